Source: an optimization exercise on an open RTL-to-GDS flow (aim: small area, a short achievable clock period and few clock cycles). Production flows keep margins and buffers that such runs may drop.
In this exercise RTL edits were held to simulation tests only and were not proved equivalent to the original.
Order is by start time. A run may have started before the one above it ended, and the first run may already hold edits.
Not every run is shown, and edits may drop behaviour that the tests do not exercise.
Power is estimated from default activity; no workload was simulated.

## config.mk

```make
export PLATFORM = sky130hd
export DESIGN_NAME = fscv
export DESIGN_NICKNAME = fscv
export VERILOG_FILES = /design/flow/design.v
export SDC_FILE = /design/flow/constraint.sdc
export NUM_CORES = 4
export LEC_CHECK = 0
export CAP_MARGIN = 20
export CORE_MARGIN = 2
export CORE_UTILIZATION = 40
export PLACE_DENSITY = 0.6
export SLEW_MARGIN = 20
```

## constraint.sdc

```tcl
create_clock -name core_clock -period 10.0 [get_ports {clk}]
set_input_delay 2.0000 -clock core_clock [delete_from_list [all_inputs] [get_ports {clk}]]
set_output_delay 2.0000 -clock core_clock [all_outputs]
set_load 0.01 [all_outputs]
```

## design.v

```verilog
module fscv (
    input  wire        clk,
    input  wire        rst,
    input  wire        bus_wr,
    input  wire [17:0] bus_addr,
    input  wire [31:0] bus_wdata,
    output reg  [31:0] bus_rdata,
    input  wire        rx_valid,
    input  wire [7:0]  rx_data,
    output wire        rx_ready,
    output wire        tx_valid,
    output reg  [7:0]  tx_data,
    input  wire        tx_ready,
    input  wire        tick,
    output wire        irq
);
    localparam integer CAP = 64;           
    localparam [7:0] OP_NOP   = 8'h00, OP_LCS  = 8'h01, OP_DCS   = 8'h02,
                     OP_PSTEP = 8'h03, OP_PCLR = 8'h04, OP_READ  = 8'h05,
                     OP_WRITE = 8'h06, OP_FIND = 8'h07, OP_ABORT = 8'h0F;
    localparam [3:0] E_OK = 4'd0, E_TIMEOUT = 4'd1, E_SHORT = 4'd2, E_LCS = 4'd3,
                     E_DCS = 4'd4, E_OVF = 4'd5, E_NOTFOUND = 4'd6, E_RANGE = 4'd7,
                     E_ILLEGAL = 4'd8, E_ABORTED = 4'd9;
    localparam [3:0] PH_IDLE = 4'd0, PH_SYNC = 4'd1, PH_LENH = 4'd2, PH_LENL = 4'd3,
                     PH_LCS = 4'd4, PH_ACKPOST = 4'd5, PH_PAY = 4'd6, PH_DCS = 4'd7,
                     PH_POST = 4'd8;
    localparam [1:0] TS_TAG = 2'd0, TS_TAG2 = 2'd1, TS_LEN = 2'd2;
    reg [7:0]  txbuf [0:CAP-1];
    reg [7:0]  rxbuf [0:CAP-1];
    reg        cfg_ie;
    reg [7:0]  cfg_marker;
    reg        busy, done, is_ack, bwe;
    reg [1:0]  sync;
    reg [3:0]  err;
    reg [3:0]  phase;
    reg [7:0]  op;
    reg [23:0] arg;
    reg [3:0]  pend_err;
    reg [31:0] deadline;
    reg [31:0] elapsed;
    reg [15:0] tx_len;
    reg [16:0] tx_cnt;
    reg [15:0] rx_len;
    reg [15:0] rx_cnt;
    reg [7:0]  lcs_rx, dcs_rx, post_rx, dcs_calc;
    reg [31:0] rx_total;
    reg [15:0] win_base;
    reg [15:0] win_len;
    reg [7:0]  res;
    reg [15:0] tlv_off;
    reg [7:0]  tlv_len;
    reg        tlv_found;
    reg [8:0]  eng_idx;      
    reg [16:0] eng_rem;      
    reg [7:0]  eng_acc;      
    reg [6:0]  eng_end;      
    reg [1:0]  tlv_st;       
    reg        tlv_two;      
    reg [7:0]  tlv_tag;      
    reg [7:0]  tx_acc;       
    function [7:0] lcs_of;
        input [15:0] len;
        lcs_of = 8'd0 - (len[15:8] + len[7:0]);
    endfunction
    function [1:0] delta;
        input [1:0] s;
        input [7:0] b;
        begin
            if (b == 8'h00)
                delta = (s == 2'd1 || s == 2'd2) ? 2'd2 : 2'd1;
            else if (b == 8'hFF && s == 2'd2)
                delta = 2'd3;
            else
                delta = 2'd0;
        end
    endfunction
    wire [31:0] status_word = {8'd0, op, phase, err, 2'b00, sync, bwe, is_ack, done, busy};
    assign rx_ready = busy && (op == OP_READ) && (pend_err == 4'd0) && (elapsed < deadline);
    assign tx_valid = busy && (op == OP_WRITE) && (pend_err == 4'd0);
    assign irq      = cfg_ie && done;
    wire [16:0] tx_pay_idx = tx_cnt - 17'd6;
    wire [7:0]  tx_pay_byte = txbuf[tx_pay_idx[5:0]];
    wire [7:0]  eng_byte = arg[8] ? rxbuf[eng_idx[5:0]] : txbuf[eng_idx[5:0]];
    always @(*) begin
        tx_data = 8'h00;
        if (tx_valid) begin
            if (tx_cnt == 17'd2)
                tx_data = 8'hFF;
            else if (tx_cnt == 17'd3)
                tx_data = tx_len[15:8];
            else if (tx_cnt == 17'd4)
                tx_data = tx_len[7:0];
            else if (tx_cnt == 17'd5)
                tx_data = lcs_of(tx_len);
            else if (tx_cnt >= 17'd6 && tx_cnt < {1'b0, tx_len} + 17'd6)
                tx_data = tx_pay_byte;
            else if (tx_cnt == {1'b0, tx_len} + 17'd6)
                tx_data = tx_acc;
            else
                tx_data = 8'h00;
        end
    end
    wire        reg_region = (bus_addr[17:16] == 2'd0);
    wire        txb_region = (bus_addr[17:16] == 2'd1);
    wire        rxb_region = (bus_addr[17:16] == 2'd2);
    wire        buf_inrange = (bus_addr[15:6] == 10'd0);
    wire [3:0]  buf_word = bus_addr[5:2];
    wire        reg_hit = reg_region && (bus_addr[15:7] == 9'd0);
    wire [4:0]  reg_idx = bus_addr[6:2];
    always @(*) begin
        bus_rdata = 32'd0;
        if (reg_hit) begin
            case (reg_idx)
                5'd0:  bus_rdata = 32'h46530001;
                5'd1:  bus_rdata = {16'd0, cfg_marker, 7'd0, cfg_ie};
                5'd2:  bus_rdata = 32'd0;
                5'd3:  bus_rdata = status_word;
                5'd4:  bus_rdata = deadline;
                5'd5:  bus_rdata = elapsed;
                5'd6:  bus_rdata = {16'd0, tx_len};
                5'd7:  bus_rdata = {15'd0, tx_cnt};
                5'd8:  bus_rdata = {16'd0, rx_len};
                5'd9:  bus_rdata = {16'd0, rx_cnt};
                5'd10: bus_rdata = {dcs_calc, post_rx, dcs_rx, lcs_rx};
                5'd11: bus_rdata = rx_total;
                5'd12: bus_rdata = {16'd0, win_base};
                5'd13: bus_rdata = {16'd0, win_len};
                5'd14: bus_rdata = {24'd0, res};
                5'd15: bus_rdata = {7'd0, tlv_found, tlv_len, tlv_off};
                5'd16: bus_rdata = 32'h00400040;     
                default: bus_rdata = 32'd0;
            endcase
        end else if (txb_region && buf_inrange) begin
            bus_rdata = {txbuf[{buf_word, 2'd3}], txbuf[{buf_word, 2'd2}],
                         txbuf[{buf_word, 2'd1}], txbuf[{buf_word, 2'd0}]};
        end else if (rxb_region && buf_inrange) begin
            bus_rdata = {rxbuf[{buf_word, 2'd3}], rxbuf[{buf_word, 2'd2}],
                         rxbuf[{buf_word, 2'd1}], rxbuf[{buf_word, 2'd0}]};
        end
    end
    wire [31:0] w = bus_wdata;
    reg         w_defined;
    always @(*) begin
        case (w[7:0])
            OP_NOP, OP_PCLR, OP_READ, OP_WRITE, OP_ABORT:
                     w_defined = (w[31:8] == 24'd0);
            OP_LCS:  w_defined = (w[31:24] == 8'd0);
            OP_DCS:  w_defined = (w[31:17] == 15'd0) && (w[15:8] == 8'd0);
            OP_PSTEP: w_defined = (w[31:16] == 16'd0);
            OP_FIND: w_defined = (w[31:17] == 15'd0);
            default: w_defined = 1'b0;
        endcase
    end
    wire [16:0] win_end17 = {1'b0, win_base} + {1'b0, win_len};
    wire        win_bad   = (win_end17 > CAP);
    wire        txlen_bad = (tx_len > CAP);
    reg [3:0] w_check;
    always @(*) begin
        if (!w_defined)
            w_check = E_ILLEGAL;
        else if ((w[7:0] == OP_DCS || w[7:0] == OP_FIND) && win_bad)
            w_check = E_RANGE;
        else if (w[7:0] == OP_WRITE && txlen_bad)
            w_check = E_RANGE;
        else
            w_check = E_OK;
    end
    wire wr_reg   = bus_wr && reg_hit;
    wire wr_cfg   = wr_reg && reg_idx == 5'd1;
    wire wr_cmd   = wr_reg && reg_idx == 5'd2;
    wire wr_stat  = wr_reg && reg_idx == 5'd3;
    wire wr_dl    = wr_reg && reg_idx == 5'd4;
    wire wr_txlen = wr_reg && reg_idx == 5'd6;
    wire wr_wbase = wr_reg && reg_idx == 5'd12;
    wire wr_wlen  = wr_reg && reg_idx == 5'd13;
    wire wr_buf   = bus_wr && (txb_region || rxb_region);
    wire is_abort = (bus_wdata == 32'h0000000F);
    reg        fin;
    reg [3:0]  fin_code;
    wire [1:0] s_next = delta(sync, rx_data);
    wire [8:0] i1     = eng_idx + 9'd1;
    wire [9:0] i_end  = {1'b0, i1} + {2'b00, eng_byte};
    always @(posedge clk) begin
        fin      = 1'b0;
        fin_code = E_OK;
        if (rst) begin
            cfg_ie     <= 1'b0;
            cfg_marker <= 8'h5F;
            busy       <= 1'b0;
            done       <= 1'b0;
            is_ack     <= 1'b0;
            bwe        <= 1'b0;
            sync       <= 2'd0;
            err        <= E_OK;
            phase      <= PH_IDLE;
            op         <= 8'd0;
            arg        <= 24'd0;
            pend_err   <= 4'd0;
            deadline   <= 32'd1000;
            elapsed    <= 32'd0;
            tx_len     <= 16'd0;
            tx_cnt     <= 17'd0;
            rx_len     <= 16'd0;
            rx_cnt     <= 16'd0;
            lcs_rx     <= 8'd0;
            dcs_rx     <= 8'd0;
            post_rx    <= 8'd0;
            dcs_calc   <= 8'd0;
            rx_total   <= 32'd0;
            win_base   <= 16'd0;
            win_len    <= 16'd0;
            res        <= 8'd0;
            tlv_off    <= 16'd0;
            tlv_len    <= 8'd0;
            tlv_found  <= 1'b0;
        end else begin
            if (wr_cfg) begin
                cfg_ie <= bus_wdata[0];
                if (!busy)
                    cfg_marker <= bus_wdata[15:8];
            end
            if (wr_stat) begin
                if (bus_wdata[1]) done <= 1'b0;
                if (bus_wdata[3]) bwe <= 1'b0;
            end
            if (busy) begin
                if (wr_dl || wr_txlen || wr_wbase || wr_wlen || wr_buf || (wr_cmd && !is_abort))
                    bwe <= 1'b1;
            end else begin
                if (wr_dl)    deadline <= bus_wdata;
                if (wr_txlen) tx_len   <= bus_wdata[15:0];
                if (wr_wbase) win_base <= bus_wdata[15:0];
                if (wr_wlen)  win_len  <= bus_wdata[15:0];
                if (wr_buf && buf_inrange) begin
                    if (txb_region) begin
                        txbuf[{buf_word, 2'd0}] <= bus_wdata[7:0];
                        txbuf[{buf_word, 2'd1}] <= bus_wdata[15:8];
                        txbuf[{buf_word, 2'd2}] <= bus_wdata[23:16];
                        txbuf[{buf_word, 2'd3}] <= bus_wdata[31:24];
                    end else begin
                        rxbuf[{buf_word, 2'd0}] <= bus_wdata[7:0];
                        rxbuf[{buf_word, 2'd1}] <= bus_wdata[15:8];
                        rxbuf[{buf_word, 2'd2}] <= bus_wdata[23:16];
                        rxbuf[{buf_word, 2'd3}] <= bus_wdata[31:24];
                    end
                end
                if (wr_cmd && !is_abort) begin
                    busy     <= 1'b1;
                    done     <= 1'b0;
                    err      <= E_OK;
                    is_ack   <= 1'b0;
                    op       <= bus_wdata[7:0];
                    arg      <= bus_wdata[31:8];
                    pend_err <= w_check;
                    if (w_check == E_OK) begin
                        if (bus_wdata[7:0] == OP_READ) begin
                            phase    <= PH_SYNC;
                            sync     <= 2'd0;
                            elapsed  <= 32'd0;
                            rx_len   <= 16'd0;
                            rx_cnt   <= 16'd0;
                            lcs_rx   <= 8'd0;
                            dcs_rx   <= 8'd0;
                            post_rx  <= 8'd0;
                            dcs_calc <= 8'd0;
                            rx_total <= 32'd0;
                        end
                        if (bus_wdata[7:0] == OP_WRITE) begin
                            tx_cnt <= 17'd0;
                            tx_acc <= 8'd0;
                        end
                    end
                    eng_idx <= {1'b0, win_base[7:0]};
                    eng_rem <= {1'b0, win_len};
                    eng_acc <= 8'd0;
                    eng_end <= win_end17[6:0];
                    tlv_st  <= TS_TAG;
                    tlv_two <= 1'b0;
                    tlv_tag <= 8'd0;
                end
            end
            if (busy) begin
                if (pend_err != E_OK) begin
                    fin      = 1'b1;
                    fin_code = pend_err;
                end else begin
                    case (op)
                        OP_NOP: begin
                            fin = 1'b1;
                        end
                        OP_LCS: begin
                            res <= lcs_of(arg[15:0]);
                            fin = 1'b1;
                        end
                        OP_PSTEP: begin
                            sync <= delta(sync, arg[7:0]);
                            fin = 1'b1;
                        end
                        OP_PCLR: begin
                            sync <= 2'd0;
                            fin = 1'b1;
                        end
                        OP_DCS: begin
                            if (eng_rem == 17'd0) begin
                                res <= 8'd0 - eng_acc;
                                fin = 1'b1;
                            end else begin
                                eng_acc <= eng_acc + eng_byte;
                                eng_idx <= eng_idx + 9'd1;
                                eng_rem <= eng_rem - 17'd1;
                            end
                        end
                        OP_FIND: begin
                            if (eng_idx >= {2'b00, eng_end}) begin
                                tlv_off   <= 16'd0;
                                tlv_len   <= 8'd0;
                                tlv_found <= 1'b0;
                                fin      = 1'b1;
                                fin_code = E_NOTFOUND;
                            end else begin
                                case (tlv_st)
                                    TS_TAG: begin
                                        tlv_tag <= eng_byte;
                                        tlv_two <= (eng_byte == cfg_marker);
                                        tlv_st  <= (eng_byte == cfg_marker) ? TS_TAG2 : TS_LEN;
                                        eng_idx <= i1;
                                    end
                                    TS_TAG2: begin
                                        tlv_st  <= TS_LEN;
                                        eng_idx <= i1;
                                    end
                                    default: begin
                                        if (!tlv_two && tlv_tag == arg[7:0]) begin
                                            fin = 1'b1;
                                            if (i_end > {3'b000, eng_end}) begin
                                                tlv_off   <= 16'd0;
                                                tlv_len   <= 8'd0;
                                                tlv_found <= 1'b0;
                                                fin_code = E_NOTFOUND;
                                            end else begin
                                                tlv_off   <= {7'd0, i1};
                                                tlv_len   <= eng_byte;
                                                tlv_found <= 1'b1;
                                            end
                                        end else begin
                                            eng_idx <= i_end[8:0];
                                            tlv_st  <= TS_TAG;
                                        end
                                    end
                                endcase
                            end
                        end
                        OP_READ: begin
                            if (elapsed >= deadline) begin
                                fin = 1'b1;
                                fin_code = (phase == PH_LENH || phase == PH_LENL || phase == PH_LCS)
                                           ? E_SHORT : E_TIMEOUT;
                            end else begin
                                if (rx_valid) begin
                                    if (rx_total != 32'hFFFFFFFF)
                                        rx_total <= rx_total + 32'd1;
                                    case (phase)
                                        PH_SYNC: begin
                                            sync <= s_next;
                                            if (s_next == 2'd3)
                                                phase <= PH_LENH;
                                        end
                                        PH_LENH: begin
                                            rx_len <= {rx_data, 8'h00};
                                            phase  <= PH_LENL;
                                        end
                                        PH_LENL: begin
                                            rx_len[7:0] <= rx_data;
                                            phase <= PH_LCS;
                                        end
                                        PH_LCS: begin
                                            lcs_rx <= rx_data;
                                            if (rx_len == 16'd0 && rx_data == 8'hFF)
                                                phase <= PH_ACKPOST;
                                            else if (rx_data != lcs_of(rx_len)) begin
                                                fin = 1'b1;
                                                fin_code = E_LCS;
                                            end else if (rx_len > CAP) begin
                                                fin = 1'b1;
                                                fin_code = E_OVF;
                                            end else if (rx_len == 16'd0)
                                                phase <= PH_DCS;
                                            else
                                                phase <= PH_PAY;
                                        end
                                        PH_ACKPOST: begin
                                            post_rx <= rx_data;
                                            is_ack  <= 1'b1;
                                            fin = 1'b1;
                                        end
                                        PH_PAY: begin
                                            rxbuf[rx_cnt[5:0]] <= rx_data;
                                            dcs_calc <= dcs_calc - rx_data;
                                            rx_cnt   <= rx_cnt + 16'd1;
                                            if (rx_cnt + 16'd1 == rx_len)
                                                phase <= PH_DCS;
                                        end
                                        PH_DCS: begin
                                            dcs_rx <= rx_data;
                                            phase  <= PH_POST;
                                        end
                                        PH_POST: begin
                                            post_rx <= rx_data;
                                            fin = 1'b1;
                                            fin_code = (dcs_rx == dcs_calc) ? E_OK : E_DCS;
                                        end
                                        default: ;
                                    endcase
                                end
                                if (tick && !fin && !(wr_cmd && is_abort))
                                    elapsed <= elapsed + 32'd1;
                            end
                        end
                        OP_WRITE: begin
                            if (tx_ready) begin
                                tx_cnt <= tx_cnt + 17'd1;
                                if (tx_cnt >= 17'd6 && tx_cnt < {1'b0, tx_len} + 17'd6)
                                    tx_acc <= tx_acc - tx_pay_byte;
                                if (tx_cnt == {1'b0, tx_len} + 17'd7)
                                    fin = 1'b1;
                            end
                        end
                        default: begin
                            fin = 1'b1;
                        end
                    endcase
                end
                if (wr_cmd && is_abort && !fin) begin
                    fin      = 1'b1;
                    fin_code = E_ABORTED;
                end
                if (fin) begin
                    busy <= 1'b0;
                    done <= 1'b1;
                    err  <= fin_code;
                end
            end
        end
    end
endmodule
```

## run.sh

```bash
#!/bin/bash
# synth_recipe.tcl (not shown) runs the flow's synth.tcl, then flattens the netlist and writes it again
# the make line also repeats each setting of config.mk as NAME=value (left out here)
make -C /OpenROAD-flow-scripts/flow DESIGN_CONFIG=/design/flow/config.mk WORK_HOME=/design/flow/orfs CLKGATE_MAP_FILE= SYNTH_SCRIPT=/design/flow/synth_recipe.tcl finish
```

==> results of run 1 <==
==> flip-flops by register name, summed over array words and instances, names as in the netlist, 16 cells and up, named ones only <==
name / flops
rx_len: 16
rx_cnt: 16
txbuf: 512
deadline: 32
rxbuf: 512
tx_len: 16
tx_cnt: 17
win_len: 16
arg: 16
eng_rem: 17
win_base: 16
rx_total: 32
elapsed: 32
==> cell usage in the layout (no fill, tap or decap), types with 34 or more instances in the layout <==
master | synthesis | final
mux4_2 | 680 | 680
xor2_1 | 55 | 54
nor3_1 | 71 | 63
ha_1 | 166 | 165
o22ai_1 | 45 | 45
nor2_1 | 306 | 279
or3_1 | 42 | 42
mux2_2 | 428 | 428
inv_1 | 163 | 162
clkbuf_16 | 0 | 165
buf_4 | 19 | 237
a22o_1 | 50 | 50
mux2i_1 | 211 | 211
and3_1 | 57 | 57
nand3_1 | 226 | 225
dfxtp_1 | 306 | 298
a21oi_1 | 348 | 345
nor2b_1 | 43 | 40
a32oi_1 | 38 | 38
buf_2 | 61 | 39
a22oi_1 | 160 | 160
edfxtp_1 | 1084 | 1084
xnor2_1 | 115 | 113
a221oi_1 | 35 | 35
a31oi_1 | 34 | 34
clkdlybuf4s50_1 | 0 | 60
nand2_1 | 626 | 626
o21ai_0 | 341 | 337
nand4_1 | 81 | 81
==> worst max-delay path, delay by kind of cell <==
kind | cells | cell delay [ns]
AO/OA/AOI/OAI | 2 | 1.17
AND/OR/NAND/NOR | 4 | 1.78
buffers and inverters | 3 | 1.50
==> final timing paths <==
kind / slack [ns] / start / to
setup / recovery: 1.52 / bus_addr[10] / bus_rdata[4]
hold / removal: 0.46 / tlv_off[6]$_SDFFE_PP0P_ / tlv_off[6]$_SDFFE_PP0P_
setup reg to reg: 2.11 / register / err[1]$_SDFF_PP0_
hold reg to reg: 0.46 / tlv_off[6]$_SDFFE_PP0P_ / tlv_off[6]$_SDFFE_PP0P_
==> logic make-up after synthesis <==
logic type,count (synthesis),share of synthesized area
xor+xnor,170,0.01773
simple gates,1705,0.09804
buf+inv,755,0.03604
mux,1319,0.2649
fa+ha+maj,174,0.02664
compound gates,1276,0.09619
flops,1390,0.4605
==> routing by layer <==
| layer | vias to the layer above | routed length, um |
|---|---|---|
| li1 | 26510 | - |
| met5 | - | 125 |
| met2 | 4952 | 145000 |
| met4 | 16 | 25310 |
| met1 | 32960 | 122500 |
| met3 | 874 | 43250 |
==> through the flow <==
step	setup WS (ns)	cells	util	cell area [um^2]
final	1.521	9657	0.4475	93600
after global routing	1.576	9649	0.4474	93580
after CTS	1.771	9645	0.4471	93510
after detailed placement	2.035	9352	0.4216	88180
after global placement	2.049	9352	0.4216	88170
after floorplan	3.393	6789	-	83990
==> where the power goes <==
part,internal [mW],leakage (nW),switching (mW)
clock network,3.46,2.59,2.60
registers,6.23,12.3,0.0396
logic,0.538,16.0,0.954
==> area by class of cell <==
class                   instances  area (um^2)
diodes                         10        25.02
clock buffers                 209         4404
clock inverters                84        930.9
fillers                     18790       115600
inverters                     166        624.3
multi-input cells            4644        42610
flip-flops and latches       1390        38700
well taps                    2805         3510
repair buffers                349         2798
==> flow_metrics.env, run 1 <==
export IMPL_yosys_area_top_type="edfxtp_1"
export IMPL_wirelength_um=336200
export IMPL_relSlewSlack=0.1788
export IMPL_critPathArrivalTime_ns=6.48
export IMPL_yosys_warnings=1
export IMPL_dr_first_iter_drc_count=10460
export IMPL_drt_first_pass_iters=8
export IMPL_critPathMaxStageDelay_ns=0.95
export IMPL_antenna_found_initial=21
export IMPL_final_hold_violation_count=0
export IMPL_clk_pin_slew_ns=0.06
export IMPL_grt_max_degree=131
export IMPL_dieArea_mm2=0.2137
export IMPL_drive_gt1_frac=0.2590
export IMPL_place_congestion=1.032
export IMPL_drc=0
export IMPL_vias=65310
export IMPL_htree_levels=4
export IMPL_synthTopCellsByCount="edfxtp_1 (1084), mux4_2 (680), nand2_1 (626)"
export IMPL_area_delta_synth_final_pct=11.44
export IMPL_worst_pin_slew_ns=1.230
export IMPL_cts_setup_buffers=0
export IMPL_grt_ovfl_total=0
export IMPL_max_vdd_ir_drop_mv=0.1202
export IMPL_grtUsageMet2=0.4579
export IMPL_grt_pass1_vias=61530
export IMPL_clk_latency_ns=0.85
export IMPL_grt_met3_usage=0.09371
export IMPL_synth_main_ff_cell="edfxtp_1"
export IMPL_io_buffers=104
export IMPL_crit_fanout=15
export IMPL_netlist_area_mm2=0.08399
export IMPL_setup_tns_ns=0
export IMPL_cp_required_ns=8.00
export IMPL_holdWs_ns=0.4578
export IMPL_path_cells="clkdlybuf4s50_1 > nor4_1 > nand3_1 > nor2_1 > and2_1 > buf_4 > a32oi_1 > o22ai_1 > clkdlybuf4s50_1"
export IMPL_via_per_inst=6.763
export IMPL_reg2reg_depth=19
export IMPL_root_buffer="clkbuf_16"
export IMPL_cts_hold_buf=0
export IMPL_synth_area_top_cells="edfxtp_1 (39%), mux4_2 (18%), dfxtp_1 (7.3%), mux2_2 (5.7%), nand2_1 (2.8%)"
export IMPL_timing_final_crit_period_ns=8.479
export IMPL_synth_edf_count=1084
export IMPL_num_rows=168
export IMPL_leakage_nw=30.81
export IMPL_cts_tree="done"
export IMPL_whs_path_depth=2
export IMPL_max_cap_viol_count=0
export IMPL_cpMostUsedCell="clkdlybuf4s50_1"
export IMPL_synth_most_common_cell="edfxtp_1"
export IMPL_die_x_um=462.2
export IMPL_crit_slowest_cell="o22ai_1"
export IMPL_status="finished clean"
export IMPL_critPathCaptureType="output port"
export IMPL_fin_skew_ns=0.05598
export IMPL_fin_crit_sh=0.8479
export IMPL_io_pins=107
export IMPL_syn_num_nets=7027
export IMPL_top_usage_layer="met2"
export IMPL_grt_pass1_wl_um=471100
export IMPL_cp_start_kind="input port"
export IMPL_power_mw=13.82
export IMPL_fmax_ghz=0.1179
export IMPL_cts_buffers=158
export IMPL_clockBufferDepth=3
export IMPL_ys_async_sr_fraction=0
export IMPL_drtAntennaViolNets=0
export IMPL_hold_path_class="reg2reg"
export IMPL_rsz0062_at_grt="no"
export IMPL_syn_area_per_cell_um2=12.37
export IMPL_post_drt_wl_per_cell_um=34.82
export IMPL_die_y_um=462.2
export IMPL_dp_final_hpwl_um=231300
export IMPL_drv_slew=0
export IMPL_track_usage=0.3099
export IMPL_nets=6947
export IMPL_p_per_area_mw_per_mm2=147.7
export IMPL_clock_sinks=1390
export IMPL_ys_types=90
export IMPL_initial_core_util=0.4016
export IMPL_gr_usage_met1=0.3977
export IMPL_core_area_mm2=0.2092
export IMPL_synth_seq_cells=1390
export IMPL_synthCells=6789
export IMPL_setup_viol=0
export IMPL_synth_seq_area_share=0.4605
export IMPL_cts_resized=0
export IMPL_crit_type="in2out"
export IMPL_synth_top_area_frac=0.3876
Testbench counts, summed over its fixed seeds: cycles 39,469.
==> inputs of run 2 (changes only) <==
--- a/design.v
+++ b/design.v
@@ -25,8 +25,8 @@
                      PH_LCS = 4'd4, PH_ACKPOST = 4'd5, PH_PAY = 4'd6, PH_DCS = 4'd7,
                      PH_POST = 4'd8;
     localparam [1:0] TS_TAG = 2'd0, TS_TAG2 = 2'd1, TS_LEN = 2'd2;
-    reg [7:0]  txbuf [0:CAP-1];
-    reg [7:0]  rxbuf [0:CAP-1];
+    reg [511:0] txm;         
+    reg [511:0] rxm;         
     reg        cfg_ie;
     reg [7:0]  cfg_marker;
     reg        busy, done, is_ack, bwe;
@@ -34,34 +34,37 @@
     reg [3:0]  err;
     reg [3:0]  phase;
     reg [7:0]  op;
-    reg [23:0] arg;
-    reg [3:0]  pend_err;
+    reg        a_sel;        
+    reg [7:0]  a_byte;       
+    reg        p_ill;        
+    reg        p_rng;        
     reg [31:0] deadline;
     reg [31:0] elapsed;
     reg [15:0] tx_len;
-    reg [16:0] tx_cnt;
+    reg [6:0]  tx_cnt;       
     reg [15:0] rx_len;
-    reg [15:0] rx_cnt;
+    reg [6:0]  rx_cnt;       
     reg [7:0]  lcs_rx, dcs_rx, post_rx, dcs_calc;
     reg [31:0] rx_total;
     reg [15:0] win_base;
     reg [15:0] win_len;
     reg [7:0]  res;
-    reg [15:0] tlv_off;
+    reg [6:0]  tlv_off;      
     reg [7:0]  tlv_len;
     reg        tlv_found;
     reg [8:0]  eng_idx;      
-    reg [16:0] eng_rem;      
     reg [7:0]  eng_acc;      
-    reg [6:0]  eng_end;      
     reg [1:0]  tlv_st;       
     reg        tlv_two;      
     reg [7:0]  tlv_tag;      
     reg [7:0]  tx_acc;       
-    function [7:0] lcs_of;
-        input [15:0] len;
-        lcs_of = 8'd0 - (len[15:8] + len[7:0]);
-    endfunction
+    reg [7:0]  dmask;        
+    reg        dlast;        
+    reg        wr_act;       
+    reg        rd_act;       
+    reg        exp_r;        
+    wire pend = p_ill | p_rng;
+    wire [3:0] pend_code = p_ill ? E_ILLEGAL : E_RANGE;
     function [1:0] delta;
         input [1:0] s;
         input [7:0] b;
@@ -75,30 +78,38 @@
         end
     endfunction
     wire [31:0] status_word = {8'd0, op, phase, err, 2'b00, sync, bwe, is_ack, done, busy};
-    assign rx_ready = busy && (op == OP_READ) && (pend_err == 4'd0) && (elapsed < deadline);
-    assign tx_valid = busy && (op == OP_WRITE) && (pend_err == 4'd0);
+    wire op_read  = (op == OP_READ);
+    wire op_write = (op == OP_WRITE);
+    wire op_dcs   = (op == OP_DCS);
+    wire op_find  = (op == OP_FIND);
+    wire expired  = exp_r;
+    assign rx_ready = rd_act && !exp_r;
+    assign tx_valid = wr_act;
     assign irq      = cfg_ie && done;
-    wire [16:0] tx_pay_idx = tx_cnt - 17'd6;
-    wire [7:0]  tx_pay_byte = txbuf[tx_pay_idx[5:0]];
-    wire [7:0]  eng_byte = arg[8] ? rxbuf[eng_idx[5:0]] : txbuf[eng_idx[5:0]];
+    wire [2:0]  ech      = eng_idx[5:3];
+    wire [63:0] tx_chunk = txm[ech * 64 +: 64];
+    wire [63:0] rx_chunk = rxm[ech * 64 +: 64];
+    wire [63:0] chunk    = a_sel ? rx_chunk : tx_chunk;
+    wire [7:0]  eng_byte = chunk[eng_idx[2:0] * 8 +: 8];
+    wire [6:0] tlen7   = tx_len[6:0];
+    wire [6:0] tend    = tlen7 + 7'd6;
+    wire [6:0] tcn     = tx_cnt + 7'd1;
+    wire       tx_pay  = (tx_cnt >= 7'd6) && (tx_cnt < tend);
+    wire       tn_pay  = (tcn >= 7'd6) && (tcn < tend);
+    wire [7:0] tx_acc_n = tx_pay ? tx_acc - tx_data : tx_acc;
+    reg  [7:0] tx_next;
     always @(*) begin
-        tx_data = 8'h00;
-        if (tx_valid) begin
-            if (tx_cnt == 17'd2)
-                tx_data = 8'hFF;
-            else if (tx_cnt == 17'd3)
-                tx_data = tx_len[15:8];
-            else if (tx_cnt == 17'd4)
-                tx_data = tx_len[7:0];
-            else if (tx_cnt == 17'd5)
-                tx_data = lcs_of(tx_len);
-            else if (tx_cnt >= 17'd6 && tx_cnt < {1'b0, tx_len} + 17'd6)
-                tx_data = tx_pay_byte;
-            else if (tx_cnt == {1'b0, tx_len} + 17'd6)
-                tx_data = tx_acc;
-            else
-                tx_data = 8'h00;
-        end
+        tx_next = 8'h00;
+        if (tcn == 7'd2)
+            tx_next = 8'hFF;
+        else if (tcn == 7'd4)
+            tx_next = tx_len[7:0];
+        else if (tcn == 7'd5)
+            tx_next = 8'd0 - tx_len[7:0];
+        else if (tn_pay)
+            tx_next = eng_byte;
+        else if (tcn == tend)
+            tx_next = tx_acc_n;
     end
     wire        reg_region = (bus_addr[17:16] == 2'd0);
     wire        txb_region = (bus_addr[17:16] == 2'd1);
@@ -107,35 +118,42 @@
     wire [3:0]  buf_word = bus_addr[5:2];
     wire        reg_hit = reg_region && (bus_addr[15:7] == 9'd0);
     wire [4:0]  reg_idx = bus_addr[6:2];
+    reg  [31:0] tx_word, rx_word;
+    integer k;
+    always @(*) begin
+        tx_word = 32'd0;
+        rx_word = 32'd0;
+        for (k = 0; k < 16; k = k + 1) begin
+            tx_word = tx_word | ({32{buf_word == k}} & txm[k * 32 +: 32]);
+            rx_word = rx_word | ({32{buf_word == k}} & rxm[k * 32 +: 32]);
+        end
+    end
     always @(*) begin
         bus_rdata = 32'd0;
         if (reg_hit) begin
             case (reg_idx)
                 5'd0:  bus_rdata = 32'h46530001;
                 5'd1:  bus_rdata = {16'd0, cfg_marker, 7'd0, cfg_ie};
-                5'd2:  bus_rdata = 32'd0;
                 5'd3:  bus_rdata = status_word;
                 5'd4:  bus_rdata = deadline;
                 5'd5:  bus_rdata = elapsed;
                 5'd6:  bus_rdata = {16'd0, tx_len};
-                5'd7:  bus_rdata = {15'd0, tx_cnt};
+                5'd7:  bus_rdata = {25'd0, tx_cnt};
                 5'd8:  bus_rdata = {16'd0, rx_len};
-                5'd9:  bus_rdata = {16'd0, rx_cnt};
+                5'd9:  bus_rdata = {25'd0, rx_cnt};
                 5'd10: bus_rdata = {dcs_calc, post_rx, dcs_rx, lcs_rx};
                 5'd11: bus_rdata = rx_total;
                 5'd12: bus_rdata = {16'd0, win_base};
                 5'd13: bus_rdata = {16'd0, win_len};
                 5'd14: bus_rdata = {24'd0, res};
-                5'd15: bus_rdata = {7'd0, tlv_found, tlv_len, tlv_off};
+                5'd15: bus_rdata = {7'd0, tlv_found, tlv_len, 9'd0, tlv_off};
                 5'd16: bus_rdata = 32'h00400040;     
                 default: bus_rdata = 32'd0;
             endcase
         end else if (txb_region && buf_inrange) begin
-            bus_rdata = {txbuf[{buf_word, 2'd3}], txbuf[{buf_word, 2'd2}],
-                         txbuf[{buf_word, 2'd1}], txbuf[{buf_word, 2'd0}]};
+            bus_rdata = tx_word;
         end else if (rxb_region && buf_inrange) begin
-            bus_rdata = {rxbuf[{buf_word, 2'd3}], rxbuf[{buf_word, 2'd2}],
-                         rxbuf[{buf_word, 2'd1}], rxbuf[{buf_word, 2'd0}]};
+            bus_rdata = rx_word;
         end
     end
     wire [31:0] w = bus_wdata;
@@ -154,17 +172,8 @@
     wire [16:0] win_end17 = {1'b0, win_base} + {1'b0, win_len};
     wire        win_bad   = (win_end17 > CAP);
     wire        txlen_bad = (tx_len > CAP);
-    reg [3:0] w_check;
-    always @(*) begin
-        if (!w_defined)
-            w_check = E_ILLEGAL;
-        else if ((w[7:0] == OP_DCS || w[7:0] == OP_FIND) && win_bad)
-            w_check = E_RANGE;
-        else if (w[7:0] == OP_WRITE && txlen_bad)
-            w_check = E_RANGE;
-        else
-            w_check = E_OK;
-    end
+    wire        w_range   = ((w[7:0] == OP_DCS || w[7:0] == OP_FIND) && win_bad) ||
+                            (w[7:0] == OP_WRITE && txlen_bad);
     wire wr_reg   = bus_wr && reg_hit;
     wire wr_cfg   = wr_reg && reg_idx == 5'd1;
     wire wr_cmd   = wr_reg && reg_idx == 5'd2;
@@ -175,11 +184,60 @@
     wire wr_wlen  = wr_reg && reg_idx == 5'd13;
     wire wr_buf   = bus_wr && (txb_region || rxb_region);
     wire is_abort = (bus_wdata == 32'h0000000F);
+    wire host_bw  = !rst && bus_wr && !busy && buf_inrange;
+    wire rx_go    = busy && op_read && !pend && !expired && rx_valid;
+    wire rx_store = !rst && rx_go && (phase == PH_PAY);
+    genvar gi;
+    generate
+        for (gi = 0; gi < 16; gi = gi + 1) begin : g_txw
+            always @(posedge clk)
+                if (host_bw && txb_region && buf_word == gi)
+                    txm[gi * 32 +: 32] <= bus_wdata;
+        end
+        for (gi = 0; gi < 64; gi = gi + 1) begin : g_rxb
+            wire hw = host_bw && rxb_region && buf_word == gi / 4;
+            wire sw = rx_store && rx_cnt[5:0] == gi;
+            always @(posedge clk)
+                if (hw || sw)
+                    rxm[gi * 8 +: 8] <= busy ? rx_data : bus_wdata[(gi % 4) * 8 +: 8];
+        end
+    endgenerate
+    wire [6:0] wend   = win_end17[6:0];
+    wire [5:0] wlast  = wend[5:0] - 6'd1;            
+    wire       wzero  = (win_len[6:0] == 7'd0);
+    reg  [7:0] fmask, lmask;
+    integer j;
+    always @(*)
+        for (j = 0; j < 8; j = j + 1) begin
+            fmask[j] = (j >= win_base[2:0]);
+            lmask[j] = (j <= wlast[2:0]);
+        end
+    wire       w_single = (win_base[5:3] == wlast[5:3]);
+    wire [2:0] ech_n    = ech + 3'd1;
+    wire       n_last   = (ech_n == wlast[5:3]);
+    function [15:0] csa;         
+        input [7:0] a, b, c;
+        begin
+            csa[7:0]  = a ^ b ^ c;
+            csa[15:8] = {((a[6:0] & b[6:0]) | (a[6:0] & c[6:0]) | (b[6:0] & c[6:0])), 1'b0};
+        end
+    endfunction
+    wire [7:0]  mb0 = chunk[7:0]   & {8{dmask[0]}};
+    wire [7:0]  mb1 = chunk[15:8]  & {8{dmask[1]}};
+    wire [7:0]  mb2 = chunk[23:16] & {8{dmask[2]}};
+    wire [7:0]  mb3 = chunk[31:24] & {8{dmask[3]}};
+    wire [7:0]  mb4 = chunk[39:32] & {8{dmask[4]}};
+    wire [7:0]  mb5 = chunk[47:40] & {8{dmask[5]}};
+    wire [7:0]  mb6 = chunk[55:48] & {8{dmask[6]}};
+    wire [7:0]  mb7 = chunk[63:56] & {8{dmask[7]}};
+    wire [7:0]  dsum = eng_acc + mb0 + mb1 + mb2 + mb3 + mb4 + mb5 + mb6 + mb7;
     reg        fin;
     reg [3:0]  fin_code;
     wire [1:0] s_next = delta(sync, rx_data);
     wire [8:0] i1     = eng_idx + 9'd1;
     wire [9:0] i_end  = {1'b0, i1} + {2'b00, eng_byte};
+    wire [7:0] lcs_w  = 8'd0 - (w[23:16] + w[15:8]);
+    wire [7:0] lcs_rl = 8'd0 - (rx_len[15:8] + rx_len[7:0]);
     always @(posedge clk) begin
         fin      = 1'b0;
         fin_code = E_OK;
@@ -194,14 +252,12 @@
             err        <= E_OK;
             phase      <= PH_IDLE;
             op         <= 8'd0;
-            arg        <= 24'd0;
-            pend_err   <= 4'd0;
             deadline   <= 32'd1000;
             elapsed    <= 32'd0;
             tx_len     <= 16'd0;
-            tx_cnt     <= 17'd0;
+            tx_cnt     <= 7'd0;
             rx_len     <= 16'd0;
-            rx_cnt     <= 16'd0;
+            rx_cnt     <= 7'd0;
             lcs_rx     <= 8'd0;
             dcs_rx     <= 8'd0;
             post_rx    <= 8'd0;
@@ -210,9 +266,12 @@
             win_base   <= 16'd0;
             win_len    <= 16'd0;
             res        <= 8'd0;
-            tlv_off    <= 16'd0;
+            tlv_off    <= 7'd0;
             tlv_len    <= 8'd0;
             tlv_found  <= 1'b0;
+            wr_act     <= 1'b0;
+            rd_act     <= 1'b0;
+            tx_data    <= 8'h00;
         end else begin
             if (wr_cfg) begin
                 cfg_ie <= bus_wdata[0];
@@ -231,34 +290,23 @@
                 if (wr_txlen) tx_len   <= bus_wdata[15:0];
                 if (wr_wbase) win_base <= bus_wdata[15:0];
                 if (wr_wlen)  win_len  <= bus_wdata[15:0];
-                if (wr_buf && buf_inrange) begin
-                    if (txb_region) begin
-                        txbuf[{buf_word, 2'd0}] <= bus_wdata[7:0];
-                        txbuf[{buf_word, 2'd1}] <= bus_wdata[15:8];
-                        txbuf[{buf_word, 2'd2}] <= bus_wdata[23:16];
-                        txbuf[{buf_word, 2'd3}] <= bus_wdata[31:24];
-                    end else begin
-                        rxbuf[{buf_word, 2'd0}] <= bus_wdata[7:0];
-                        rxbuf[{buf_word, 2'd1}] <= bus_wdata[15:8];
-                        rxbuf[{buf_word, 2'd2}] <= bus_wdata[23:16];
-                        rxbuf[{buf_word, 2'd3}] <= bus_wdata[31:24];
-                    end
-                end
                 if (wr_cmd && !is_abort) begin
                     busy     <= 1'b1;
                     done     <= 1'b0;
                     err      <= E_OK;
                     is_ack   <= 1'b0;
                     op       <= bus_wdata[7:0];
-                    arg      <= bus_wdata[31:8];
-                    pend_err <= w_check;
-                    if (w_check == E_OK) begin
+                    a_sel    <= bus_wdata[16];
+                    a_byte   <= (bus_wdata[7:0] == OP_LCS) ? lcs_w : bus_wdata[15:8];
+                    p_ill    <= !w_defined;
+                    p_rng    <= w_defined && w_range;
+                    if (w_defined && !w_range) begin
                         if (bus_wdata[7:0] == OP_READ) begin
                             phase    <= PH_SYNC;
                             sync     <= 2'd0;
                             elapsed  <= 32'd0;
                             rx_len   <= 16'd0;
-                            rx_cnt   <= 16'd0;
+                            rx_cnt   <= 7'd0;
                             lcs_rx   <= 8'd0;
                             dcs_rx   <= 8'd0;
                             post_rx  <= 8'd0;
@@ -266,34 +314,37 @@
                             rx_total <= 32'd0;
                         end
                         if (bus_wdata[7:0] == OP_WRITE) begin
-                            tx_cnt <= 17'd0;
+                            tx_cnt <= 7'd0;
                             tx_acc <= 8'd0;
                         end
                     end
-                    eng_idx <= {1'b0, win_base[7:0]};
-                    eng_rem <= {1'b0, win_len};
-                    eng_acc <= 8'd0;
-                    eng_end <= win_end17[6:0];
+                    eng_idx <= (bus_wdata[7:0] == OP_WRITE) ? 9'h1FB : {1'b0, win_base[7:0]};
+                    eng_acc <= 8'hFF;
+                    dmask   <= wzero ? 8'd0 : (fmask & (w_single ? lmask : 8'hFF));
+                    dlast   <= wzero || w_single;
+                    wr_act  <= (bus_wdata[7:0] == OP_WRITE) && w_defined && !w_range;
+                    rd_act  <= (bus_wdata[7:0] == OP_READ) && w_defined && !w_range;
+                    exp_r   <= (deadline == 32'd0);
                     tlv_st  <= TS_TAG;
                     tlv_two <= 1'b0;
                     tlv_tag <= 8'd0;
                 end
             end
             if (busy) begin
-                if (pend_err != E_OK) begin
+                if (pend) begin
                     fin      = 1'b1;
-                    fin_code = pend_err;
+                    fin_code = pend_code;
                 end else begin
                     case (op)
                         OP_NOP: begin
                             fin = 1'b1;
                         end
                         OP_LCS: begin
-                            res <= lcs_of(arg[15:0]);
+                            res <= a_byte;
                             fin = 1'b1;
                         end
                         OP_PSTEP: begin
-                            sync <= delta(sync, arg[7:0]);
+                            sync <= delta(sync, a_byte);
                             fin = 1'b1;
                         end
                         OP_PCLR: begin
@@ -301,18 +352,19 @@
                             fin = 1'b1;
                         end
                         OP_DCS: begin
-                            if (eng_rem == 17'd0) begin
-                                res <= 8'd0 - eng_acc;
+                            if (dlast) begin
+                                res <= ~dsum;
                                 fin = 1'b1;
                             end else begin
-                                eng_acc <= eng_acc + eng_byte;
-                                eng_idx <= eng_idx + 9'd1;
-                                eng_rem <= eng_rem - 17'd1;
+                                eng_acc <= dsum;
+                                eng_idx[5:3] <= ech_n;
+                                dmask   <= n_last ? lmask : 8'hFF;
+                                dlast   <= n_last;
                             end
                         end
                         OP_FIND: begin
-                            if (eng_idx >= {2'b00, eng_end}) begin
-                                tlv_off   <= 16'd0;
+                            if (eng_idx >= {2'b00, wend}) begin
+                                tlv_off   <= 7'd0;
                                 tlv_len   <= 8'd0;
                                 tlv_found <= 1'b0;
                                 fin      = 1'b1;
@@ -330,15 +382,15 @@
                                         eng_idx <= i1;
                                     end
                                     default: begin
-                                        if (!tlv_two && tlv_tag == arg[7:0]) begin
+                                        if (!tlv_two && tlv_tag == a_byte) begin
                                             fin = 1'b1;
-                                            if (i_end > {3'b000, eng_end}) begin
-                                                tlv_off   <= 16'd0;
+                                            if (i_end > {3'b000, wend}) begin
+                                                tlv_off   <= 7'd0;
                                                 tlv_len   <= 8'd0;
                                                 tlv_found <= 1'b0;
                                                 fin_code = E_NOTFOUND;
                                             end else begin
-                                                tlv_off   <= {7'd0, i1};
+                                                tlv_off   <= i1[6:0];
                                                 tlv_len   <= eng_byte;
                                                 tlv_found <= 1'b1;
                                             end
@@ -351,7 +403,7 @@
                             end
                         end
                         OP_READ: begin
-                            if (elapsed >= deadline) begin
+                            if (expired) begin
                                 fin = 1'b1;
                                 fin_code = (phase == PH_LENH || phase == PH_LENL || phase == PH_LCS)
                                            ? E_SHORT : E_TIMEOUT;
@@ -377,7 +429,7 @@
                                             lcs_rx <= rx_data;
                                             if (rx_len == 16'd0 && rx_data == 8'hFF)
                                                 phase <= PH_ACKPOST;
-                                            else if (rx_data != lcs_of(rx_len)) begin
+                                            else if (rx_data != lcs_rl) begin
                                                 fin = 1'b1;
                                                 fin_code = E_LCS;
                                             end else if (rx_len > CAP) begin
@@ -394,10 +446,9 @@
                                             fin = 1'b1;
                                         end
                                         PH_PAY: begin
-                                            rxbuf[rx_cnt[5:0]] <= rx_data;
                                             dcs_calc <= dcs_calc - rx_data;
-                                            rx_cnt   <= rx_cnt + 16'd1;
-                                            if (rx_cnt + 16'd1 == rx_len)
+                                            rx_cnt   <= rx_cnt + 7'd1;
+                                            if (rx_cnt + 7'd1 == rx_len[6:0])
                                                 phase <= PH_DCS;
                                         end
                                         PH_DCS: begin
@@ -412,16 +463,20 @@
                                         default: ;
                                     endcase
                                 end
-                                if (tick && !fin && !(wr_cmd && is_abort))
+                                if (tick && !fin && !(wr_cmd && is_abort)) begin
                                     elapsed <= elapsed + 32'd1;
+                                    if (elapsed + 32'd1 == deadline)
+                                        exp_r <= 1'b1;
+                                end
                             end
                         end
                         OP_WRITE: begin
                             if (tx_ready) begin
-                                tx_cnt <= tx_cnt + 17'd1;
-                                if (tx_cnt >= 17'd6 && tx_cnt < {1'b0, tx_len} + 17'd6)
-                                    tx_acc <= tx_acc - tx_pay_byte;
-                                if (tx_cnt == {1'b0, tx_len} + 17'd7)
+                                tx_cnt  <= tcn;
+                                eng_idx <= i1;
+                                tx_acc  <= tx_acc_n;
+                                tx_data <= tx_next;
+                                if (tx_cnt == tend + 7'd1)
                                     fin = 1'b1;
                             end
                         end
@@ -435,9 +490,12 @@
                     fin_code = E_ABORTED;
                 end
                 if (fin) begin
-                    busy <= 1'b0;
-                    done <= 1'b1;
-                    err  <= fin_code;
+                    busy    <= 1'b0;
+                    done    <= 1'b1;
+                    err     <= fin_code;
+                    wr_act  <= 1'b0;
+                    rd_act  <= 1'b0;
+                    tx_data <= 8'h00;
                 end
             end
         end
--- a/config.mk
+++ b/config.mk
@@ -9,4 +9,5 @@
 export CORE_MARGIN = 2
 export CORE_UTILIZATION = 40
 export PLACE_DENSITY = 0.6
+export SETUP_SLACK_MARGIN = 3
 export SLEW_MARGIN = 20
==> flow_metrics.env, run 2 <==
export IMPL_status="finished clean"
export IMPL_cp_start_kind="input port"
export IMPL_place_ws_ns=1.333
export IMPL_clockPowerShare=0.426
export IMPL_setup_ws_ns=2.878
export IMPL_final_common_cell="edfxtp_1"
export IMPL_synth_compound_area_frac=0.1707
export IMPL_dp_final_hpwl_um=224600
export IMPL_via_per_inst=7.087
export IMPL_synth_most_common_cell="edfxtp_1"
export IMPL_cp_required_ns=8.00
export IMPL_p_per_area_mw_per_mm2=160.9
export IMPL_synthCells=5864
export IMPL_antenna_found_initial=31
export IMPL_switching_power_mw=3.488
export IMPL_fmax_ghz=0.1404
export IMPL_fin_skew_ns=0.09300
export IMPL_setup_tns_ns=0
export IMPL_clk_latency_ns=0.86
export IMPL_io_buffers=104
export IMPL_synth_main_ff_cell="edfxtp_1"
export IMPL_die_x_um=422.4
export IMPL_grt_pass1_vias=56560
export IMPL_dieArea_mm2=0.1784
export IMPL_root_buffer="clkbuf_16"
export IMPL_io_pins=107
export IMPL_drc=0
export IMPL_max_cap_viol_count=0
export IMPL_clockBufferDepth=3
export IMPL_synth_fa_ha_area_frac=0.03692
export IMPL_grt_max_degree=91
export IMPL_dr_first_iter_drc_count=11720
export IMPL_internal_power_mw=9.769
export IMPL_max_vdd_ir_drop_mv=0.2257
export IMPL_final_cell_area_mm2=0.08238
export IMPL_drtAntennaViolNets=0
export IMPL_vias=60750
export IMPL_critPathCaptureType="output port"
export IMPL_rsz0062_at_grt="yes"
export IMPL_synth_comb_area_leader="compound AO/OA/AOI/OAI gates"
export IMPL_htree_levels=4
export IMPL_crit_type="in2out"
export IMPL_synth_seq_cells=1352
export IMPL_ys_async_sr_fraction=0
export IMPL_pwr_share_comb=0.114
export IMPL_clock_sinks=1352
export IMPL_critPathArrivalTime_ns=5.12
export IMPL_syn_area_per_cell_um2=11.94
export IMPL_synth_top_area_frac=0.4636
export IMPL_synth_seq_area_share=0.5411
export IMPL_synthTopCellsByCount="edfxtp_1 (1081), nand2_1 (464), a22oi_1 (421)"
export IMPL_cts_tree="done"
export IMPL_grt_ovfl_total=0
export IMPL_crit_fanout=12
export IMPL_p_sw_frac=0.2631
export IMPL_post_drt_wl_per_cell_um=39.96
export IMPL_nets=6353
export IMPL_p_seq_frac=0.460
export IMPL_top_regs="rxm: 512 flops, txm: 512 flops"
export IMPL_synth_edf_count=1081
export IMPL_track_usage=0.3724
export IMPL_drt_first_pass_iters=9
export IMPL_syn_num_nets=6104
export IMPL_grt_pass1_wl_um=462900
export IMPL_die_y_um=422.4
export IMPL_drv_slew=0
export IMPL_yosys_area_top_type="edfxtp_1"
export IMPL_setup_viol=0
export IMPL_final_hold_violation_count=0
export IMPL_placed_cell_area_mm2=0.07514
export IMPL_ys_types=91
export IMPL_netlist_area_mm2=0.07002
export IMPL_final_cell_mix="edfxtp_1 (1081), nand2_1 (450), a22oi_1 (418), a21oi_1 (326), buf_4 (312)"
export IMPL_worst_pin_slew_ns=1.233
export IMPL_wirelength_um=342500
export IMPL_synthMuxAreaShare=0.08787
export IMPL_num_rows=153
export IMPL_cts_hold_buf=0
export IMPL_place_congestion=1.042
export IMPL_yosys_area_share_simple=0.1016
export IMPL_initial_core_util=0.4028
export IMPL_cts_buffers=147
export IMPL_drive_gt1_frac=0.1710
export IMPL_power_mw=13.26
export IMPL_hold_path_class="reg2reg"
export IMPL_area_delta_synth_final_pct=17.65
export IMPL_core_area_mm2=0.1738
export IMPL_clk_pin_slew_ns=0.06
export IMPL_synth_area_top_cells="edfxtp_1 (46%), dfxtp_1 (7.7%), mux4_2 (7.2%), a22oi_1 (4.5%), nand2_1 (2.5%)"
export IMPL_fin_crit_sh=0.7122
export IMPL_yosys_warnings=1
export IMPL_relSlewSlack=0.1761
export IMPL_leakage_nw=27.58
export IMPL_timing_final_crit_period_ns=7.122
export IMPL_synth_xor_area_frac=0.02536
run 2: cell families after synthesis:
kind of cell	Yosys count
AO/OA/AOI/OAI	1723
AND/OR/NAND/NOR	1487
adder cells (fa/ha/maj)	176
flip-flops	1352
XOR/XNOR	198
buffers and inverters	598
multiplexers	330
run 2: per-layer routing:
layer  vias to the layer above  track usage  routed length [um]
li1                      23590            -                   -
met1                     29950       0.4692              119000
met2                      5807       0.5238              140800
met3                      1383       0.1323               51850
met4                        24       0.2785               30650
met5                         -            0                 146
run 2: power by group through the flow:
stage / logic [mW] / registers (mW) / clock network [mW]
after floorplan: 0.831 / 6.20 / 0
after global placement: 1.35 / 6.21 / 0
after detailed placement: 1.36 / 6.21 / 0
after CTS: 1.44 / 6.09 / 5.66
after global routing: 1.59 / 6.09 / 5.88
final: 1.52 / 6.09 / 5.65
run 2: final cells by class:
| cell class | instances | area, um^2 |
|---|---|---|
| Fill cell | 15590 | 91450 |
| Multi-Input combinational cell | 3915 | 30510 |
| Sequential cell | 1352 | 37890 |
| Timing Repair Buffer | 517 | 5390 |
| Antenna cell | 12 | 30.03 |
| Clock buffer | 174 | 3842 |
| Inverter | 180 | 675.6 |
| Clock inverter | 97 | 1134 |
| Tap cell | 2325 | 2909 |
run 2: stage by stage:
stage	cells	util	hold slack, ns
6_report	8572	0.4739	0.4596
5_1_grt	8563	0.4738	0.4710
4_1_cts	8545	0.4710	0.4567
3_5_place_dp	8185	0.4323	0.4470
3_3_place_gp	8183	0.4321	0.4408
2_1_floorplan	5864	-	0.4286
run 2: path summary, 6_finish.rpt:
| check | endpoint | cells past startpoint | startpoint | slack (ns) |
|---|---|---|---|---|
| max | bus_rdata[6] | 12 | bus_addr[2] | 2.88 |
| min | rd_act$_SDFF_PP0_ | 2 | rd_act$_SDFF_PP0_ | 0.46 |
| max reg2reg | res[7]$_SDFFE_PP0P_ | 24 | eng_idx[4]$_DFFE_PN_ | 3.12 |
| min reg2reg | rd_act$_SDFF_PP0_ | 2 | rd_act$_SDFF_PP0_ | 0.46 |
run 2: repair_timing:
item                                    in CTS  in global routing
setup buffers                               74                 10
cloned                                      15                  4
endpoints found under the setup margin      53                 28
pin swaps                                   35                 13
resized for setup                          163                 57
run 2: worst max-delay path, cell delays in order:
cell and delay, ns:
clkdlybuf4s15_2 0.27, buf_12 0.19, nand2b_4 0.19, nor2_4 0.26, buf_4 0.18, buf_4 0.30
a22oi_1 0.19, nand3_1 0.12, a221oi_1 0.05, o21ai_0 0.41, a22o_1 0.33, clkdlybuf4s50_1 0.58
Testbench counts for the RTL of run 2, summed over its fixed seeds: cycles 27,616.
==> inputs of run 3 (changes only) <==
--- a/design.v
+++ b/design.v
@@ -87,8 +87,16 @@
     assign tx_valid = wr_act;
     assign irq      = cfg_ie && done;
     wire [2:0]  ech      = eng_idx[5:3];
-    wire [63:0] tx_chunk = txm[ech * 64 +: 64];
-    wire [63:0] rx_chunk = rxm[ech * 64 +: 64];
+    reg  [63:0] tx_chunk, rx_chunk;
+    integer c;
+    always @(*) begin
+        tx_chunk = 64'd0;
+        rx_chunk = 64'd0;
+        for (c = 0; c < 8; c = c + 1) begin
+            tx_chunk = tx_chunk | ({64{ech == c}} & txm[c * 64 +: 64]);
+            rx_chunk = rx_chunk | ({64{ech == c}} & rxm[c * 64 +: 64]);
+        end
+    end
     wire [63:0] chunk    = a_sel ? rx_chunk : tx_chunk;
     wire [7:0]  eng_byte = chunk[eng_idx[2:0] * 8 +: 8];
     wire [6:0] tlen7   = tx_len[6:0];
@@ -118,7 +126,9 @@
     wire [3:0]  buf_word = bus_addr[5:2];
     wire        reg_hit = reg_region && (bus_addr[15:7] == 9'd0);
     wire [4:0]  reg_idx = bus_addr[6:2];
-    reg  [31:0] tx_word, rx_word;
+    wire        txb_hit = txb_region && buf_inrange;
+    wire        rxb_hit = rxb_region && buf_inrange;
+    reg  [31:0] tx_word, rx_word, reg_word;
     integer k;
     always @(*) begin
         tx_word = 32'd0;
@@ -127,34 +137,27 @@
             tx_word = tx_word | ({32{buf_word == k}} & txm[k * 32 +: 32]);
             rx_word = rx_word | ({32{buf_word == k}} & rxm[k * 32 +: 32]);
         end
-    end
-    always @(*) begin
-        bus_rdata = 32'd0;
-        if (reg_hit) begin
-            case (reg_idx)
-                5'd0:  bus_rdata = 32'h46530001;
-                5'd1:  bus_rdata = {16'd0, cfg_marker, 7'd0, cfg_ie};
-                5'd3:  bus_rdata = status_word;
-                5'd4:  bus_rdata = deadline;
-                5'd5:  bus_rdata = elapsed;
-                5'd6:  bus_rdata = {16'd0, tx_len};
-                5'd7:  bus_rdata = {25'd0, tx_cnt};
-                5'd8:  bus_rdata = {16'd0, rx_len};
-                5'd9:  bus_rdata = {25'd0, rx_cnt};
-                5'd10: bus_rdata = {dcs_calc, post_rx, dcs_rx, lcs_rx};
-                5'd11: bus_rdata = rx_total;
-                5'd12: bus_rdata = {16'd0, win_base};
-                5'd13: bus_rdata = {16'd0, win_len};
-                5'd14: bus_rdata = {24'd0, res};
-                5'd15: bus_rdata = {7'd0, tlv_found, tlv_len, 9'd0, tlv_off};
-                5'd16: bus_rdata = 32'h00400040;     
-                default: bus_rdata = 32'd0;
-            endcase
-        end else if (txb_region && buf_inrange) begin
-            bus_rdata = tx_word;
-        end else if (rxb_region && buf_inrange) begin
-            bus_rdata = rx_word;
-        end
+        case (reg_idx)
+            5'd0:  reg_word = 32'h46530001;
+            5'd1:  reg_word = {16'd0, cfg_marker, 7'd0, cfg_ie};
+            5'd3:  reg_word = status_word;
+            5'd4:  reg_word = deadline;
+            5'd5:  reg_word = elapsed;
+            5'd6:  reg_word = {16'd0, tx_len};
+            5'd7:  reg_word = {25'd0, tx_cnt};
+            5'd8:  reg_word = {16'd0, rx_len};
+            5'd9:  reg_word = {25'd0, rx_cnt};
+            5'd10: reg_word = {dcs_calc, post_rx, dcs_rx, lcs_rx};
+            5'd11: reg_word = rx_total;
+            5'd12: reg_word = {16'd0, win_base};
+            5'd13: reg_word = {16'd0, win_len};
+            5'd14: reg_word = {24'd0, res};
+            5'd15: reg_word = {7'd0, tlv_found, tlv_len, 9'd0, tlv_off};
+            5'd16: reg_word = 32'h00400040;     
+            default: reg_word = 32'd0;
+        endcase
+        bus_rdata = ({32{reg_hit}} & reg_word) | ({32{txb_hit}} & tx_word) |
+                    ({32{rxb_hit}} & rx_word);
     end
     wire [31:0] w = bus_wdata;
     reg         w_defined;
--- a/config.mk
+++ b/config.mk
@@ -7,7 +7,8 @@
 export LEC_CHECK = 0
 export CAP_MARGIN = 20
 export CORE_MARGIN = 2
-export CORE_UTILIZATION = 40
+export CORE_UTILIZATION = 50
 export PLACE_DENSITY = 0.6
-export SETUP_SLACK_MARGIN = 3
+export SETUP_SLACK_MARGIN = 4
 export SLEW_MARGIN = 20
+export TNS_END_PERCENT = 0
==> flow_metrics.env, run 3 <==
export IMPL_status="finished clean"
export IMPL_grt_ovfl_total=0
export IMPL_setup_viol=0
export IMPL_nets=6558
export IMPL_final_common_cell="edfxtp_1"
export IMPL_fill_cells=11340
export IMPL_synth_seq_area_share=0.5508
export IMPL_netlist_area_mm2=0.06879
export IMPL_synth_seq_cells=1352
export IMPL_r2r_end="err[2]$_SDFF_PP0_"
export IMPL_clk_pin_slew_ns=0.06
export IMPL_hold_path_class="reg2reg"
export IMPL_initial_core_util=0.5022
export IMPL_placed_cell_area_mm2=0.07313
export IMPL_cts_buffers=149
export IMPL_synthCells=6126
export IMPL_area_delta_synth_final_pct=17.94
export IMPL_top_regs="rxm: 512 flops, txm: 512 flops"
export IMPL_ys_async_sr_fraction=0
export IMPL_fin_skew_ns=0.04770
export IMPL_fin_crit_sh=0.6814
export IMPL_drc=0
export IMPL_crit_type="in2out"
export IMPL_cp_required_ns=8.00
export IMPL_switching_power_mw=3.625
export IMPL_p_sw_frac=0.2651
export IMPL_max_vdd_ir_drop_mv=0.2013
export IMPL_p_seq_frac=0.445
export IMPL_critPathCaptureType="output port"
export IMPL_drt_first_pass_iters=13
export IMPL_post_drt_wl_per_cell_um=41.65
export IMPL_drive_gt1_frac=0.1419
export IMPL_synth_top_area_frac=0.4719
export IMPL_max_cap_viol_count=0
export IMPL_fmax_ghz=0.1468
export IMPL_io_pins=107
export IMPL_crit_slowest_cell="o21ai_2"
export IMPL_whs_path_depth=2
export IMPL_critPathArrivalTime_ns=4.81
export IMPL_ys_types=97
export IMPL_wirelength_um=343800
export IMPL_drtAntennaViolNets=0
export IMPL_reg2reg_depth=26
export IMPL_cts_hold_buf=0
export IMPL_p_per_area_mw_per_mm2=168.6
export IMPL_pwr_share_comb=0.137
export IMPL_path_cells="buf_6 > nand2b_4 > nor2_4 > buf_12 > a22oi_1 > nand4_1 > o21ai_2 > o211ai_1 > buf_2"
export IMPL_worst_pin_slew_ns=1.253
export IMPL_syn_area_per_cell_um2=11.23
export IMPL_clockPowerShare=0.418
export IMPL_die_x_um=374.9
export IMPL_synth_area_top_cells="edfxtp_1 (47%), dfxtp_1 (7.9%), a221oi_1 (4.4%), a22oi_1 (3.6%), a22o_1 (3.3%)"
export IMPL_dieArea_mm2=0.1406
export IMPL_final_cell_area_mm2=0.08113
export IMPL_worstSetupStartpoint="bus_addr[5]"
export IMPL_dr_first_iter_drc_count=13330
export IMPL_synth_most_common_cell="edfxtp_1"
export IMPL_synthTopCellsByCount="edfxtp_1 (1081), nand2_1 (568), a21oi_1 (372)"
export IMPL_rsz0062_at_grt="yes"
export IMPL_regToRegSetupSlack_ns=3.22
export IMPL_grt_pass1_vias=58250
export IMPL_cp_start_kind="input port"
export IMPL_internal_power_mw=10.05
export IMPL_root_buffer="clkbuf_16"
export IMPL_synth_main_ff_cell="edfxtp_1"
export IMPL_grt_pass1_wl_um=464000
export IMPL_track_usage=0.4756
export IMPL_relSlewSlack=0.1645
export IMPL_final_cell_mix="edfxtp_1 (1081), nand2_1 (564), a21oi_1 (358), a221oi_1 (337), a22oi_1 (321)"
export IMPL_place_congestion=1.033
export IMPL_antenna_found_initial=33
export IMPL_die_y_um=374.9
export IMPL_cts_tree="done"
export IMPL_place_ws_ns=1.471
export IMPL_critPathMaxStageDelay_ns=0.64
export IMPL_setup_ws_ns=3.186
export IMPL_syn_num_nets=6371
export IMPL_yosys_warnings=1
export IMPL_htree_levels=4
export IMPL_setup_tns_ns=0
export IMPL_via_per_inst=7.755
export IMPL_io_buffers=104
export IMPL_vias=64010
export IMPL_final_hold_violation_count=0
export IMPL_clock_sinks=1352
export IMPL_grt_max_degree=89
export IMPL_dp_final_hpwl_um=217200
export IMPL_synth_edf_count=1081
export IMPL_final_cells=8254
export IMPL_yosys_area_top_type="edfxtp_1"
export IMPL_dp_cells=7830
export IMPL_drv_slew=0
export IMPL_crit_fanout=58
export IMPL_num_rows=136
export IMPL_timing_final_crit_period_ns=6.814
export IMPL_clockBufferDepth=3
export IMPL_leakage_nw=27.06
export IMPL_core_area_mm2=0.1370
export IMPL_clk_latency_ns=0.83
export IMPL_r2r_start="eng_idx[3]$_DFFE_PN_"
export IMPL_crit_end="bus_rdata[27]"
==> run 3: cell count changes in the layout (fill, tap and decap cells not counted), moves of 86 or more <==
cell	previous run	this run
a22oi_1	418	321
a221o_1	0	88
a222oi_1	9	95
mux4_2	223	2
a221oi_1	166	337
nand2_1	450	564
==> run 3: critical path, delay by kind of cell <==
kind	cells	cell delay (ns)
compound gates	3	1.45
simple gates	3	0.49
buf+inv	3	0.77
==> run 3: metrics by stage <==
stage               power (mW)  hold WS (ns)    util
global route             13.91        0.4832  0.5919
CTS                      13.55        0.4632  0.5910
global placement         7.724        0.4490  0.5335
floorplan                7.093        0.4315       -
detailed placement       7.736        0.4512  0.5339
finish                   13.67        0.4606  0.5923
==> run 3: layout make-up <==
type | count | area, um^2 | area share
Clock buffer | 192 | 4036 | 0.04975
Multi-Input combinational cell | 4114 | 29840 | 0.3678
Tap cell | 1794 | 2245 | 0.02767
Clock inverter | 82 | 974.7 | 0.01201
Timing Repair Buffer | 517 | 5409 | 0.06667
Antenna cell | 24 | 60.06 | 0.0007402
Sequential cell | 1352 | 37890 | 0.4670
Inverter | 179 | 679.4 | 0.008374
==> run 3: routing by layer <==
metal	wire length, um	GRT usage	part of all wire
met3	59830	0.2190	0.17
met4	26050	0.2886	0.076
met2	136100	0.6458	0.40
met5	774	0.02401	0.0023
met1	121000	0.6124	0.35
==> run 3: cells by family (layout without fill, tap and decap cells) <==
logic type	Yosys count	in the layout	synth area share
fa+ha+maj	181	181	0.03849
compound gates	2167	2167	0.2319
flops	1352	1352	0.5508
buf+inv	660	970	0.03685
simple gates	1478	1478	0.1030
mux	85	85	0.01295
xor+xnor	203	203	0.02605
other cells	0	24	0
==> run 3: what timing repair did <==
| action | 4_1_cts | 5_1_grt |
|---|---|---|
| pin swaps | 59 | 9 |
| gates resized for setup | 367 | 17 |
| endpoints found under the setup margin | 154 | 96 |
| setup buffers | 110 | 0 |
| gates cloned | 16 | 0 |
==> run 3: worst min-delay path by stage <==
stage	startpoint	slack, ns	endpoint
finish	rd_act$_SDFF_PP0_	0.46	rd_act$_SDFF_PP0_
global placement	rd_act$_SDFF_PP0_	0.45	rd_act$_SDFF_PP0_
floorplan	tlv_off[2]$_SDFFE_PP0P_	0.43	tlv_off[2]$_SDFFE_PP0P_
global route	post_rx[0]$_SDFF_PP0_	0.48	post_rx[0]$_SDFF_PP0_
detailed placement	rd_act$_SDFF_PP0_	0.45	rd_act$_SDFF_PP0_
CTS	rd_act$_SDFF_PP0_	0.46	rd_act$_SDFF_PP0_
==> run 3: power groups by stage <==
stage | sequential, mW | combinational (mW) | clock, mW
6_report | 6.09 | 1.87 | 5.71
5_1_grt | 6.09 | 1.90 | 5.92
3_5_place_dp | 6.21 | 1.53 | 0
4_1_cts | 6.09 | 1.76 | 5.71
2_1_floorplan | 6.20 | 0.889 | 0
3_3_place_gp | 6.21 | 1.51 | 0
Testbench counts for the RTL of run 3, summed over its fixed seeds: cycles 27,616.
==> inputs of run 4 (changes only) <==
--- a/design.v
+++ b/design.v
@@ -239,6 +239,7 @@
     wire [1:0] s_next = delta(sync, rx_data);
     wire [8:0] i1     = eng_idx + 9'd1;
     wire [9:0] i_end  = {1'b0, i1} + {2'b00, eng_byte};
+    wire [6:0] f_room = wend - eng_idx[6:0] - 7'd1;
     wire [7:0] lcs_w  = 8'd0 - (w[23:16] + w[15:8]);
     wire [7:0] lcs_rl = 8'd0 - (rx_len[15:8] + rx_len[7:0]);
     always @(posedge clk) begin
@@ -387,7 +388,7 @@
                                     default: begin
                                         if (!tlv_two && tlv_tag == a_byte) begin
                                             fin = 1'b1;
-                                            if (i_end > {3'b000, wend}) begin
+                                            if (eng_byte > {1'b0, f_room}) begin
                                                 tlv_off   <= 7'd0;
                                                 tlv_len   <= 8'd0;
                                                 tlv_found <= 1'b0;
==> flow/run.sh (new file) <==
#!/bin/bash
# The standard layout (standard.sh: standard synthesis, floorplan,
# placement, routing), with one change: clock tree synthesis builds larger
# sink clusters and inserts no dummy loads, so the clock tree takes less area.
set -euo pipefail
CTS="-sink_clustering_enable -repair_clock_nets -dont_use_dummy_load -sink_clustering_size 25 -sink_clustering_max_diameter 90"
bash standard.sh "CTS_ARGS=$CTS" finish > standard.log 2>&1
==> standard.sh (new file) <==
#!/bin/bash
# synth_recipe.tcl (not shown) runs the flow's synth.tcl, then flattens the netlist and writes it again
# the make line also repeats each setting of config.mk as NAME=value (left out here)
make -C /OpenROAD-flow-scripts/flow DESIGN_CONFIG=/design/flow/config.mk WORK_HOME=/design/flow/orfs CLKGATE_MAP_FILE= SYNTH_SCRIPT=/design/flow/synth_recipe.tcl "${@:-finish}"
removed: run.sh
==> flow_metrics.env, run 4 <==
export IMPL_dieArea_mm2=0.1396
export IMPL_synth_seq_area_share=0.5545
export IMPL_synthTopCellsByCount="edfxtp_1 (1081), nand2_1 (520), a22oi_1 (441)"
export IMPL_netlist_area_mm2=0.06832
export IMPL_synth_top_area_frac=0.4751
export IMPL_fill_cells=11350
export IMPL_post_drt_wl_per_cell_um=41.45
export IMPL_htree_levels=3
export IMPL_syn_area_per_cell_um2=11.06
export IMPL_grt_ovfl_total=0
export IMPL_drt_met1_wl_um=118500
export IMPL_setup_tns_ns=0
export IMPL_top_layer="met5"
export IMPL_cts_buffers=69
export IMPL_dp_final_hpwl_um=208400
export IMPL_setup_viol=0
export IMPL_final_hold_violation_count=0
export IMPL_fin_skew_ns=0.09066
export IMPL_fmax_ghz=0.1525
export IMPL_clock_sinks=1352
export IMPL_synthCells=6178
export IMPL_worst_pin_slew_ns=1.245
export IMPL_max_cap_viol_count=0
export IMPL_synth_area_top_cells="edfxtp_1 (48%), dfxtp_1 (7.9%), a221oi_1 (5.0%), a22oi_1 (4.8%), nand2_1 (2.9%)"
export IMPL_drt_first_pass_iters=9
export IMPL_antenna_found_initial=28
export IMPL_timing_final_crit_period_ns=6.558
export IMPL_ys_types=82
export IMPL_synth_seq_cells=1352
export IMPL_io_buffers=104
export IMPL_cp_required_ns=8.00
export IMPL_track_usage=0.4630
export IMPL_dr_first_iter_drc_count=12840
export IMPL_dr_wl_met2_um=133400
export IMPL_syn_num_nets=6429
export IMPL_fin_crit_sh=0.6558
export IMPL_initial_core_util=0.5044
export IMPL_root_buffer="clkbuf_16"
export IMPL_leakage_nw=25.72
export IMPL_fin_util=0.5798
export IMPL_dp_cells=7844
export IMPL_critPathArrivalTime_ns=4.56
export IMPL_grt_max_degree=78
export IMPL_place_congestion=1.005
export IMPL_clk_pin_slew_ns=0.09
export IMPL_hold_path_class="reg2reg"
export IMPL_die_x_um=373.7
export IMPL_clk_latency_ns=0.75
export IMPL_yosys_area_top_type="edfxtp_1"
export IMPL_core_area_mm2=0.1355
export IMPL_drv_slew=0
export IMPL_synth_most_common_cell="edfxtp_1"
export IMPL_final_common_cell="edfxtp_1"
export IMPL_status="finished clean"
export IMPL_final_cell_mix="edfxtp_1 (1081), nand2_1 (508), a22oi_1 (439), a221oi_1 (363), a21oi_1 (349)"
export IMPL_drive_gt1_frac=0.1380
export IMPL_drc=0
export IMPL_wirelength_um=336600
export IMPL_placed_cell_area_mm2=0.07257
export IMPL_critPathCaptureType="output port"
export IMPL_final_cells=8119
export IMPL_holdWs_ns=0.4674
export IMPL_drtAntennaViolNets=0
export IMPL_ys_async_sr_fraction=0
export IMPL_top_regs="rxm: 512 flops, txm: 512 flops"
export IMPL_crit_fanout=7
export IMPL_cp_start_kind="input port"
export IMPL_synth_main_ff_cell="edfxtp_1"
export IMPL_synth_edf_count=1081
export IMPL_max_vdd_ir_drop_mv=0.1649
export IMPL_die_y_um=373.7
export IMPL_grt_pass1_wl_um=452700
export IMPL_p_per_area_mw_per_mm2=139.9
export IMPL_io_pins=107
export IMPL_clockBufferDepth=3
export IMPL_crit_type="in2out"
export IMPL_area_delta_synth_final_pct=14.95
export IMPL_vias=62640
export IMPL_grt_pass1_vias=56330
export IMPL_via_per_inst=7.715
export IMPL_final_cell_area_mm2=0.07854
export IMPL_rsz0062_at_grt="yes"
export IMPL_nets=6578
export IMPL_dr_wl_met3_um=56760
export IMPL_yosys_warnings=1
export IMPL_cts_tree="done"
export IMPL_relSlewSlack=0.1672
export IMPL_num_rows=135
run 4: cells by family (layout without fill, tap and decap cells):
| kind of cell | after synthesis | after routing | share of synthesized area |
|---|---|---|---|
| AOI/OAI and AO/OA | 2215 | 2215 | 0.2333 |
| and+or+nand+nor | 1522 | 1528 | 0.1055 |
| DFF | 1352 | 1352 | 0.5545 |
| buffers and inverters | 682 | 823 | 0.03805 |
| xor gates and xnor gates | 199 | 199 | 0.02551 |
| adders and majority gates | 188 | 188 | 0.04011 |
| muxes | 20 | 20 | 0.002948 |
| other | 0 | 13 | 0 |
run 4: cell type report:
class	count	area (um^2)	area share
sequential	1352	37890	0.4824
timing repair buffer	551	6163	0.07848
inverter	203	768.2	0.009782
multi-input combinational	4150	29730	0.3786
clock buffer	69	1727	0.02198
tap	1781	2228	0.02837
antenna	13	32.53	0.0004142
run 4: layer usage:
metal | vias up | track usage
met5 | - | 0
met4 | 16 | 0.3017
met3 | 1360 | 0.1903
met2 | 5912 | 0.6304
met1 | 30750 | 0.6037
li1 | 24600 | -
run 4: where the power goes:
part	internal, mW	switching (mW)
sequential	6.07	0.0136
combinational	0.669	1.15
clock	1.24	1.85
total	7.98	3.01
run 4: final timing paths:
check,from,to,slack (ns),cells after the start
max,bus_addr[5],bus_rdata[6],3.44,11
max reg2reg,eng_idx[3]$_DFFE_PN_,res[7]$_SDFFE_PP0P_,3.50,24
min,rd_act$_SDFF_PP0_,rd_act$_SDFF_PP0_,0.47,2
min reg2reg,rd_act$_SDFF_PP0_,rd_act$_SDFF_PP0_,0.47,2
run 4: repair_timing:
action / CTS / global route
setup buffers: 141 / 23
hold buffers: 0 / 0
endpoints found under the setup margin: 346 / 222
resized for setup: 463 / 84
gates cloned: 24 / 5
pin swaps: 79 / 33
run 4: critical path: stages:
cell and delay, ns:
buf_6 0.12, buf_12 0.15, buf_12 0.13, nor2b_4 0.16
nand2_8 0.16, nor2_4 0.08, buf_4 0.19, a222oi_1 0.31
nand4_1 0.48, a221o_2 0.60, buf_6 0.17
run 4: per-stage QoR:
| step | setup WS, ns | power, mW |
|---|---|---|
| 2_1_floorplan | 3.999 | 7.073 |
| 3_3_place_gp | 1.737 | 7.654 |
| 3_5_place_dp | 1.731 | 7.663 |
| 4_1_cts | 3.599 | 10.75 |
| 5_1_grt | 3.488 | 11.20 |
| 6_report | 3.442 | 10.98 |
Testbench counts for the RTL of run 4, summed over its fixed seeds: cycles 27,616.
==> inputs of run 5 (changes only) <==
==> flow/run.sh (replaced) <==
#!/bin/bash
# The standard layout (standard.sh: standard synthesis, floorplan,
# placement, routing) with two changes:
#  - clock tree synthesis builds larger sink clusters and inserts no dummy
#    loads, so the clock tree takes less area;
#  - the port buffers are plain buffers (buf_4), which timing repair can size,
#    instead of the delay cells the default choice picks for the outputs.
set -euo pipefail
CTS="-sink_clustering_enable -repair_clock_nets -dont_use_dummy_load -sink_clustering_size 25 -sink_clustering_max_diameter 90"
PORTS="-inputs -outputs -buffer_cell sky130_fd_sc_hd__buf_4"
bash standard.sh "CTS_ARGS=$CTS" "BUFFER_PORTS_ARGS=$PORTS" finish > standard.log 2>&1
--- a/config.mk
+++ b/config.mk
@@ -9,6 +9,6 @@
 export CORE_MARGIN = 2
 export CORE_UTILIZATION = 50
 export PLACE_DENSITY = 0.6
-export SETUP_SLACK_MARGIN = 4
+export SETUP_SLACK_MARGIN = 4.3
 export SLEW_MARGIN = 20
 export TNS_END_PERCENT = 0
==> flow_metrics.env, run 5 <==
export IMPL_nets=6503
export IMPL_dieArea_mm2=0.1396
export IMPL_path_cells="buf_16 > nand2b_4 > nor2_4 > buf_12 > a22oi_2 > o211ai_1 > o21ai_2 > nand4_1 > a221o_1 > buf_6"
export IMPL_io_buffers=104
export IMPL_fin_skew_ns=0.08834
export IMPL_track_usage=0.4663
export IMPL_multi_input_area_mm2=0.02916
export IMPL_placed_cell_area_mm2=0.07202
export IMPL_root_buffer="clkbuf_16"
export IMPL_final_cell_mix="edfxtp_1 (1081), nand2_1 (509), a22oi_1 (438), a221oi_1 (375), a21oi_1 (348)"
export IMPL_die_y_um=373.7
export IMPL_cp_start_kind="input port"
export IMPL_final_cell_area_mm2=0.07742
export IMPL_die_x_um=373.7
export IMPL_clock_sinks=1352
export IMPL_dp_final_hpwl_um=202600
export IMPL_synth_most_common_cell="edfxtp_1"
export IMPL_via_per_inst=7.804
export IMPL_yosys_warnings=1
export IMPL_final_common_cell="edfxtp_1"
export IMPL_worst_pin_slew_ns=1.309
export IMPL_synth_main_ff_cell="edfxtp_1"
export IMPL_syn_num_nets=6429
export IMPL_fin_crit_sh=0.6857
export IMPL_initial_core_util=0.5044
export IMPL_whs_path_depth=2
export IMPL_setup_ws_ns=3.143
export IMPL_grt_pass1_wl_um=456400
export IMPL_synth_area_top_cells="edfxtp_1 (48%), dfxtp_1 (7.9%), a221oi_1 (5.0%), a22oi_1 (4.8%), nand2_1 (2.9%)"
export IMPL_leakage_nw=25.37
export IMPL_critPathMaxStageDelay_ns=0.93
export IMPL_max_vdd_ir_drop_mv=0.1297
export IMPL_area_delta_synth_final_pct=13.31
export IMPL_ys_types=82
export IMPL_fmax_ghz=0.1458
export IMPL_drtAntennaViolNets=0
export IMPL_num_rows=135
export IMPL_wirelength_um=336100
export IMPL_cp_required_ns=8.00
export IMPL_drive_gt1_frac=0.1286
export IMPL_p_per_area_mw_per_mm2=139.9
export IMPL_final_hold_violation_count=0
export IMPL_reg2reg_depth=20
export IMPL_synthCells=6178
export IMPL_grt_pass1_vias=57240
export IMPL_synthTopCellsByCount="edfxtp_1 (1081), nand2_1 (520), a22oi_1 (441)"
export IMPL_drt_first_pass_iters=9
export IMPL_relSlewSlack=0.1272
export IMPL_clockBufferDepth=3
export IMPL_cts_buffers=68
export IMPL_vias=62840
export IMPL_synth_top_area_frac=0.4751
export IMPL_netlist_area_mm2=0.06832
export IMPL_yosys_area_top_type="edfxtp_1"
export IMPL_timing_final_crit_period_ns=6.857
export IMPL_io_pins=107
export IMPL_critPathArrivalTime_ns=4.86
export IMPL_setup_tns_ns=0
export IMPL_status="finished clean"
export IMPL_max_cap_viol_count=0
export IMPL_power_mw=10.83
export IMPL_cp_num_buf_inv=3
export IMPL_post_drt_wl_per_cell_um=41.74
export IMPL_crit_type="in2out"
export IMPL_regToRegSetupSlack_ns=3.44
export IMPL_rsz0062_at_grt="yes"
export IMPL_critPathCaptureType="output port"
export IMPL_cts_tree="done"
export IMPL_fill_cells=11490
export IMPL_synth_seq_area_share=0.5545
export IMPL_syn_area_per_cell_um2=11.06
export IMPL_dr_first_iter_drc_count=13260
export IMPL_drc=0
export IMPL_core_area_mm2=0.1355
export IMPL_place_ws_ns=2.313
export IMPL_antenna_found_initial=28
export IMPL_synth_edf_count=1081
export IMPL_crit_fanout=6
export IMPL_cp_depth=10
export IMPL_fin_util=0.5715
export IMPL_synth_seq_cells=1352
export IMPL_setup_viol=0
export IMPL_htree_levels=3
export IMPL_clk_latency_ns=0.74
export IMPL_critical_path_top_delay_family="compound AO/OA/AOI/OAI gates"
export IMPL_grt_ovfl_total=0
export IMPL_place_congestion=1.022
export IMPL_clk_pin_slew_ns=0.10
export IMPL_regArea_mm2=0.03789
export IMPL_drv_slew=0
export IMPL_grt_max_degree=87
export IMPL_hold_path_class="reg2reg"
export IMPL_crit_slowest_cell="nand4_1"
export IMPL_top_regs="rxm: 512 flops, txm: 512 flops"
export IMPL_ys_async_sr_fraction=0
==> run 5: cell counts after synthesis <==
Identical to the previous run, type by type.
==> run 5: cell families (layout without fill, tap and decap cells) <==
family / count (synthesis) / in the layout / share of synthesized area
xor+xnor: 199 / 199 / 0.02551
flops: 1352 / 1352 / 0.5545
fa+ha+maj: 188 / 188 / 0.04011
mux: 20 / 20 / 0.002948
compound gates: 2215 / 2215 / 0.2333
buf+inv: 682 / 752 / 0.03805
simple gates: 1522 / 1524 / 0.1055
other cells: 0 / 21 / 0
==> run 5: power breakdown <==
part | leakage, nW | switching, mW | internal (mW)
Clock | 0.838 | 1.84 | 1.22
Combinational | 12.6 | 1.09 | 0.588
Sequential | 11.9 | 0.0156 | 6.07
==> run 5: final timing paths <==
kind	start	to
worst max-delay path	bus_addr[5]	bus_rdata[6]
worst min-delay path	rd_act$_SDFF_PP0_	rd_act$_SDFF_PP0_
worst max register to register	eng_idx[4]$_DFFE_PN_	res[7]$_SDFFE_PP0P_
worst min register to register	rd_act$_SDFF_PP0_	rd_act$_SDFF_PP0_
==> run 5: layer usage <==
metal  track usage  share of wire
met5      0.003774        0.00037
met3        0.1831           0.17
met2        0.6400           0.40
met1        0.6043           0.35
met4        0.3149          0.085
==> run 5: timing repair <==
action	in CTS	in global routing
pin swaps	64	10
gates cloned	34	0
setup buffers	105	21
setup endpoints to repair	168	134
hold buffers	0	0
resized for setup	309	3
==> run 5: cell type report <==
| cell class | count | area share |
|---|---|---|
| well taps | 1781 | 0.02878 |
| inverters | 203 | 0.009923 |
| repair buffers | 481 | 0.07255 |
| multi-input cells | 4146 | 0.3767 |
| flip-flops and latches | 1352 | 0.4894 |
| clock buffers | 68 | 0.02198 |
| diodes | 21 | 0.0006788 |
==> run 5: stage by stage <==
stage	hold slack [ns]	std cells
floorplan	0.4251	6178
global placement	0.4412	7788
detailed placement	0.4499	7797
CTS	0.4641	8004
global route	0.4825	8036
finish	0.4631	8052
==> run 5: worst reg2reg max path, cell delays in order, from the launching register on <==
cell	delay [ns]
edfxtp_1	0.52
ha_4	0.24
ha_4	0.26
buf_12	0.25
buf_4	0.27
a221oi_1	0.34
o211ai_1	0.18
o22ai_1	0.81
or2_2	0.27
fa_1	0.43
fa_1	0.59
fa_1	0.45
fa_1	0.49
inv_1	0.04
ha_1	0.31
a21oi_1	0.20
xor2_1	0.19
xnor2_1	0.18
xnor2_2	0.13
a211oi_2	0.22
nor3_1	0.07
==> inputs of run 6 (changes only) <==
--- a/design.v
+++ b/design.v
@@ -55,8 +55,7 @@
     reg [8:0]  eng_idx;      
     reg [7:0]  eng_acc;      
     reg [1:0]  tlv_st;       
-    reg        tlv_two;      
-    reg [7:0]  tlv_tag;      
+    reg        tlv_hit;      
     reg [7:0]  tx_acc;       
     reg [7:0]  dmask;        
     reg        dlast;        
@@ -172,8 +171,9 @@
             default: w_defined = 1'b0;
         endcase
     end
-    wire [16:0] win_end17 = {1'b0, win_base} + {1'b0, win_len};
-    wire        win_bad   = (win_end17 > CAP);
+    wire [7:0]  win_end8  = {1'b0, win_base[6:0]} + {1'b0, win_len[6:0]};
+    wire        win_bad   = (win_base[15:7] != 9'd0) || (win_len[15:7] != 9'd0) ||
+                            (win_end8 > CAP);
     wire        txlen_bad = (tx_len > CAP);
     wire        w_range   = ((w[7:0] == OP_DCS || w[7:0] == OP_FIND) && win_bad) ||
                             (w[7:0] == OP_WRITE && txlen_bad);
@@ -205,7 +205,7 @@
                     rxm[gi * 8 +: 8] <= busy ? rx_data : bus_wdata[(gi % 4) * 8 +: 8];
         end
     endgenerate
-    wire [6:0] wend   = win_end17[6:0];
+    wire [6:0] wend   = win_end8[6:0];
     wire [5:0] wlast  = wend[5:0] - 6'd1;            
     wire       wzero  = (win_len[6:0] == 7'd0);
     reg  [7:0] fmask, lmask;
@@ -330,8 +330,7 @@
                     rd_act  <= (bus_wdata[7:0] == OP_READ) && w_defined && !w_range;
                     exp_r   <= (deadline == 32'd0);
                     tlv_st  <= TS_TAG;
-                    tlv_two <= 1'b0;
-                    tlv_tag <= 8'd0;
+                    tlv_hit <= 1'b0;
                 end
             end
             if (busy) begin
@@ -376,8 +375,7 @@
                             end else begin
                                 case (tlv_st)
                                     TS_TAG: begin
-                                        tlv_tag <= eng_byte;
-                                        tlv_two <= (eng_byte == cfg_marker);
+                                        tlv_hit <= (eng_byte != cfg_marker) && (eng_byte == a_byte);
                                         tlv_st  <= (eng_byte == cfg_marker) ? TS_TAG2 : TS_LEN;
                                         eng_idx <= i1;
                                     end
@@ -386,7 +384,7 @@
                                         eng_idx <= i1;
                                     end
                                     default: begin
-                                        if (!tlv_two && tlv_tag == a_byte) begin
+                                        if (tlv_hit) begin
                                             fin = 1'b1;
                                             if (eng_byte > {1'b0, f_room}) begin
                                                 tlv_off   <= 7'd0;
==> flow_metrics.env, run 6 <==
export IMPL_die_y_um=373.2
export IMPL_final_cell_mix="edfxtp_1 (1073), a22oi_1 (452), nand2_1 (433), buf_4 (379), a21oi_1 (371)"
export IMPL_final_common_cell="edfxtp_1"
export IMPL_placed_cell_area_mm2=0.07189
export IMPL_clk_latency_ns=0.77
export IMPL_initial_core_util=0.5037
export IMPL_synth_area_top_cells="edfxtp_1 (47%), dfxtp_1 (8.0%), a22oi_1 (5.0%), a221oi_1 (4.1%), a21oi_1 (2.8%)"
export IMPL_status="finished clean"
export IMPL_gr_usage_met1=0.5748
export IMPL_critPathArrivalTime_ns=4.61
export IMPL_synth_top_area_frac=0.4728
export IMPL_num_rows=135
export IMPL_synth_most_common_cell="edfxtp_1"
export IMPL_crit_type="in2out"
export IMPL_max_vdd_ir_drop_mv=0.1860
export IMPL_vias=62270
export IMPL_worst_pin_slew_ns=1.263
export IMPL_cts_buffers=68
export IMPL_via_per_inst=7.748
export IMPL_hold_path_class="reg2reg"
export IMPL_grt_pass1_vias=57550
export IMPL_setup_tns_ns=0
export IMPL_worstSetupStartpoint="bus_addr[3]"
export IMPL_relSlewSlack=0.1579
export IMPL_synthTopCellsByCount="edfxtp_1 (1073), a22oi_1 (455), nand2_1 (442)"
export IMPL_dr_first_iter_drc_count=11880
export IMPL_synth_seq_area_share=0.5524
export IMPL_track_usage=0.4755
export IMPL_drv_slew=0
export IMPL_cp_start_kind="input port"
export IMPL_wirelength_um=342500
export IMPL_grt_max_degree=124
export IMPL_grt_pass1_wl_um=461700
export IMPL_max_cap_viol_count=0
export IMPL_fmax_ghz=0.1513
export IMPL_drive_gt1_frac=0.1402
export IMPL_drtAntennaViolNets=0
export IMPL_critPathCaptureType="output port"
export IMPL_place_ws_ns=2.387
export IMPL_timing_final_crit_period_ns=6.609
export IMPL_antenna_found_initial=32
export IMPL_io_pins=107
export IMPL_clock_sinks=1344
export IMPL_synth_seq_cells=1344
export IMPL_synth_main_ff_cell="edfxtp_1"
export IMPL_die_x_um=373.2
export IMPL_syn_num_nets=6356
export IMPL_grt_ovfl_total=0
export IMPL_r2r_start="eng_idx[3]$_DFFE_PN_"
export IMPL_rsz0062_at_grt="yes"
export IMPL_cp_required_ns=8.00
export IMPL_ys_types=91
export IMPL_ys_async_sr_fraction=0
export IMPL_crit_fanout=8
export IMPL_top_usage_layer="met2"
export IMPL_dp_cells=7756
export IMPL_htree_levels=3
export IMPL_fin_crit_sh=0.6609
export IMPL_clockBufferDepth=3
export IMPL_dieArea_mm2=0.1393
export IMPL_clk_pin_slew_ns=0.11
export IMPL_nets=6481
export IMPL_root_buffer="clkbuf_16"
export IMPL_grtUsageMet2=0.6729
export IMPL_holdWs_ns=0.4629
export IMPL_final_cells=8037
export IMPL_drt_first_pass_iters=9
export IMPL_synthCells=6113
export IMPL_regToRegSetupSlack_ns=3.56
export IMPL_cts_tree="done"
export IMPL_core_area_mm2=0.1353
export IMPL_synth_edf_count=1073
export IMPL_dp_final_hpwl_um=208900
export IMPL_place_congestion=1.075
export IMPL_min_from="tlv_len[1]$_SDFFE_PP0P_"
export IMPL_yosys_warnings=1
export IMPL_fin_skew_ns=0.1055
export IMPL_setup_ws_ns=3.391
export IMPL_setup_viol=0
export IMPL_drc=0
export IMPL_io_buffers=104
export IMPL_syn_area_per_cell_um2=11.15
export IMPL_leakage_nw=25.56
export IMPL_final_cell_area_mm2=0.07777
export IMPL_fill_cells=11370
export IMPL_area_delta_synth_final_pct=14.11
export IMPL_post_drt_wl_per_cell_um=42.62
export IMPL_netlist_area_mm2=0.06815
export IMPL_top_regs="rxm: 512 flops, txm: 512 flops"
export IMPL_final_hold_violation_count=0
export IMPL_grt_met3_usage=0.2021
export IMPL_p_per_area_mw_per_mm2=139.9
export IMPL_yosys_area_top_type="edfxtp_1"
==> run 6: changes by cell type after synthesis, sizes merged, moves of 30 or more <==
cell	before	now
a221o	69	115
nand3b	19	49
nand2	520	443
clkbuf	386	336
a221oi	388	322
nand4	114	80
o2111ai	3	42
o21ai	333	255
buf	93	140
==> run 6: power by group <==
part / switching (mW) / leakage (nW) / internal, mW
registers: 0.0145 / 11.9 / 6.03
clock network: 1.84 / 0.838 / 1.22
logic: 1.14 / 12.9 / 0.632
total: 3.00 / 25.6 / 7.88
==> run 6: area by class of cell <==
type                    instances  area [um^2]  share of cell area
flip-flops and latches       1344        37650              0.4841
repair buffers                527         5861             0.07536
clock buffers                  68         1702             0.02188
inverters                     223        842.1             0.01083
well taps                    1781         2228             0.02865
multi-input cells            4074        29440              0.3785
diodes                         20        50.05           0.0006435
==> run 6: worst max-delay path: stages <==
cell and delay [ns]:
buf_16 0.13, nand2b_4 0.19, buf_12 0.11, nor3_4 0.04
buf_6 0.16, buf_4 0.18, nand2_1 0.10, o21ai_0 0.15
a221oi_4 0.50, a31oi_1 0.15, o21ai_1 0.47, o211ai_1 0.20
buf_4 0.20
==> run 6: cells by family (layout without fill, tap and decap cells) <==
kind of cell | after synthesis | count (layout) | synth area share
compound gates | 2164 | 2164 | 0.2304
simple gates | 1476 | 1480 | 0.1050
flops | 1344 | 1344 | 0.5524
buf+inv | 699 | 818 | 0.04000
xor+xnor | 207 | 207 | 0.02691
fa+ha+maj | 179 | 179 | 0.03859
mux | 44 | 44 | 0.006756
other cells | 0 | 20 | 0
==> run 6: worst paths after layout <==
path | endpoint | cells past startpoint
max | bus_rdata[0] | 13
min | tlv_len[1]$_SDFFE_PP0P_ | 2
max reg2reg | res[7]$_SDFFE_PP0P_ | 26
min reg2reg | tlv_len[1]$_SDFFE_PP0P_ | 2
==> run 6: what timing repair did <==
item                       4_1_cts  5_1_grt
setup buffers                  113       48
setup endpoints to repair       79       78
pin swaps                       63       19
hold buffers                     0        0
gates cloned                    29        2
resized for setup              317       42
==> run 6: per-stage QoR <==
step	util	total power [mW]
global placement	0.5310	7.606
finish	0.5748	10.88
detailed placement	0.5313	7.609
CTS	0.5687	10.69
global route	0.5745	11.06
floorplan	-	7.001
==> run 6: metal layers <==
layer	vias to the layer above	routed length [um]
met2	5912	139300
met1	30320	115300
li1	24350	-
met3	1648	54790
met4	46	32610
met5	-	562
Testbench counts for the RTL of run 6, summed over its fixed seeds: cycles 27,616.
==> inputs of run 7 (changes only) <==
--- a/config.mk
+++ b/config.mk
@@ -9,6 +9,6 @@
 export CORE_MARGIN = 2
 export CORE_UTILIZATION = 50
 export PLACE_DENSITY = 0.6
-export SETUP_SLACK_MARGIN = 4.3
+export SETUP_SLACK_MARGIN = 4.0
 export SLEW_MARGIN = 20
 export TNS_END_PERCENT = 0
==> flow_metrics.env, run 7 <==
export IMPL_status="finished clean"
export IMPL_crit_type="in2out"
export IMPL_synth_top_area_frac=0.4728
export IMPL_whs_path_depth=2
export IMPL_grtUsageMet2=0.6610
export IMPL_worst_pin_slew_ns=1.342
export IMPL_regToRegSetupSlack_ns=3.57
export IMPL_cts_tree="done"
export IMPL_p_per_area_mw_per_mm2=140.2
export IMPL_synthCells=6113
export IMPL_clk_latency_ns=0.76
export IMPL_r2r_start="eng_idx[4]$_DFFE_PN_"
export IMPL_final_cell_mix="edfxtp_1 (1073), a22oi_1 (450), nand2_1 (432), buf_4 (413), a21oi_1 (367)"
export IMPL_reg2reg_depth=21
export IMPL_grt_pass1_wl_um=460300
export IMPL_critPathCaptureType="output port"
export IMPL_dp_cells=7779
export IMPL_fmax_ghz=0.1495
export IMPL_setup_ws_ns=3.313
export IMPL_syn_num_nets=6356
export IMPL_clockBufferDepth=3
export IMPL_area_delta_synth_final_pct=14.06
export IMPL_final_cells=8043
export IMPL_synth_seq_area_share=0.5524
export IMPL_root_buffer="clkbuf_16"
export IMPL_clock_sinks=1344
export IMPL_via_per_inst=7.778
export IMPL_synth_main_ff_cell="edfxtp_1"
export IMPL_synth_seq_cells=1344
export IMPL_max_cap_viol_count=0
export IMPL_rsz0062_at_grt="yes"
export IMPL_cp_start_kind="input port"
export IMPL_drt_first_pass_iters=11
export IMPL_num_rows=135
export IMPL_timing_final_crit_period_ns=6.687
export IMPL_relSlewSlack=0.1036
export IMPL_fin_skew_ns=0.09410
export IMPL_final_hold_violation_count=0
export IMPL_max_vdd_ir_drop_mv=0.1345
export IMPL_critPathArrivalTime_ns=4.69
export IMPL_crit_fanout=8
export IMPL_critPathMaxStageDelay_ns=0.58
export IMPL_whs_endpoint="tlv_len[3]$_SDFFE_PP0P_"
export IMPL_grt_ovfl_total=0
export IMPL_grt_pass1_vias=56680
export IMPL_r2r_end="eng_acc[7]$_DFFE_PN_"
export IMPL_setup_viol=0
export IMPL_nets=6496
export IMPL_antenna_found_initial=32
export IMPL_grt_met3_usage=0.2121
export IMPL_fin_util=0.5746
export IMPL_fill_cells=11250
export IMPL_yosys_area_top_type="edfxtp_1"
export IMPL_io_pins=107
export IMPL_crit_slowest_cell="nor3_4"
export IMPL_synth_edf_count=1073
export IMPL_synth_most_common_cell="edfxtp_1"
export IMPL_synthTopCellsByCount="edfxtp_1 (1073), a22oi_1 (455), nand2_1 (442)"
export IMPL_cp_required_ns=8.00
export IMPL_initial_core_util=0.5037
export IMPL_top_usage_layer="met2"
export IMPL_die_y_um=373.2
export IMPL_drc=0
export IMPL_cts_hold_buf=0
export IMPL_cts_buffers=68
export IMPL_wirelength_um=345600
export IMPL_yosys_warnings=1
export IMPL_synth_area_top_cells="edfxtp_1 (47%), dfxtp_1 (8.0%), a22oi_1 (5.0%), a221oi_1 (4.1%), a21oi_1 (2.8%)"
export IMPL_drive_gt1_frac=0.1430
export IMPL_worstSetupStartpoint="bus_addr[3]"
export IMPL_hold_path_class="reg2reg"
export IMPL_core_area_mm2=0.1353
export IMPL_syn_area_per_cell_um2=11.15
export IMPL_die_x_um=373.2
export IMPL_leakage_nw=25.62
export IMPL_io_buffers=104
export IMPL_dp_final_hpwl_um=209300
export IMPL_netlist_area_mm2=0.06815
export IMPL_setup_tns_ns=0
export IMPL_post_drt_wl_per_cell_um=42.97
export IMPL_track_usage=0.4747
export IMPL_min_from="tlv_len[3]$_SDFFE_PP0P_"
export IMPL_drv_slew=0
export IMPL_ys_types=91
export IMPL_gr_usage_met1=0.5740
export IMPL_htree_levels=3
export IMPL_fin_crit_sh=0.6687
export IMPL_vias=62560
export IMPL_dr_first_iter_drc_count=12720
export IMPL_place_congestion=1.043
export IMPL_clk_pin_slew_ns=0.08
export IMPL_power_mw=10.90
export IMPL_ys_async_sr_fraction=0
export IMPL_final_common_cell="edfxtp_1"
export IMPL_drtAntennaViolNets=0
export IMPL_place_ws_ns=2.394
export IMPL_path_cells="buf_16 > nand2b_4 > nor3_4 > buf_16 > buf_4 > a221oi_1 > and3_1 > a31oi_1 > a221o_1 > buf_4"
export IMPL_grt_max_degree=86
export IMPL_dieArea_mm2=0.1393
export IMPL_top_regs="rxm: 512 flops, txm: 512 flops"
[run 7: worst max-delay path by stage]
stage / endpoint / slack [ns] / cells after the start
3_3_place_gp: bus_rdata[3] / 2.36 / 10
4_1_cts: bus_rdata[4] / 3.57 / 9
3_5_place_dp: bus_rdata[4] / 2.39 / 10
2_1_floorplan: bus_rdata[26] / 4.07 / 8
6_report: bus_rdata[20] / 3.31 / 10
5_1_grt: bus_rdata[12] / 3.49 / 11
[run 7: critical path, delay by kind of cell]
family          cells  cell delay (ns)
compound gates      3             0.92
buf+inv             4             0.82
simple gates        3             0.94
[run 7: layout make-up]
type | instances | area [um^2] | area share
clock buffers | 68 | 1702 | 0.02189
diodes | 11 | 27.53 | 0.0003541
repair buffers | 544 | 5951 | 0.07655
inverters | 223 | 843.3 | 0.01085
multi-input cells | 4072 | 29340 | 0.3774
well taps | 1781 | 2228 | 0.02867
flip-flops and latches | 1344 | 37650 | 0.4843
[run 7: cell families after synthesis]
| group | share of synthesized area |
|---|---|
| buf+inv | 0.04000 |
| simple gates | 0.1050 |
| compound gates | 0.2304 |
| xor+xnor | 0.02691 |
| flops | 0.5524 |
| fa+ha+maj | 0.03859 |
| mux | 0.006756 |
[run 7: per-stage QoR]
stage | hold WS [ns] | instance area, um^2
finish | 0.4528 | 77740
global route | 0.4743 | 77710
CTS | 0.4540 | 76380
detailed placement | 0.4431 | 71940
global placement | 0.4413 | 71860
floorplan | 0.4210 | 68200
[run 7: routing by layer]
metal | part of all wire | vias to the layer above
li1 | - | 24340
met1 | 0.33 | 30370
met2 | 0.40 | 6072
met3 | 0.17 | 1744
met4 | 0.098 | 37
met5 | 0.0019 | -
[run 7: where the power goes]
part | total, mW | leakage (nW) | internal (mW) | switching, mW
sequential | 6.04 | 11.9 | 6.03 | 0.0138
combinational | 1.80 | 12.9 | 0.636 | 1.17
clock | 3.06 | 0.838 | 1.22 | 1.83
total | 10.9 | 25.6 | 7.89 | 3.01
[run 7: repair_timing]
| action | in CTS | in global routing |
|---|---|---|
| cloned | 26 | 10 |
| endpoints found under the setup margin | 69 | 80 |
| resized for setup | 219 | 128 |
| setup buffers | 105 | 43 |
| pin swaps | 39 | 58 |
==> inputs of run 8 (changes only) <==
--- a/config.mk
+++ b/config.mk
@@ -7,8 +7,8 @@
 export LEC_CHECK = 0
 export CAP_MARGIN = 20
 export CORE_MARGIN = 2
-export CORE_UTILIZATION = 50
+export CORE_UTILIZATION = 40
 export PLACE_DENSITY = 0.6
-export SETUP_SLACK_MARGIN = 4.0
+export SETUP_SLACK_MARGIN = 4.3
 export SLEW_MARGIN = 20
 export TNS_END_PERCENT = 0
==> flow_metrics.env, run 8 <==
export IMPL_status="finished clean"
export IMPL_ys_types=91
export IMPL_fin_skew_ns=0.1502
export IMPL_drt_first_pass_iters=9
export IMPL_grt_ovfl_total=0
export IMPL_yosys_area_top_type="edfxtp_1"
export IMPL_synthMuxAreaShare=0.006756
export IMPL_wirelength_um=346000
export IMPL_cp_required_ns=8.00
export IMPL_final_common_cell="edfxtp_1"
export IMPL_placed_cell_area_mm2=0.07247
export IMPL_place_ws_ns=2.496
export IMPL_critPathArrivalTime_ns=4.66
export IMPL_clk_pin_slew_ns=0.07
export IMPL_synth_seq_cells=1344
export IMPL_final_hold_violation_count=0
export IMPL_cpMostUsedCell="buf_4"
export IMPL_synth_edf_count=1073
export IMPL_place_congestion=1.050
export IMPL_yosys_area_share_simple=0.1050
export IMPL_fin_crit_sh=0.6659
export IMPL_dieArea_mm2=0.1737
export IMPL_nets=6436
export IMPL_drv_slew=0
export IMPL_grt_max_degree=129
export IMPL_dr_first_iter_drc_count=13100
export IMPL_yosys_warnings=1
export IMPL_root_buffer="clkbuf_16"
export IMPL_final_cell_area_mm2=0.07799
export IMPL_htree_levels=3
export IMPL_die_x_um=416.8
export IMPL_vias=62670
export IMPL_crit_slowest_cell="a32oi_2"
export IMPL_synth_xor_area_frac=0.02691
export IMPL_setup_viol=0
export IMPL_clk_latency_ns=0.78
export IMPL_setup_tns_ns=0
export IMPL_synth_main_ff_cell="edfxtp_1"
export IMPL_post_drt_wl_per_cell_um=41.06
export IMPL_syn_num_nets=6356
export IMPL_cts_hold_buf=0
export IMPL_synth_seq_area_share=0.5524
export IMPL_crit_fanout=16
export IMPL_clock_sinks=1344
export IMPL_critPathMaxStageDelay_ns=0.47
export IMPL_cts_tree="done"
export IMPL_synthTopCellsByCount="edfxtp_1 (1073), a22oi_1 (455), nand2_1 (442)"
export IMPL_synth_most_common_cell="edfxtp_1"
export IMPL_leakage_nw=25.35
export IMPL_dp_final_hpwl_um=209700
export IMPL_area_delta_synth_final_pct=14.44
export IMPL_track_usage=0.3770
export IMPL_synth_compound_area_frac=0.2304
export IMPL_drtAntennaViolNets=0
export IMPL_critical_path_top_delay_family="simple AND/OR/NAND/NOR gates"
export IMPL_grt_pass1_vias=56850
export IMPL_initial_core_util=0.4026
export IMPL_ys_async_sr_fraction=0
export IMPL_antenna_found_initial=31
export IMPL_synth_top_area_frac=0.4728
export IMPL_cp_start_kind="input port"
export IMPL_io_buffers=104
export IMPL_hold_path_class="reg2reg"
export IMPL_drive_gt1_frac=0.1392
export IMPL_die_y_um=416.8
export IMPL_timing_final_crit_period_ns=6.659
export IMPL_path_cells="buf_12 > nand2b_4 > nor2_4 > buf_6 > buf_4 > a22o_1 > a221oi_2 > nand4_1 > a32oi_2 > nand2_2 > buf_4"
export IMPL_crit_type="in2out"
export IMPL_cp_num_buf_inv=4
export IMPL_core_area_mm2=0.1693
export IMPL_grt_pass1_wl_um=459400
export IMPL_num_rows=151
export IMPL_final_cell_mix="edfxtp_1 (1073), a22oi_1 (452), nand2_1 (434), a21oi_1 (363), buf_4 (356)"
export IMPL_drc=0
export IMPL_top_regs="rxm: 512 flops, txm: 512 flops"
export IMPL_via_per_inst=7.436
export IMPL_syn_area_per_cell_um2=11.15
export IMPL_io_pins=107
export IMPL_power_mw=10.88
export IMPL_synth_fa_ha_area_frac=0.03859
export IMPL_worst_pin_slew_ns=1.209
export IMPL_fmax_ghz=0.1502
export IMPL_critPathCaptureType="output port"
export IMPL_p_per_area_mw_per_mm2=139.6
export IMPL_clockBufferDepth=3
export IMPL_relSlewSlack=0.1940
export IMPL_cts_buffers=68
export IMPL_max_vdd_ir_drop_mv=0.1311
export IMPL_rsz0062_at_grt="yes"
export IMPL_netlist_area_mm2=0.06815
export IMPL_synth_comb_area_leader="compound AO/OA/AOI/OAI gates"
export IMPL_setup_ws_ns=3.341
export IMPL_max_cap_viol_count=0
export IMPL_synthCells=6113
export IMPL_synth_area_top_cells="edfxtp_1 (47%), dfxtp_1 (8.0%), a22oi_1 (5.0%), a221oi_1 (4.1%), a21oi_1 (2.8%)"
run 8: cell type report:
type                       instances  area, um^2
inverter                         223       839.6
clock buffer                      68        1702
tap                             2218        2775
fill                           15420       91290
sequential                      1344       37650
antenna                           18       45.04
timing repair buffer             486        5515
multi-input combinational       4070       29470
run 8: final timing paths:
kind	startpoint	to	slack [ns]	depth (start not counted)
setup / recovery	bus_addr[5]	bus_rdata[9]	3.34	11
hold / removal	wr_act$_SDFF_PP0_	wr_act$_SDFF_PP0_	0.46	2
setup reg to reg	eng_idx[3]$_DFFE_PN_	eng_acc[7]$_DFFE_PN_	3.61	22
hold reg to reg	wr_act$_SDFF_PP0_	wr_act$_SDFF_PP0_	0.46	2
run 8: repair_timing:
item,CTS,global route
setup buffers,94,24
resized for setup,221,91
setup endpoints to repair,85,119
cloned,24,14
pin swaps,61,47
run 8: cell families after synthesis:
| group | Yosys count |
|---|---|
| fa+ha+maj | 179 |
| mux | 44 |
| xor+xnor | 207 |
| compound gates | 2164 |
| simple gates | 1476 |
| flops | 1344 |
| buf+inv | 699 |
run 8: routing by layer:
metal,GRT usage,up-vias,share of wire
li1,-,24280,-
met1,0.4697,30680,0.34
met2,0.5318,6096,0.40
met3,0.1586,1581,0.17
met4,0.2464,30,0.086
met5,0.01584,-,0.0017
run 8: metrics by stage:
step	cells	util	hold WS, ns
after global placement	8183	0.4278	0.4420
after CTS	8370	0.4542	0.4617
after global routing	8413	0.4605	0.4787
after floorplan	6113	-	0.4210
final	8427	0.4607	0.4557
after detailed placement	8184	0.4281	0.4488
run 8: power by group:
part / total [mW] / switching [mW] / internal, mW
Combinational: 1.78 / 1.16 / 0.624
Sequential: 6.04 / 0.0139 / 6.03
Clock: 3.06 / 1.84 / 1.22
run 8: worst register-to-register path, cell delays in order, from the launching register on:
cell and delay [ns]:
edfxtp_1 0.47, buf_6 0.17, ha_4 0.17, ha_4 0.20, buf_6 0.17, bufbuf_16 0.33, a221o_1 0.38, a221o_1 0.31
o22ai_1 0.39, nor2_1 0.12, fa_1 0.53, inv_1 0.07, fa_1 0.52, fa_1 0.46, fa_1 0.40, xor2_1 0.27
xnor2_1 0.14, xnor2_1 0.22, xnor2_1 0.17, xnor2_1 0.16, xor2_1 0.19, xnor3_2 0.32, a21oi_2 0.14

-- static timing again, ports no longer ideal --
In the flow no input, the clock included, has a driving cell. The finished layouts below were timed again as built, in two steps. Step 1 (the two cells are an assumption about what drives the block):
set clk [get_ports {clk}]
set_driving_cell -lib_cell sky130_fd_sc_hd__clkbuf_16 $clk
set_driving_cell -lib_cell sky130_fd_sc_hd__buf_2 [delete_from_list [all_inputs] $clk]
Step 2, shift: input delay + t, output delay - t, t = (earliest + latest rising clock arrival at the registers) / 2. This alone moves slack from input paths to output paths. Slacks: ideal / step 1 / step 2; pairs: ideal / step 1.
| run | t, ns | setup WS [ns] | hold WS [ns] | cell pins on the clock port's net |
|---|---|---|---|---|
| run 1 | 0.900 | 1.521 / 1.482 / 1.482 | 0.458 / 0.458 / 0.458 | 1 |
| run 2 | 0.900 | 2.878 / 2.852 / 2.643 | 0.460 / 0.460 / 0.460 | 1 |
| run 3 | 0.894 | 3.186 / 3.064 / 2.646 | 0.461 / 0.461 / 0.461 | 1 |
| run 4 | 0.788 | 3.442 / 3.367 / 2.969 | 0.467 / 0.467 / 0.467 | 1 |
| run 5 | 0.777 | 3.143 / 2.900 / 2.900 | 0.463 / 0.463 / 0.463 | 1 |
| run 6 | 0.801 | 3.391 / 3.130 / 3.130 | 0.463 / 0.463 / 0.463 | 1 |
| run 7 | 0.803 | 3.313 / 3.131 / 3.131 | 0.453 / 0.453 / 0.453 | 1 |
| run 8 | 0.790 | 3.341 / 3.214 / 3.214 | 0.456 / 0.456 / 0.456 | 1 |
After both steps setup and hold are still met in every run listed. For run 3, which loses most, drivers alone change the setup slack by -0.122 ns; drivers and shift together by -0.540 ns.
